This design comes from an exercise in tuning for small area, a short achievable clock period and few clock cycles on the open sky130 flow, not from production work.
At most, simulation tests tie the RTL to the original design; equivalence was not proved.
The runs stand in the order in which they began. Some may have run side by side, so a run need not build on the results above it, and the first need not be the original design.
The series may have gaps, and a smaller design here may also do less where the tests do not look.
Function not checked in runs 1 and 2: the RTL went through the layout flow alone.
Power is estimated from default activity; no workload was simulated.

`design/flow/design.v`:
```
module kspc_link (
    input  wire        clk,
    input  wire        reset,         
    input  wire        cmd_valid,
    output wire        cmd_ready,
    input  wire [23:0] cmd_word,
    output wire        rsp_valid,
    output reg  [15:0] rsp_word,
    input  wire        rx_avail,
    input  wire [7:0]  rx_data,
    output wire        rx_pop,
    output wire        tx_valid,
    output reg  [7:0]  tx_data,
    input  wire        tx_ready,
    input  wire [31:0] now,
    output wire        connected
);
    localparam [7:0]  SYNC0         = 8'hBE;
    localparam [7:0]  SYNC1         = 8'hEF;
    localparam [7:0]  HANDSHAKE_LEN = 8'd4;
    localparam [7:0]  TELEMETRY_LEN = 8'd64;
    localparam [7:0]  CONTROL_TAG   = 8'h65;
    localparam [7:0]  CONTROL_LEN   = 8'd16;
    localparam [7:0]  HS_M1         = 8'd3;
    localparam [7:0]  HS_M2         = 8'd1;
    localparam [7:0]  HS_M3         = 8'd4;
    localparam [31:0] IDLE_TIMEOUT  = 32'd2000;
    localparam integer TLEN = TELEMETRY_LEN;
    localparam integer CLEN = CONTROL_LEN;
    localparam integer SLEN = (TLEN > 4) ? TLEN : 4;
    localparam [2:0] SEEK0   = 3'd0;
    localparam [2:0] SEEK1   = 3'd1;
    localparam [2:0] LEN     = 3'd2;
    localparam [2:0] TAG     = 3'd3;
    localparam [2:0] PAYLOAD = 3'd4;
    localparam [2:0] CSUM    = 3'd5;
    localparam [7:0] OP_NOP   = 8'h00;
    localparam [7:0] OP_POLL  = 8'h01;
    localparam [7:0] OP_SENDC = 8'h02;
    localparam [7:0] OP_SENDH = 8'h03;
    localparam [7:0] OP_RST   = 8'h0F;
    localparam [7:0] OP_RDS   = 8'h10;
    localparam [7:0] OP_RDH   = 8'h11;
    localparam [7:0] OP_RDT   = 8'h12;
    localparam [7:0] OP_RDC   = 8'h13;
    localparam [7:0] OP_WRC   = 8'h20;
    localparam [7:0] ST_OK       = 8'h00;
    localparam [7:0] ST_NODATA   = 8'h10;
    localparam [7:0] ST_INCOMPL  = 8'h11;
    localparam [7:0] ST_ACCEPTED = 8'h12;
    localparam [7:0] ST_REJECTED = 8'h13;
    localparam [7:0] ST_ERROR    = 8'hE0;
    localparam [7:0] ERR_OPCODE  = 8'h01;
    localparam [7:0] ERR_OPERAND = 8'h02;
    localparam [7:0] ERR_RANGE   = 8'h03;
    localparam [7:0] ERR_RO      = 8'h04;
    localparam [7:0] REJ_LENGTH  = 8'h01;
    localparam [7:0] REJ_CSUM    = 8'h02;
    localparam [1:0] S_IDLE = 2'd0;
    localparam [1:0] S_POLL = 2'd1;
    localparam [1:0] S_TX   = 2'd2;
    reg  [1:0]          state;
    reg                 rsp_pending;      
    reg  [2:0]          rx_phase;
    reg  [7:0]          rx_len;
    reg  [7:0]          rx_idx;
    reg  [7:0]          rx_csum;
    reg  [8*SLEN-1:0]   scratch;          
    reg  [8*4-1:0]      hsreg;
    reg  [8*TLEN-1:0]   telem;
    reg  [8*CLEN-1:0]   ctrl;             
    reg                 conn;
    reg  [31:0]         last_ok;
    reg                 popped;           
    reg                 tx_ctrl;          
    reg  [8:0]          tx_pos;           
    reg  [7:0]          tx_acc;           
    reg  [15:0]         tx_rsp;           
    wire [7:0] op = cmd_word[23:16];
    wire [7:0] ca = cmd_word[15:8];
    wire [7:0] cd = cmd_word[7:0];
    assign cmd_ready = !reset && (state == S_IDLE);
    wire   accept    = cmd_valid && cmd_ready;
    reg  [7:0] op_size;
    always @(*) begin
        case (op)
            OP_RDS:  op_size = 8'd18;
            OP_RDH:  op_size = 8'd4;
            OP_RDT:  op_size = TELEMETRY_LEN;
            OP_RDC:  op_size = CONTROL_LEN;
            OP_WRC:  op_size = CONTROL_LEN;
            default: op_size = 8'd0;
        endcase
    end
    wire op_action = (op == OP_NOP) || (op == OP_POLL) || (op == OP_SENDC) ||
                     (op == OP_SENDH) || (op == OP_RST);
    wire op_read   = (op == OP_RDS) || (op == OP_RDH) || (op == OP_RDT) ||
                     (op == OP_RDC);
    wire op_write  = (op == OP_WRC);
    reg [7:0] cmd_err;    
    always @(*) begin
        if (!(op_action || op_read || op_write))
            cmd_err = ERR_OPCODE;
        else if (op_action && (ca != 8'd0 || cd != 8'd0))
            cmd_err = ERR_OPERAND;
        else if (op_read && cd != 8'd0)
            cmd_err = ERR_OPERAND;
        else if ((op_read || op_write) && ca >= op_size)
            cmd_err = ERR_RANGE;
        else if (op_write && ca == 8'd0)
            cmd_err = ERR_RO;
        else
            cmd_err = 8'd0;
    end
    wire cmd_ok = accept && (cmd_err == 8'd0);
    reg [7:0] csr_rd;
    always @(*) begin
        case (ca)
            8'd0:    csr_rd = {4'd0, rx_phase, conn};
            8'd1:    csr_rd = rx_len;
            8'd2:    csr_rd = rx_idx;
            8'd3:    csr_rd = rx_csum;
            8'd4:    csr_rd = last_ok[7:0];
            8'd5:    csr_rd = last_ok[15:8];
            8'd6:    csr_rd = last_ok[23:16];
            8'd7:    csr_rd = last_ok[31:24];
            8'd8:    csr_rd = TELEMETRY_LEN;
            8'd9:    csr_rd = CONTROL_LEN;
            8'd10:   csr_rd = CONTROL_TAG;
            8'd11:   csr_rd = HS_M1;
            8'd12:   csr_rd = HS_M2;
            8'd13:   csr_rd = HS_M3;
            8'd14:   csr_rd = IDLE_TIMEOUT[7:0];
            8'd15:   csr_rd = IDLE_TIMEOUT[15:8];
            8'd16:   csr_rd = IDLE_TIMEOUT[23:16];
            8'd17:   csr_rd = IDLE_TIMEOUT[31:24];
            default: csr_rd = 8'd0;
        endcase
    end
    wire [7:0] ctrl_byte_a = (ca == 8'd0) ? CONTROL_TAG : ctrl[8*ca +: 8];
    reg [7:0] rd_data;
    always @(*) begin
        case (op)
            OP_RDS:  rd_data = csr_rd;
            OP_RDH:  rd_data = hsreg[8*ca +: 8];
            OP_RDT:  rd_data = telem[8*ca +: 8];
            default: rd_data = ctrl_byte_a;
        endcase
    end
    wire rx_take = (state == S_POLL) && rx_avail;
    assign rx_pop = !reset && rx_take;
    wire [7:0] b = rx_data;
    wire [7:0] scratch_tag = scratch[7:0];
    wire len_match = ((b == 8'h00) && (rx_len == HANDSHAKE_LEN)) ||
                     ((b == 8'h01) && (rx_len == TELEMETRY_LEN));
    reg [2:0]  n_phase;
    reg [7:0]  n_len, n_idx, n_csum;
    reg        rx_done;       
    reg        rx_acc;        
    reg [15:0] rx_rsp;        
    always @(*) begin
        n_phase = rx_phase;
        n_len   = rx_len;
        n_idx   = rx_idx;
        n_csum  = rx_csum;
        rx_done = 1'b0;
        rx_acc  = 1'b0;
        rx_rsp  = 16'd0;
        case (rx_phase)
            SEEK0: begin
                if (b == SYNC0) n_phase = SEEK1;
            end
            SEEK1: begin
                if (b == SYNC1)      n_phase = LEN;
                else if (b == SYNC0) n_phase = SEEK1;
                else                 n_phase = SEEK0;
            end
            LEN: begin
                n_len   = b;
                n_phase = TAG;
            end
            TAG: begin
                if (len_match) begin
                    n_idx   = 8'd1;
                    n_csum  = rx_len ^ b;
                    n_phase = (rx_len == 8'd1) ? CSUM : PAYLOAD;
                end else begin
                    n_phase = SEEK0;
                    n_len   = 8'd0;
                    n_idx   = 8'd0;
                    n_csum  = 8'd0;
                    rx_done = 1'b1;
                    rx_rsp  = {ST_REJECTED, REJ_LENGTH};
                end
            end
            PAYLOAD: begin
                n_csum = rx_csum ^ b;
                n_idx  = rx_idx + 8'd1;
                if (rx_idx + 8'd1 == rx_len) n_phase = CSUM;
            end
            CSUM: begin
                n_phase = SEEK0;
                n_len   = 8'd0;
                n_idx   = 8'd0;
                n_csum  = 8'd0;
                rx_done = 1'b1;
                if (b == rx_csum) begin
                    rx_acc = 1'b1;
                    rx_rsp = {ST_ACCEPTED, scratch_tag};
                end else begin
                    rx_rsp = {ST_REJECTED, REJ_CSUM};
                end
            end
            default: ;
        endcase
    end
    wire [31:0] elapsed = now - last_ok;
    wire        expired = elapsed > IDLE_TIMEOUT;
    wire [7:0] tx_n = tx_ctrl ? CONTROL_LEN : HANDSHAKE_LEN;
    wire [8:0] rec_i = tx_pos - 9'd3;
    reg [7:0] rec_byte;
    always @(*) begin
        if (tx_ctrl) begin
            if (rec_i == 9'd0) rec_byte = CONTROL_TAG;
            else               rec_byte = ctrl[8*rec_i +: 8];
        end else begin
            case (rec_i[1:0])
                2'd0:    rec_byte = 8'h00;
                2'd1:    rec_byte = HS_M1;
                2'd2:    rec_byte = HS_M2;
                default: rec_byte = HS_M3;
            endcase
        end
    end
    wire tx_last = (tx_pos == {1'b0, tx_n} + 9'd3);
    always @(*) begin
        if (tx_pos == 9'd0)      tx_data = SYNC0;
        else if (tx_pos == 9'd1) tx_data = SYNC1;
        else if (tx_pos == 9'd2) tx_data = tx_n;
        else if (tx_last)        tx_data = tx_acc;
        else                     tx_data = rec_byte;
    end
    assign tx_valid = !reset && (state == S_TX);
    wire   tx_fire  = tx_valid && tx_ready;
    wire do_reset = reset || (cmd_ok && op == OP_RST);
    integer i;
    always @(posedge clk) begin
        rsp_pending <= 1'b0;
        if (do_reset) begin
            rx_phase <= SEEK0;
            rx_len   <= 8'd0;
            rx_idx   <= 8'd0;
            rx_csum  <= 8'd0;
            hsreg    <= {8*4{1'b0}};
            telem    <= {{8*(TLEN-1){1'b0}}, 8'h01};
            ctrl     <= {8*CLEN{1'b0}};
            conn     <= 1'b0;
            last_ok  <= 32'd0;
            state    <= S_IDLE;
            popped   <= 1'b0;
            tx_ctrl  <= 1'b0;
            tx_pos   <= 9'd0;
            tx_acc   <= 8'd0;
            tx_rsp   <= 16'd0;
            if (!reset) begin
                rsp_pending <= 1'b1;
                rsp_word    <= {ST_OK, 8'h00};
            end
        end else begin
            case (state)
                S_IDLE: begin
                    if (accept) begin
                        if (cmd_err != 8'd0) begin
                            rsp_pending <= 1'b1;
                            rsp_word    <= {ST_ERROR, cmd_err};
                        end else begin
                            case (op)
                                OP_POLL: begin
                                    state  <= S_POLL;
                                    popped <= 1'b0;
                                end
                                OP_SENDC, OP_SENDH: begin
                                    state   <= S_TX;
                                    tx_ctrl <= (op == OP_SENDC);
                                    tx_pos  <= 9'd0;
                                    tx_rsp  <= {ST_OK, 8'h00};
                                end
                                OP_WRC: begin
                                    ctrl[8*ca +: 8] <= cd;
                                    rsp_pending     <= 1'b1;
                                    rsp_word        <= {ST_OK, 8'h00};
                                end
                                OP_RDS, OP_RDH, OP_RDT, OP_RDC: begin
                                    rsp_pending <= 1'b1;
                                    rsp_word    <= {ST_OK, rd_data};
                                end
                                default: begin    
                                    rsp_pending <= 1'b1;
                                    rsp_word    <= {ST_OK, 8'h00};
                                end
                            endcase
                        end
                    end
                end
                S_POLL: begin
                    if (rx_take) begin
                        popped   <= 1'b1;
                        rx_phase <= n_phase;
                        rx_len   <= n_len;
                        rx_idx   <= n_idx;
                        rx_csum  <= n_csum;
                        if (rx_phase == TAG)
                            scratch[7:0] <= b;
                        if (rx_phase == PAYLOAD) begin
                            for (i = 1; i < SLEN; i = i + 1)
                                if (rx_idx == i)
                                    scratch[8*i +: 8] <= b;
                        end
                        if (rx_acc) begin
                            if (scratch_tag == 8'h00)
                                hsreg <= scratch[8*4-1:0];
                            else
                                telem <= scratch[8*TLEN-1:0];
                        end
                        if (rx_done) begin
                            if (rx_acc) begin
                                conn    <= 1'b1;
                                last_ok <= now;
                            end else if (expired) begin
                                conn    <= 1'b0;
                                last_ok <= now;
                            end
                            if (rx_acc && scratch_tag == 8'h00) begin
                                state   <= S_TX;
                                tx_ctrl <= 1'b0;
                                tx_pos  <= 9'd0;
                                tx_rsp  <= rx_rsp;
                            end else begin
                                state       <= S_IDLE;
                                rsp_pending <= 1'b1;
                                rsp_word    <= rx_rsp;
                            end
                        end
                    end else begin
                        if (expired) begin
                            conn    <= 1'b0;
                            last_ok <= now;
                        end
                        state       <= S_IDLE;
                        rsp_pending <= 1'b1;
                        rsp_word    <= popped ? {ST_INCOMPL, 8'h00}
                                              : {ST_NODATA, 8'h00};
                    end
                end
                S_TX: begin
                    if (tx_fire) begin
                        if (tx_pos == 9'd2)
                            tx_acc <= tx_data;
                        else if (!tx_last)
                            tx_acc <= tx_acc ^ tx_data;
                        tx_pos <= tx_pos + 9'd1;
                        if (tx_last) begin
                            state       <= S_IDLE;
                            rsp_pending <= 1'b1;
                            rsp_word    <= tx_rsp;
                        end
                    end
                end
                default: state <= S_IDLE;
            endcase
        end
    end
    assign rsp_valid = !reset && rsp_pending;
    assign connected = conn;
endmodule
```
`design/flow/run.sh`:
```
#!/bin/bash
# synth_recipe.tcl (not shown) runs the flow's synth.tcl, then flattens the netlist and writes it again
# the make line also repeats each setting of config.mk as NAME=value (left out here)
make -C /OpenROAD-flow-scripts/flow DESIGN_CONFIG=/design/flow/config.mk WORK_HOME=/design/flow/orfs CLKGATE_MAP_FILE= SYNTH_SCRIPT=/design/flow/synth_recipe.tcl finish
```
`design/flow/config.mk`:
```
export PLATFORM = sky130hd
export DESIGN_NAME = kspc_link
export DESIGN_NICKNAME = kspc_link
export VERILOG_FILES = /design/flow/design.v
export SDC_FILE = /design/flow/constraint.sdc
export NUM_CORES = 4
export LEC_CHECK = 0
export CAP_MARGIN = 20
export CORE_MARGIN = 2
export CORE_UTILIZATION = 40
export SLEW_MARGIN = 20
```
`design/flow/constraint.sdc`:
```
create_clock -name core_clock -period 10.0 [get_ports {clk}]
set_input_delay 2.0000 -clock core_clock [delete_from_list [all_inputs] [get_ports {clk}]]
set_output_delay 2.0000 -clock core_clock [all_outputs]
set_load 0.01 [all_outputs]
```
==> impl_metrics.tcl, run 1 <==
set metrics [dict create \
    vdd_ir_drop_max_mv 0.1609 \
    cts-resized-gates 0 \
    switching_power_uw 2743 \
    die_h_um 372.3 \
    grt_pass1_wl_um 231500 \
    avgSynthCellArea_sq_um 10.76 \
    multi_input_area_sq_um 21540 \
    ys_warn_count 1 \
    path_max_fanout 20 \
    synth.top_cell.area_share 0.2899 \
    seq_area_frac_synth 0.5718 \
    ys.flop_type "dfxtp_1" \
    synthCells 5046 \
    synthSimpleGateAreaFrac 0.1431 \
    final_util 0.4514 \
    fmax_mhz 138.9 \
    firstDrtPassIters 6 \
    postCtsSetupRepairBufs 0 \
    holdCritPathClass "reg -> reg" \
    synth.distinct_cells 97 \
    clockBufferDepth 3 \
    grt_usage 0.2196 \
    netSwitchingFraction 0.2397 \
    holdPathStages 2 \
    routed_wirelength_um 154400 \
    final-max-slew-violation-count 0 \
    routed_via_density 5.607 \
    synth.most_common_cell "nand2_1" \
    drc 0 \
    fin_nets 5115 \
    reg2reg_depth 7 \
    status "finished clean" \
    ys_top_cells_by_area "edfxtp_1, dfxtp_1, mux4_2" \
    hold_viol 0 \
    critPathCaptureType "flop" \
    finalSetupViolations 0 \
    htree_levels 4 \
    root_buffer "clkbuf_16" \
    skew_ns 0.02627 \
    clkSinkCount 1288 \
    cp_data_required_time_ns 10.37 \
    synth_mux_area_frac 0.1327 \
    register_area_sq_um 31030 \
    grt_start_max_net_pins 235 \
    grt_setup_unrepaired "no" \
    synth_top_cell_by_area "edfxtp_1" \
    p_int_uw 8699 \
    avgRoutedWirePerCell_um 22.43 \
    synth_edf_count 524 \
    syn_area_sq_um 54270 \
    synth_comb_area_leader "simple AND/OR/NAND/NOR gates" \
    worst_slack_ns 2.802 \
    cp-start-kind "input pin" \
    vias 38595 \
    p_clk_frac 0.438 \
    gp_congestion 0.9328 \
    grt-ovfl-total 0 \
    synthAdderAreaFrac 0.01328 \
    path_clk_slew_ns 0.06 \
    cap_viol_max_count 0 \
    hold_buffers 0 \
    worstSetupPathType "in -> reg" \
    tightest_slew_ns 1.288 \
    initial_utilization 0.4016 \
    row_count 135 \
    period_needed_ns 7.198 \
    ioPinCount 98 \
    dpl_worst_slack_ns 2.167 \
    antenna_found_initial 8 \
    seq_power_share 0.483 \
    synth_compound_area_frac 0.09844 \
    p_leak_uw 0.01992 \
    drive_above_1_share 0.1092 \
    drtIter0Drc 4259 \
    max-slew-margin-rel 0.1413 \
    ant_nets 0 \
    insertion_delay_ns 0.76 \
    ys_async_sr_fraction 0 \
    port_buffers 95 \
    die-area_sq_um 138600 \
    cts_tree "built" \
    n_antenna_cell 0 \
    area_delta_synth_final_pct 12.41 \
    core_sq_um 135100 \
    power.density_nw_per_um2 187.6 \
    critPathArrivalTime_ns 7.57 \
    synth_common_cells "nand2_1, dfxtp_1, a21oi_1" \
    combPwrFrac 0.079 \
    synth_seq_cells 1288 \
    fin_setup_tns_ns 0 \
    die_x_um 372.3 \
    fillers 12536 \
    post-route-period-util 0.7198 \
    synth_xor_area_frac 0.008231 \
    cts_buffers 137 \
    dp.final_hpwl_um 95770 \
    grt_pass1_vias 36557 \
]
==> cell type report <==
type,count,share of cell area
clock buffers,185,0.06182
clock inverters,67,0.01077
inverters,68,0.004184
multi-input cells,3335,0.3530
flip-flops and latches,1288,0.5087
well taps,1781,0.03653
repair buffers,159,0.02498
==> state kept, by name, summed over array words and instances (netlist names), 2 cells and up <==
signal    cells
hsreg        32
rx_len        8
tx_pos        9
last_ok      32
state         2
rx_csum       8
telem       512
rsp_word     12
scratch     512
rx_idx        8
tx_rsp       10
tx_acc        8
ctrl        128
rx_phase      3
==> cells in the final DEF, fill, tap and decap left out, types with 39 or more instances in the layout <==
master,count
clkbuf_16,139
mux2i_1,185
buf_4,64
dfxtp_1,763
o21ai_0,70
nor2_1,298
clkdlybuf4s50_1,83
a21oi_1,652
edfxtp_1,524
inv_1,66
nand3_1,39
nand2_1,1278
mux4_2,233
ha_1,55
==> critical path, cell delays in order <==
cell             delay, ns
clkdlybuf4s50_1       0.47
nor4_4                0.41
and3_1                0.79
inv_2                 0.45
ha_1                  0.43
o31ai_1               0.13
a31oi_2               0.27
and4bb_4              0.28
and4b_1               0.54
nand3_1               0.87
nor2_1                0.88
==> path summary, 6_finish.rpt <==
path | startpoint | endpoint | slack [ns]
setup reg to reg | state[1]$_SDFFE_PP0P_ | scratch[501]$_DFFE_PP_ | 5.59
hold / removal | telem[381]$_SDFFE_PP0P_ | telem[381]$_SDFFE_PP0P_ | 0.45
setup / recovery | cmd_word[19] | scratch[501]$_DFFE_PP_ | 2.80
hold reg to reg | telem[381]$_SDFFE_PP0P_ | telem[381]$_SDFFE_PP0P_ | 0.45
==> routing by layer <==
| metal | track usage | wire length, um | up-vias | share of wire |
|---|---|---|---|---|
| li1 | - | - | 17778 | - |
| met1 | 0.3160 | 69690 | 19143 | 0.45 |
| met2 | 0.3448 | 70540 | 1440 | 0.46 |
| met3 | 0.02989 | 10150 | 234 | 0.066 |
| met4 | 0.06549 | 4028 | 0 | 0.026 |
| met5 | 0 | 0 | - | 0 |
==> kinds of logic (layout without fill, tap and decap cells) <==
logic type                 Yosys count  after routing
and+or+nand+nor                   1855           1855
xor gates and xnor gates            51             51
AOI/OAI and AO/OA                  943            943
DFF                               1288           1288
buffers and inverters              424            479
muxes                              427            427
adders and majority gates           57             57
other                                1              2
==> power by group through the flow <==
stage / registers [uW] / clock network [uW] / logic (uW)
after CTS: 5530 / 5100 / 901
after global routing: 5530 / 5300 / 982
after global placement: 5640 / 0 / 895
after floorplan: 5640 / 0 / 570
final: 5530 / 5010 / 907
after detailed placement: 5640 / 0 / 898
==> metrics by stage <==
step / power [uW] / std cells / hold slack (ns) / instance area (sq um)
2_1_floorplan: 6210 / 5047 / 0.4287 / 54270
3_3_place_gp: 6536 / 6630 / 0.4343 / 56540
3_5_place_dp: 6539 / 6630 / 0.4418 / 56540
4_1_cts: 11530 / 6882 / 0.4490 / 60970
5_1_grt: 11810 / 6883 / 0.4585 / 61000
6_report: 11440 / 6883 / 0.4474 / 61000
==> run 2, diff against run 1 <==
==> design/flow/design.v (replaced) <==
module kspc_link (
    input  wire        clk,
    input  wire        reset,         
    input  wire        cmd_valid,
    output wire        cmd_ready,
    input  wire [23:0] cmd_word,
    output wire        rsp_valid,
    output wire [15:0] rsp_word,
    input  wire        rx_avail,
    input  wire [7:0]  rx_data,
    output wire        rx_pop,
    output wire        tx_valid,
    output wire [7:0]  tx_data,
    input  wire        tx_ready,
    input  wire [31:0] now,
    output wire        connected
);
    localparam [7:0]  SYNC0         = 8'hBE;
    localparam [7:0]  SYNC1         = 8'hEF;
    localparam [7:0]  HANDSHAKE_LEN = 8'd4;
    localparam [7:0]  TELEMETRY_LEN = 8'd64;
    localparam [7:0]  CONTROL_TAG   = 8'h65;
    localparam [7:0]  CONTROL_LEN   = 8'd16;
    localparam [7:0]  HS_M1         = 8'd3;
    localparam [7:0]  HS_M2         = 8'd1;
    localparam [7:0]  HS_M3         = 8'd4;
    localparam [31:0] IDLE_TIMEOUT  = 32'd2000;
    localparam integer TLEN = 64;
    localparam integer CLEN = 16;
    localparam [2:0] SEEK0   = 3'd0;
    localparam [2:0] SEEK1   = 3'd1;
    localparam [2:0] LEN     = 3'd2;
    localparam [2:0] TAG     = 3'd3;
    localparam [2:0] PAYLOAD = 3'd4;
    localparam [2:0] CSUM    = 3'd5;
    localparam [7:0] OP_NOP   = 8'h00;
    localparam [7:0] OP_POLL  = 8'h01;
    localparam [7:0] OP_SENDC = 8'h02;
    localparam [7:0] OP_SENDH = 8'h03;
    localparam [7:0] OP_RST   = 8'h0F;
    localparam [7:0] OP_RDS   = 8'h10;
    localparam [7:0] OP_RDH   = 8'h11;
    localparam [7:0] OP_RDT   = 8'h12;
    localparam [7:0] OP_RDC   = 8'h13;
    localparam [7:0] OP_WRC   = 8'h20;
    localparam [7:0] ST_OK       = 8'h00;
    localparam [7:0] ST_NODATA   = 8'h10;
    localparam [7:0] ST_INCOMPL  = 8'h11;
    localparam [7:0] ST_ACCEPTED = 8'h12;
    localparam [7:0] ST_REJECTED = 8'h13;
    localparam [7:0] ST_ERROR    = 8'hE0;
    localparam [7:0] ERR_OPCODE  = 8'h01;
    localparam [7:0] ERR_OPERAND = 8'h02;
    localparam [7:0] ERR_RANGE   = 8'h03;
    localparam [7:0] ERR_RO      = 8'h04;
    localparam [7:0] REJ_LENGTH  = 8'h01;
    localparam [7:0] REJ_CSUM    = 8'h02;
    reg                 rdy_q;            
    reg                 pop_q;            
    reg                 txv_q;            
    reg                 rst_q;            
    reg                 rspv_q;
    reg  [15:0]         rsp_q;
    reg  [2:0]          rx_phase;
    reg  [7:0]          rx_len;
    reg  [7:0]          rx_idx;
    reg  [7:0]          rx_csum;
    reg                 scr_tag;          
    reg  [7:0]          scr [1:63];       
    reg  [7:0]          tel [1:63];       
    reg                 tel_v;            
    reg  [7:0]          hsr [1:3];        
    reg                 hsr_v;            
    reg  [7:0]          ctl [1:15];       
    reg                 conn;
    reg  [31:0]         last_ok;
    reg                 tx_ctl;           
    reg                 tx_ack;           
    reg  [4:0]          tx_pos;           
    reg  [7:0]          tx_q;
    reg  [7:0]          tx_acc;           
    assign cmd_ready = rdy_q;
    assign rx_pop    = pop_q;
    assign tx_valid  = txv_q;
    assign tx_data   = tx_q;
    assign rsp_valid = rspv_q;
    assign rsp_word  = rsp_q;
    assign connected = conn;
    wire do_reset = reset || rst_q;
    wire [7:0] op = cmd_word[23:16];
    wire [7:0] ca = cmd_word[15:8];
    wire [7:0] cd = cmd_word[7:0];
    wire accept = cmd_valid && rdy_q;
    reg  [7:0] op_size;
    always @(*) begin
        case (op)
            OP_RDS:  op_size = 8'd18;
            OP_RDH:  op_size = 8'd4;
            OP_RDT:  op_size = TELEMETRY_LEN;
            OP_RDC:  op_size = CONTROL_LEN;
            OP_WRC:  op_size = CONTROL_LEN;
            default: op_size = 8'd0;
        endcase
    end
    wire op_action = (op == OP_NOP) || (op == OP_POLL) || (op == OP_SENDC) ||
                     (op == OP_SENDH) || (op == OP_RST);
    wire op_read   = (op == OP_RDS) || (op == OP_RDH) || (op == OP_RDT) ||
                     (op == OP_RDC);
    wire op_write  = (op == OP_WRC);
    reg [7:0] cmd_err;    
    always @(*) begin
        if (!(op_action || op_read || op_write))
            cmd_err = ERR_OPCODE;
        else if (op_action && (ca != 8'd0 || cd != 8'd0))
            cmd_err = ERR_OPERAND;
        else if (op_read && cd != 8'd0)
            cmd_err = ERR_OPERAND;
        else if ((op_read || op_write) && ca >= op_size)
            cmd_err = ERR_RANGE;
        else if (op_write && ca == 8'd0)
            cmd_err = ERR_RO;
        else
            cmd_err = 8'd0;
    end
    wire cmd_ok = accept && (cmd_err == 8'd0);
    reg [7:0] csr_rd;
    always @(*) begin
        case (ca[4:0])
            5'd0:    csr_rd = {4'd0, rx_phase, conn};
            5'd1:    csr_rd = rx_len;
            5'd2:    csr_rd = rx_idx;
            5'd3:    csr_rd = rx_csum;
            5'd4:    csr_rd = last_ok[7:0];
            5'd5:    csr_rd = last_ok[15:8];
            5'd6:    csr_rd = last_ok[23:16];
            5'd7:    csr_rd = last_ok[31:24];
            5'd8:    csr_rd = TELEMETRY_LEN;
            5'd9:    csr_rd = CONTROL_LEN;
            5'd10:   csr_rd = CONTROL_TAG;
            5'd11:   csr_rd = HS_M1;
            5'd12:   csr_rd = HS_M2;
            5'd13:   csr_rd = HS_M3;
            5'd14:   csr_rd = IDLE_TIMEOUT[7:0];
            5'd15:   csr_rd = IDLE_TIMEOUT[15:8];
            5'd16:   csr_rd = IDLE_TIMEOUT[23:16];
            5'd17:   csr_rd = IDLE_TIMEOUT[31:24];
            default: csr_rd = 8'd0;
        endcase
    end
    wire [3:0] ctl_i  = txv_q ? (tx_pos[3:0] - 4'd2) : ca[3:0];
    wire [7:0] ctl_rd = (ctl_i == 4'd0) ? CONTROL_TAG : ctl[ctl_i];
    wire [7:0] tel_rd = (ca[5:0] == 6'd0) ? 8'h01 :
                        (tel_v ? tel[ca[5:0]] : 8'h00);
    wire [7:0] hsr_rd = (ca[1:0] == 2'd0 || !hsr_v) ? 8'h00 : hsr[ca[1:0]];
    reg [7:0] rd_data;
    always @(*) begin
        case (op[1:0])
            2'd0:    rd_data = csr_rd;    
            2'd1:    rd_data = hsr_rd;    
            2'd2:    rd_data = tel_rd;    
            default: rd_data = ctl_rd;    
        endcase
    end
    wire [7:0] b    = rx_data;
    wire       take = pop_q && rx_avail;
    wire len_match = ((b == 8'h00) && (rx_len == HANDSHAKE_LEN)) ||
                     ((b == 8'h01) && (rx_len == TELEMETRY_LEN));
    wire csum_ok   = (b == rx_csum);
    wire pay_last  = (rx_idx + 8'd1 == rx_len);
    wire in_tag  = (rx_phase == TAG);
    wire in_pay  = (rx_phase == PAYLOAD);
    wire in_csum = (rx_phase == CSUM);
    wire rx_done = in_csum || (in_tag && !len_match);    
    wire rx_acc  = in_csum && csum_ok;
    wire commit_t = take && rx_acc &&  scr_tag;
    wire commit_h = take && rx_acc && !scr_tag;
    wire [31:0] elapsed = now - last_ok;
    wire        expired = elapsed > IDLE_TIMEOUT;
    wire tx_last = tx_ctl ? (tx_pos == 5'd19) : (tx_pos == 5'd7);
    wire tx_fire = txv_q && tx_ready;
    reg [7:0] tx_nxt;
    always @(*) begin
        if (tx_ctl) begin
            case (tx_pos)
                5'd0:    tx_nxt = SYNC1;
                5'd1:    tx_nxt = CONTROL_LEN;
                5'd2:    tx_nxt = CONTROL_TAG;
                5'd18:   tx_nxt = tx_acc ^ tx_q;
                default: tx_nxt = ctl_rd;
            endcase
        end else begin
            case (tx_pos[2:0])
                3'd0:    tx_nxt = SYNC1;
                3'd1:    tx_nxt = HANDSHAKE_LEN;
                3'd2:    tx_nxt = 8'h00;
                3'd3:    tx_nxt = HS_M1;
                3'd4:    tx_nxt = HS_M2;
                3'd5:    tx_nxt = HS_M3;
                default: tx_nxt = 8'h02;    
            endcase
        end
    end
    always @(posedge clk) begin
        rspv_q <= 1'b0;
        if (do_reset) begin
            rdy_q    <= 1'b1;
            pop_q    <= 1'b0;
            txv_q    <= 1'b0;
            rst_q    <= 1'b0;
            rx_phase <= SEEK0;
            rx_len   <= 8'd0;
            rx_idx   <= 8'd0;
            rx_csum  <= 8'd0;
            conn     <= 1'b0;
            last_ok  <= 32'd0;
            if (!reset) begin
                rspv_q <= 1'b1;
                rsp_q  <= {ST_OK, 8'h00};
            end
        end else begin
            if (accept) begin
                rsp_q <= {ST_OK, 8'h00};
                if (cmd_err != 8'd0) begin
                    rspv_q <= 1'b1;
                    rsp_q  <= {ST_ERROR, cmd_err};
                end else begin
                    case (op)
                        OP_POLL: begin
                            if (rx_avail) begin
                                rdy_q <= 1'b0;
                                pop_q <= 1'b1;
                            end else begin
                                rspv_q <= 1'b1;
                                rsp_q  <= {ST_NODATA, 8'h00};
                                if (expired) begin
                                    conn    <= 1'b0;
                                    last_ok <= now;
                                end
                            end
                        end
                        OP_SENDC, OP_SENDH: begin
                            rdy_q  <= 1'b0;
                            txv_q  <= 1'b1;
                            tx_ctl <= (op == OP_SENDC);
                            tx_ack <= 1'b0;
                            tx_pos <= 5'd0;
                            tx_q   <= SYNC0;
                            tx_acc <= 8'd0;
                        end
                        OP_RST: begin
                            rdy_q <= 1'b0;
                            rst_q <= 1'b1;
                        end
                        OP_RDS, OP_RDH, OP_RDT, OP_RDC: begin
                            rspv_q <= 1'b1;
                            rsp_q  <= {ST_OK, rd_data};
                        end
                        default: begin    
                            rspv_q <= 1'b1;
                        end
                    endcase
                end
            end
            if (pop_q) begin
                if (rx_avail) begin
                    case (rx_phase)
                        SEEK0: begin
                            if (b == SYNC0) rx_phase <= SEEK1;
                        end
                        SEEK1: begin
                            if (b == SYNC1)      rx_phase <= LEN;
                            else if (b != SYNC0) rx_phase <= SEEK0;
                        end
                        LEN: begin
                            rx_len   <= b;
                            rx_phase <= TAG;
                        end
                        TAG: begin
                            if (len_match) begin
                                rx_idx   <= 8'd1;
                                rx_csum  <= rx_len ^ b;
                                rx_phase <= PAYLOAD;
                            end
                        end
                        PAYLOAD: begin
                            rx_csum <= rx_csum ^ b;
                            rx_idx  <= rx_idx + 8'd1;
                            if (pay_last) rx_phase <= CSUM;
                        end
                        default: ;
                    endcase
                    if (rx_done) begin
                        rx_phase <= SEEK0;
                        rx_len   <= 8'd0;
                        rx_idx   <= 8'd0;
                        rx_csum  <= 8'd0;
                        pop_q    <= 1'b0;
                        if (rx_acc) begin
                            conn    <= 1'b1;
                            last_ok <= now;
                        end else if (expired) begin
                            conn    <= 1'b0;
                            last_ok <= now;
                        end
                        if (rx_acc && !scr_tag) begin
                            txv_q  <= 1'b1;
                            tx_ctl <= 1'b0;
                            tx_ack <= 1'b1;
                            tx_pos <= 5'd0;
                            tx_q   <= SYNC0;
                        end else begin
                            rdy_q  <= 1'b1;
                            rspv_q <= 1'b1;
                            rsp_q  <= !in_csum ? {ST_REJECTED, REJ_LENGTH} :
                                      rx_acc   ? {ST_ACCEPTED, 7'd0, scr_tag} :
                                                 {ST_REJECTED, REJ_CSUM};
                        end
                    end
                end else begin
                    pop_q  <= 1'b0;
                    rdy_q  <= 1'b1;
                    rspv_q <= 1'b1;
                    rsp_q  <= {ST_INCOMPL, 8'h00};
                    if (expired) begin
                        conn    <= 1'b0;
                        last_ok <= now;
                    end
                end
            end
            if (tx_fire) begin
                if (tx_last) begin
                    txv_q  <= 1'b0;
                    rdy_q  <= 1'b1;
                    rspv_q <= 1'b1;
                    rsp_q  <= tx_ack ? {ST_ACCEPTED, 8'h00} : {ST_OK, 8'h00};
                end else begin
                    tx_pos <= tx_pos + 5'd1;
                    tx_q   <= tx_nxt;
                    if (tx_pos >= 5'd2)
                        tx_acc <= tx_acc ^ tx_q;
                end
            end
        end
    end
    integer i;
    always @(posedge clk) begin
        if (take && in_tag)
            scr_tag <= b[0];
        if (take && in_pay) begin
            scr[1] <= b;
            for (i = 2; i < 64; i = i + 1)
                scr[i] <= scr[i-1];
        end
    end
    always @(posedge clk) begin
        if (commit_t) begin
            tel_v <= 1'b1;
            for (i = 1; i < 64; i = i + 1)
                tel[i] <= scr[64-i];
        end
        if (do_reset) tel_v <= 1'b0;
    end
    always @(posedge clk) begin
        if (commit_h) begin
            hsr_v <= 1'b1;
            for (i = 1; i < 4; i = i + 1)
                hsr[i] <= scr[4-i];
        end
        if (do_reset) hsr_v <= 1'b0;
    end
    wire       wr_ok = cmd_ok && op_write;
    wire [7:0] ctl_d = cd & {8{!do_reset}};
    always @(posedge clk) begin
        for (i = 1; i < 16; i = i + 1)
            if (do_reset || (wr_ok && ca[3:0] == i))
                ctl[i] <= ctl_d;
    end
endmodule
==> impl_metrics.tcl, run 2 <==
set metrics [dict create \
    status "finished clean" \
    crit_path_frequent_cell "o31a_1" \
    m1WireLength_um 60050 \
    cap_viol_max_count 0 \
    p_int_uw 8491 \
    critical_path.top_delay_family "simple AND/OR/NAND/NOR gates" \
    hold_buffers 0 \
    vdd_ir_drop_max_mv 0.1725 \
    synth.distinct_cells 83 \
    holdCritPathClass "reg -> reg" \
    layout_commonest_cell "edfxtp_1" \
    crit_chain "clkdlybuf4s50_1 > nor2_1 > inv_1 > nor3_1 > and3b_1 > nand2_1 > ha_1 > a21boi_0 > o31a_1 > o31a_1 > or3_1 > a211oi_2 > and3_1 > nand3_1 > o21ai_0" \
    grt_setup_unrepaired "no" \
    period_needed_ns 6.298 \
    ys_warn_count 29 \
    gp_congestion 0.9471 \
    area_delta_synth_final_pct 15.46 \
    hold_viol 0 \
    row_count 127 \
    synth.top_cell.area_share 0.7453 \
    max_stage_delay_ns 0.96 \
    routed_via_density 6.040 \
    synth.most_common_cell "edfxtp_1" \
    path_clk_slew_ns 0.06 \
    fillers 10339 \
    synth_edf_count 1192 \
    ioPinCount 98 \
    grt-ovfl-total 0 \
    synth_common_cells "edfxtp_1, a22oi_1, nor2_1" \
    clockBufferDepth 3 \
    worstSetupPathType "in -> reg" \
    post-route-period-util 0.6298 \
    grt_pass1_vias 27722 \
    max-slew-margin-rel 0.1914 \
    postCtsSetupRepairBufs 0 \
    fmax_mhz 158.8 \
    synthCells 3024 \
    antenna_found_initial 3 \
    die_h_um 350.5 \
    fin_setup_tns_ns 0 \
    critPathBufInv 2 \
    ant_nets 0 \
    cts_buffers 120 \
    timing.rr.start "last_ok[0]$_SDFF_PN0_" \
    initial_utilization 0.4019 \
    routed_wirelength_um 145300 \
    cts-resized-gates 0 \
    seq_power_share 0.538 \
    combPwrFrac 0.037 \
    final-max-slew-violation-count 0 \
    dp.final_hpwl_um 97000 \
    avgSynthCellArea_sq_um 15.88 \
    die-area_sq_um 122900 \
    grt_usage 0.2315 \
    syn_area_sq_um 48030 \
    avgRoutedWirePerCell_um 29.44 \
    root_buffer "clkbuf_16" \
    cp_slowest_cell "o21ai_0" \
    layout_common_cells "edfxtp_1, a22oi_1, nand2_1, nor2_1, a21oi_1" \
    drc 0 \
    wl_met3_um 15380 \
    reg.largest.list "scr (504), tel (504), ctl (120)" \
    die_x_um 350.5 \
    firstDrtPassIters 9 \
    port_buffers 97 \
    fin_nets 3334 \
    vias 29802 \
    ys.flop_type "edfxtp_1" \
    cp-start-kind "input pin" \
    multi_input_area_sq_um 10440 \
    finalSetupViolations 0 \
    htree_levels 3 \
    synth_seq_cells 1259 \
    power.density_nw_per_um2 194.1 \
    cp_data_required_time_ns 10.36 \
    skew_ns 0.08216 \
    top_layer_used "met5" \
    critPathCaptureType "flop" \
    switching_power_uw 2271 \
    grt_pass1_wl_um 204000 \
    ys_top_cells_by_area "edfxtp_1, a22oi_1, dfxtp_1" \
    insertion_delay_ns 0.74 \
    seq_area_frac_synth 0.7732 \
    register_area_sq_um 37140 \
    path_max_fanout 8 \
    core_sq_um 119500 \
    p_leak_uw 0.01684 \
    drive_above_1_share 0.1010 \
    hold_ws_ns 0.4165 \
    cts_tree "built" \
    synth_top_cell_by_area "edfxtp_1" \
    ys_async_sr_fraction 0 \
    wl_met2_um 64010 \
    grt_start_max_net_pins 183 \
    hp-start "scr[8][1]$_DFFE_PP_" \
    netSwitchingFraction 0.2110 \
    clkSinkCount 1259 \
    p_clk_frac 0.426 \
    crit_start "cmd_word[19]" \
    critPathArrivalTime_ns 6.66 \
    tightest_slew_ns 1.204 \
    drtIter0Drc 4646 \
]
[run 2: changes by cell type after synthesis, moves of 174 or more]
| cell | change |
|---|---|
| clkbuf_1 | -174 |
| a22oi_1 | +263 |
| nand2_1 | -1117 |
| edfxtp_1 | +668 |
| mux4_2 | -233 |
| dfxtp_1 | -697 |
| a21oi_1 | -506 |
[run 2: logic make-up after synthesis]
kind of cell | after synthesis | share of synthesized area
compound gates | 787 | 0.1141
xor+xnor | 46 | 0.008389
fa+ha+maj | 45 | 0.01188
buf+inv | 168 | 0.01430
flops | 1259 | 0.7732
mux | 37 | 0.007920
simple gates | 682 | 0.07023
[run 2: layout make-up]
type / count / area share
Antenna cell: 4 / 0.0001805
Clock buffer: 148 / 0.05605
Clock inverter: 72 / 0.01539
Inverter: 60 / 0.004129
Multi-Input combinational cell: 1597 / 0.1882
Sequential cell: 1259 / 0.6697
Tap cell: 1612 / 0.03637
Timing Repair Buffer: 182 / 0.03003
[run 2: worst paths after layout]
kind,endpoint,slack [ns],cells after the start
worst min-delay path,scr[9][1]$_DFFE_PP_,0.42,0
worst max register to register,last_ok[15]$_SDFF_PN0_,5.73,14
worst min register to register,scr[9][1]$_DFFE_PP_,0.42,0
worst max-delay path,ctl[14][4]$_DFFE_PP_,3.70,15
[run 2: worst register-to-register path: stages (launching register included)]
cell and delay (ns):
dfxtp_1 0.38, ha_1 0.19, inv_1 0.05, fa_1 0.41, a21o_1 0.23, a221oi_2 0.35
o211a_1 0.46, o21ai_0 0.33, xnor2_1 0.27, o2111ai_1 0.14, or4_4 0.45, nor4_4 0.14
buf_4 0.40, o211ai_1 0.15, a21oi_1 0.17
[run 2: layer usage]
layer,up-vias,global-route usage
li1,12561,-
met1,15006,0.3339
met2,1910,0.3470
met3,323,0.04888
met4,2,0.08119
met5,-,0.003140
[run 2: power by group through the flow]
stage	combinational, uW	clock [uW]	sequential, uW
5_1_grt	420	4860	5790
3_5_place_dp	386	0	5900
6_report	396	4580	5790
3_3_place_gp	386	0	5900
4_1_cts	388	4650	5780
2_1_floorplan	216	0	5880
[run 2: through the flow]
| stage | cells | power [uW] | instance area [sq um] | worst slack (ns) | util |
|---|---|---|---|---|---|
| floorplan | 3024 | 6097 | 48090 | -1.015 | - |
| global placement | 4709 | 6284 | 51470 | 3.122 | 0.4307 |
| detailed placement | 4710 | 6282 | 51480 | 2.966 | 0.4308 |
| CTS | 4930 | 10820 | 55440 | 3.793 | 0.4640 |
| global route | 4930 | 11060 | 55440 | 3.476 | 0.4640 |
| finish | 4934 | 10760 | 55450 | 3.702 | 0.4641 |
==> run 3, diff against run 2 <==
==> design/flow/design.v (replaced) <==
module kspc_link (
    input  wire        clk,
    input  wire        reset,         
    input  wire        cmd_valid,
    output wire        cmd_ready,
    input  wire [23:0] cmd_word,
    output wire        rsp_valid,
    output wire [15:0] rsp_word,
    input  wire        rx_avail,
    input  wire [7:0]  rx_data,
    output wire        rx_pop,
    output wire        tx_valid,
    output wire [7:0]  tx_data,
    input  wire        tx_ready,
    input  wire [31:0] now,
    output wire        connected
);
    localparam [7:0]  SYNC0         = 8'hBE;
    localparam [7:0]  SYNC1         = 8'hEF;
    localparam [7:0]  HANDSHAKE_LEN = 8'd4;
    localparam [7:0]  TELEMETRY_LEN = 8'd64;
    localparam [7:0]  CONTROL_TAG   = 8'h65;
    localparam [7:0]  CONTROL_LEN   = 8'd16;
    localparam [7:0]  HS_M1         = 8'd3;
    localparam [7:0]  HS_M2         = 8'd1;
    localparam [7:0]  HS_M3         = 8'd4;
    localparam [31:0] IDLE_TIMEOUT  = 32'd2000;
    localparam integer TLEN = 64;
    localparam integer CLEN = 16;
    localparam [2:0] SEEK0   = 3'd0;
    localparam [2:0] SEEK1   = 3'd1;
    localparam [2:0] LEN     = 3'd2;
    localparam [2:0] TAG     = 3'd3;
    localparam [2:0] PAYLOAD = 3'd4;
    localparam [2:0] CSUM    = 3'd5;
    localparam [7:0] OP_NOP   = 8'h00;
    localparam [7:0] OP_POLL  = 8'h01;
    localparam [7:0] OP_SENDC = 8'h02;
    localparam [7:0] OP_SENDH = 8'h03;
    localparam [7:0] OP_RST   = 8'h0F;
    localparam [7:0] OP_RDS   = 8'h10;
    localparam [7:0] OP_RDH   = 8'h11;
    localparam [7:0] OP_RDT   = 8'h12;
    localparam [7:0] OP_RDC   = 8'h13;
    localparam [7:0] OP_WRC   = 8'h20;
    localparam [7:0] ST_OK       = 8'h00;
    localparam [7:0] ST_NODATA   = 8'h10;
    localparam [7:0] ST_INCOMPL  = 8'h11;
    localparam [7:0] ST_ACCEPTED = 8'h12;
    localparam [7:0] ST_REJECTED = 8'h13;
    localparam [7:0] ST_ERROR    = 8'hE0;
    localparam [7:0] ERR_OPCODE  = 8'h01;
    localparam [7:0] ERR_OPERAND = 8'h02;
    localparam [7:0] ERR_RANGE   = 8'h03;
    localparam [7:0] ERR_RO      = 8'h04;
    localparam [7:0] REJ_LENGTH  = 8'h01;
    localparam [7:0] REJ_CSUM    = 8'h02;
    reg                 rdy_q;            
    reg                 pop_q;            
    reg                 txv_q;            
    reg                 rst_q;            
    reg                 rspv_q;
    reg  [15:0]         rsp_q;
    reg  [2:0]          rx_phase;
    reg  [7:0]          rx_len;
    reg  [7:0]          rx_idx;
    reg  [7:0]          rx_csum;
    reg                 scr_tag;          
    reg  [7:0]          scr [1:63];       
    reg  [7:0]          tel [1:63];       
    reg                 tel_v;            
    reg  [7:0]          hsr [1:3];        
    reg                 hsr_v;            
    reg  [7:0]          ctl [1:15];       
    reg                 conn;
    reg  [31:0]         last_ok;
    reg                 popped;           
    reg                 tx_ctl;           
    reg                 tx_ack;           
    reg  [4:0]          tx_pos;           
    reg  [7:0]          tx_q;
    reg  [7:0]          tx_acc;           
    assign cmd_ready = rdy_q;
    assign rx_pop    = pop_q;
    assign tx_valid  = txv_q;
    assign tx_data   = tx_q;
    assign rsp_valid = rspv_q;
    assign rsp_word  = rsp_q;
    assign connected = conn;
    wire do_reset = reset || rst_q;
    wire [7:0] op = cmd_word[23:16];
    wire [7:0] ca = cmd_word[15:8];
    wire [7:0] cd = cmd_word[7:0];
    wire accept = cmd_valid && rdy_q;
    wire is_nop   = (op == OP_NOP);
    wire is_poll  = (op == OP_POLL);
    wire is_sendc = (op == OP_SENDC);
    wire is_sendh = (op == OP_SENDH);
    wire is_rst   = (op == OP_RST);
    wire is_rds   = (op == OP_RDS);
    wire is_rdh   = (op == OP_RDH);
    wire is_rdt   = (op == OP_RDT);
    wire is_rdc   = (op == OP_RDC);
    wire is_wrc   = (op == OP_WRC);
    wire op_action = is_nop || is_poll || is_sendc || is_sendh || is_rst;
    wire op_read   = is_rds || is_rdh || is_rdt || is_rdc;
    wire a_zero = (ca == 8'd0);
    wire d_zero = (cd == 8'd0);
    wire lt4    = (ca[7:2] == 6'd0);
    wire lt16   = (ca[7:4] == 4'd0);
    wire lt18   = (ca[7:5] == 3'd0) && (!ca[4] || ca[3:1] == 3'd0);
    wire lt64   = (ca[7:6] == 2'd0);
    wire in_rng = (is_rds && lt18) || (is_rdh && lt4) || (is_rdt && lt64) ||
                  ((is_rdc || is_wrc) && lt16);
    reg [7:0] cmd_err;    
    always @(*) begin
        if (!(op_action || op_read || is_wrc))
            cmd_err = ERR_OPCODE;
        else if ((op_action && !(a_zero && d_zero)) || (op_read && !d_zero))
            cmd_err = ERR_OPERAND;
        else if (!op_action && !in_rng)
            cmd_err = ERR_RANGE;
        else if (is_wrc && a_zero)
            cmd_err = ERR_RO;
        else
            cmd_err = 8'd0;
    end
    wire cmd_ok = accept && (cmd_err == 8'd0);
    reg [7:0] csr_rd;
    always @(*) begin
        case (ca[4:0])
            5'd0:    csr_rd = {4'd0, rx_phase, conn};
            5'd1:    csr_rd = rx_len;
            5'd2:    csr_rd = rx_idx;
            5'd3:    csr_rd = rx_csum;
            5'd4:    csr_rd = last_ok[7:0];
            5'd5:    csr_rd = last_ok[15:8];
            5'd6:    csr_rd = last_ok[23:16];
            5'd7:    csr_rd = last_ok[31:24];
            5'd8:    csr_rd = TELEMETRY_LEN;
            5'd9:    csr_rd = CONTROL_LEN;
            5'd10:   csr_rd = CONTROL_TAG;
            5'd11:   csr_rd = HS_M1;
            5'd12:   csr_rd = HS_M2;
            5'd13:   csr_rd = HS_M3;
            5'd14:   csr_rd = IDLE_TIMEOUT[7:0];
            5'd15:   csr_rd = IDLE_TIMEOUT[15:8];
            5'd16:   csr_rd = IDLE_TIMEOUT[23:16];
            5'd17:   csr_rd = IDLE_TIMEOUT[31:24];
            default: csr_rd = 8'd0;
        endcase
    end
    reg        rd_q;          
    reg        rd_t;          
    reg  [5:0] ra_q;          
    wire [3:0] ctl_i  = txv_q ? (tx_pos[3:0] - 4'd2) : ra_q[3:0];
    wire [7:0] ctl_rd = (ctl_i == 4'd0) ? CONTROL_TAG : ctl[ctl_i];
    wire [7:0] tel_rd = (ra_q == 6'd0) ? 8'h01 :
                        (tel_v ? tel[ra_q] : 8'h00);
    wire [7:0] late_rd = rd_t ? tel_rd : ctl_rd;
    wire [7:0] hsr_rd = (ca[1:0] == 2'd0 || !hsr_v) ? 8'h00 : hsr[ca[1:0]];
    wire [7:0] rd_data = op[0] ? hsr_rd : csr_rd;    
    wire [7:0] b    = rx_data;
    wire       take = pop_q && rx_avail;
    wire len_match = ((b == 8'h00) && (rx_len == HANDSHAKE_LEN)) ||
                     ((b == 8'h01) && (rx_len == TELEMETRY_LEN));
    wire csum_ok   = (b == rx_csum);
    wire pay_last  = (rx_idx + 8'd1 == rx_len);
    wire in_tag  = (rx_phase == TAG);
    wire in_pay  = (rx_phase == PAYLOAD);
    wire in_csum = (rx_phase == CSUM);
    wire rx_done = in_csum || (in_tag && !len_match);    
    wire rx_acc  = in_csum && csum_ok;
    wire commit_t = take && rx_acc &&  scr_tag;
    wire commit_h = take && rx_acc && !scr_tag;
    reg  [31:0] lo_end;
    reg         lo_wrap;
    wire        ge_lo = (now >= last_ok);
    wire        le_hi = (now <= lo_end);
    reg         expired;
    always @(posedge clk)
        expired <= lo_wrap ? !(ge_lo || le_hi) : !(ge_lo && le_hi);
    wire [32:0] now_end = {1'b0, now} + {1'b0, IDLE_TIMEOUT};
    wire tx_last = tx_ctl ? (tx_pos == 5'd19) : (tx_pos == 5'd7);
    wire tx_fire = txv_q && tx_ready;
    reg [7:0] tx_nxt;
    always @(*) begin
        if (tx_ctl) begin
            case (tx_pos)
                5'd0:    tx_nxt = SYNC1;
                5'd1:    tx_nxt = CONTROL_LEN;
                5'd2:    tx_nxt = CONTROL_TAG;
                5'd18:   tx_nxt = tx_acc ^ tx_q;
                default: tx_nxt = ctl_rd;
            endcase
        end else begin
            case (tx_pos[2:0])
                3'd0:    tx_nxt = SYNC1;
                3'd1:    tx_nxt = HANDSHAKE_LEN;
                3'd2:    tx_nxt = 8'h00;
                3'd3:    tx_nxt = HS_M1;
                3'd4:    tx_nxt = HS_M2;
                3'd5:    tx_nxt = HS_M3;
                default: tx_nxt = 8'h02;    
            endcase
        end
    end
    wire poll_end = pop_q && (!rx_avail || rx_done);    
    wire hs_reply = take && rx_acc && !scr_tag;          
    wire [15:0] idle_rsp = (cmd_err != 8'd0)    ? {ST_ERROR, cmd_err} :
                           (is_rds || is_rdh)   ? {ST_OK, rd_data}    :
                                                  {ST_OK, 8'h00};
    wire [15:0] poll_rsp = !rx_avail ? (popped ? {ST_INCOMPL, 8'h00}
                                               : {ST_NODATA, 8'h00}) :
                           !in_csum  ? {ST_REJECTED, REJ_LENGTH} :
                           csum_ok   ? {ST_ACCEPTED, 7'd0, scr_tag} :
                                       {ST_REJECTED, REJ_CSUM};
    wire [15:0] tx_rsp   = tx_ack ? {ST_ACCEPTED, 8'h00} : {ST_OK, 8'h00};
    always @(posedge clk) begin
        if (do_reset)   rsp_q <= {ST_OK, 8'h00};
        else if (rdy_q) rsp_q <= idle_rsp;
        else if (rd_q)  rsp_q <= {ST_OK, late_rd};
        else if (pop_q) rsp_q <= poll_rsp;
        else            rsp_q <= tx_rsp;
    end
    wire multi = is_poll || is_sendc || is_sendh || is_rst || is_rdt || is_rdc;
    always @(posedge clk) begin
        if (do_reset) begin
            rdy_q    <= 1'b1;
            pop_q    <= 1'b0;
            txv_q    <= 1'b0;
            rst_q    <= 1'b0;
            rspv_q   <= !reset;
            rx_phase <= SEEK0;
            rx_len   <= 8'd0;
            rx_idx   <= 8'd0;
            rx_csum  <= 8'd0;
            conn     <= 1'b0;
            last_ok  <= 32'd0;
            lo_end   <= IDLE_TIMEOUT;
            lo_wrap  <= 1'b0;
            rd_q     <= 1'b0;
            tx_pos   <= 5'd0;
            tx_q     <= SYNC0;
            tx_acc   <= 8'd0;
        end else begin
            rspv_q <= 1'b0;
            if (accept) begin
                if (cmd_err != 8'd0 || !multi) begin
                    rspv_q <= 1'b1;
                end else begin
                    rdy_q  <= 1'b0;
                    pop_q  <= is_poll;
                    txv_q  <= is_sendc || is_sendh;
                    rst_q  <= is_rst;
                    rd_q   <= is_rdt || is_rdc;
                    rd_t   <= is_rdt;
                    ra_q   <= ca[5:0];
                    tx_ctl <= is_sendc;
                    tx_ack <= 1'b0;
                    popped <= 1'b0;
                end
            end
            if (rd_q) begin
                rd_q   <= 1'b0;
                rdy_q  <= 1'b1;
                rspv_q <= 1'b1;
            end
            if (take) begin
                popped <= 1'b1;
                case (rx_phase)
                    SEEK0: begin
                        if (b == SYNC0) rx_phase <= SEEK1;
                    end
                    SEEK1: begin
                        if (b == SYNC1)      rx_phase <= LEN;
                        else if (b != SYNC0) rx_phase <= SEEK0;
                    end
                    LEN: begin
                        rx_len   <= b;
                        rx_phase <= TAG;
                    end
                    TAG: begin
                        if (len_match) begin
                            rx_idx   <= 8'd1;
                            rx_csum  <= rx_len ^ b;
                            rx_phase <= PAYLOAD;
                        end
                    end
                    PAYLOAD: begin
                        rx_csum <= rx_csum ^ b;
                        rx_idx  <= rx_idx + 8'd1;
                        if (pay_last) rx_phase <= CSUM;
                    end
                    default: ;
                endcase
                if (rx_done) begin
                    rx_phase <= SEEK0;
                    rx_len   <= 8'd0;
                    rx_idx   <= 8'd0;
                    rx_csum  <= 8'd0;
                end
            end
            if (poll_end) begin
                pop_q <= 1'b0;
                if (take && rx_acc) begin
                    conn    <= 1'b1;
                    begin last_ok <= now; lo_end <= now_end[31:0]; lo_wrap <= now_end[32]; end
                end else if (expired) begin
                    conn    <= 1'b0;
                    begin last_ok <= now; lo_end <= now_end[31:0]; lo_wrap <= now_end[32]; end
                end
                if (hs_reply) begin
                    txv_q  <= 1'b1;
                    tx_ctl <= 1'b0;
                    tx_ack <= 1'b1;
                end else begin
                    rdy_q  <= 1'b1;
                    rspv_q <= 1'b1;
                end
            end
            if (tx_fire) begin
                if (tx_last) begin
                    txv_q  <= 1'b0;
                    rdy_q  <= 1'b1;
                    rspv_q <= 1'b1;
                    tx_pos <= 5'd0;
                    tx_q   <= SYNC0;
                    tx_acc <= 8'd0;
                end else begin
                    tx_pos <= tx_pos + 5'd1;
                    tx_q   <= tx_nxt;
                    if (tx_pos >= 5'd2)
                        tx_acc <= tx_acc ^ tx_q;
                end
            end
        end
    end
    integer i;
    always @(posedge clk) begin
        if (take && in_tag)
            scr_tag <= b[0];
        if (take && in_pay) begin
            scr[1] <= b;
            for (i = 2; i < 64; i = i + 1)
                scr[i] <= scr[i-1];
        end
    end
    always @(posedge clk) begin
        if (commit_t) begin
            tel_v <= 1'b1;
            for (i = 1; i < 64; i = i + 1)
                tel[i] <= scr[64-i];
        end
        if (do_reset) tel_v <= 1'b0;
    end
    always @(posedge clk) begin
        if (commit_h) begin
            hsr_v <= 1'b1;
            for (i = 1; i < 4; i = i + 1)
                hsr[i] <= scr[4-i];
        end
        if (do_reset) hsr_v <= 1'b0;
    end
    wire       wr_ok = accept && is_wrc;
    wire [7:0] ctl_d = cd & {8{!do_reset}};
    always @(posedge clk) begin
        for (i = 1; i < 16; i = i + 1)
            if (do_reset || (wr_ok && ca == i))
                ctl[i] <= ctl_d;
    end
endmodule
==> design/flow/flow/run.sh (new file) <==
#!/bin/bash
# Standard ORFS layout (standard.sh, standard synthesis unchanged),
# with timing repair aimed below the design's period: repair_timing works on
# the worst endpoints until their slack reaches SETUP_SLACK_MARGIN.
set -euo pipefail
export SETUP_SLACK_MARGIN=7
export TNS_END_PERCENT=0
bash standard.sh finish > make_finish.log 2>&1
==> design/flow/standard.sh (new file) <==
#!/bin/bash
# synth_recipe.tcl (not shown) runs the flow's synth.tcl, then flattens the netlist and writes it again
# the make line also repeats each setting of config.mk as NAME=value (left out here)
make -C /OpenROAD-flow-scripts/flow DESIGN_CONFIG=/design/flow/config.mk WORK_HOME=/design/flow/orfs CLKGATE_MAP_FILE= SYNTH_SCRIPT=/design/flow/synth_recipe.tcl "${@:-finish}"
--- a/design/flow/config.mk
+++ b/design/flow/config.mk
@@ -9,3 +9,4 @@
 export CORE_MARGIN = 2
 export CORE_UTILIZATION = 40
 export SLEW_MARGIN = 20
+export TNS_END_PERCENT = 0
removed: design/flow/run.sh
==> impl_metrics.tcl, run 3 <==
set metrics [dict create \
    status "finished clean" \
    syn_area_sq_um 48240 \
    p_clk_frac 0.445 \
    synth_comb_area_leader "compound AO/OA/AOI/OAI gates" \
    root_buffer "clkbuf_16" \
    p_int_uw 8690 \
    cp_slowest_cell "buf_2" \
    register_area_sq_um 37570 \
    cts_tree "built" \
    grt_pass1_wl_um 203200 \
    hold_ws_ns 0.4191 \
    p_total_uw 10930 \
    critPathArrivalTime_ns 4.12 \
    vdd_ir_drop_max_mv 0.1624 \
    fin_cells 5088 \
    worstSetupPathType "in -> reg" \
    combPwrFrac 0.018 \
    path_clk_slew_ns 0.06 \
    htree_levels 4 \
    dpl_worst_slack_ns 3.739 \
    cts_buffers 130 \
    reg.largest.list "scr (504), tel (504), ctl (120)" \
    synthAdderAreaFrac 0.01810 \
    max_stage_delay_ns 0.43 \
    cp_data_required_time_ns 10.58 \
    synthCells 3054 \
    hold_buffers 0 \
    die_h_um 351.3 \
    avgRoutedWirePerCell_um 28.38 \
    synth.top_cell.area_share 0.7239 \
    drc 0 \
    grt_setup_unrepaired "yes" \
    synth_xor_area_frac 0.01017 \
    multi_input_area_sq_um 10660 \
    vias 29897 \
    clkSinkCount 1294 \
    max-slew-margin-rel 0.2732 \
    ys_warn_count 29 \
    timing.rr.start "tx_pos[2]$_SDFFE_PP0P_" \
    layout_commonest_cell "edfxtp_1" \
    holdCritPathClass "reg -> reg" \
    skew_ns 0.03590 \
    crit_path_frequent_cell "buf_4" \
    drive_above_1_share 0.1627 \
    synth_common_cells "edfxtp_1, a22oi_1, nand2_1" \
    hold_viol 0 \
    ant_nets 0 \
    drtIter0Drc 4500 \
    path_max_fanout 16 \
    synth_edf_count 1163 \
    initial_utilization 0.4026 \
    grt_usage 0.2308 \
    layout_common_cells "edfxtp_1, a22oi_1, nand2_1, buf_4, clkbuf_16" \
    fin_nets 3504 \
    synth.most_common_cell "edfxtp_1" \
    period_needed_ns 3.540 \
    seq_power_share 0.537 \
    seq_area_frac_synth 0.7783 \
    synth_compound_area_frac 0.09622 \
    die-area_sq_um 123400 \
    port_buffers 95 \
    tightest_slew_ns 1.090 \
    critPathCaptureType "flop" \
    antenna_found_initial 9 \
    dp.final_hpwl_um 89180 \
    gp_congestion 0.9002 \
    grt_pass1_vias 28375 \
    grt_start_max_net_pins 84 \
    final-max-slew-violation-count 0 \
    grt-ovfl-total 0 \
    ioPinCount 98 \
    crit_chain "buf_2 > nor3_4 > buf_4 > and3_1 > a2111oi_4 > nand3_2 > buf_4 > or3_1 > a21oi_1" \
    firstDrtPassIters 6 \
    switching_power_uw 2244 \
    synth_top_cell_by_area "edfxtp_1" \
    final_area_sq_um 57780 \
    cap_viol_max_count 0 \
    synthSimpleGateAreaFrac 0.07864 \
    finalSetupViolations 0 \
    fillers 10207 \
    dp.cells 4766 \
    area_delta_synth_final_pct 19.77 \
    hp-start "scr[63][4]$_DFFE_PP_" \
    power.density_nw_per_um2 189.2 \
    clockBufferDepth 3 \
    row_count 127 \
    synth.distinct_cells 77 \
    cp-start-kind "input pin" \
    die_x_um 351.3 \
    placed_area_sq_um 51830 \
    synth_seq_cells 1294 \
    synth_mux_area_frac 0.003216 \
    ys_async_sr_fraction 0 \
    fmax_mhz 282.5 \
    crit_start "cmd_word[12]" \
    p_leak_uw 0.01798 \
    routed_via_density 5.876 \
    post-route-period-util 0.3540 \
    insertion_delay_ns 0.74 \
    ys.flop_type "edfxtp_1" \
    ys_top_cells_by_area "edfxtp_1, dfxtp_1, a22oi_1" \
    worst_slack_ns 6.460 \
    avgSynthCellArea_sq_um 15.80 \
    netSwitchingFraction 0.2052 \
    core_sq_um 119800 \
    routed_wirelength_um 144400 \
]
[run 3: cell types whose count changed in the layout (fill, tap and decap cells not counted), moves of 22 or more]
cell / delta
dfxtp_1: +51
o211ai_1: -22
ha_1: +25
edfxtp_1: -29
and2_1: -22
nor2_2: +27
a21oi_1: -24
nand2_1: +43
buf_4: +58
inv_1: +32
dlygate4sd2_1: +44
clkdlybuf4s50_1: -84
[run 3: per-stage QoR]
stage            util  TNS [ns]
4_1_cts        0.4820         0
3_5_place_dp   0.4326         0
2_1_floorplan       -   -158.54
5_1_grt        0.4821         0
3_3_place_gp   0.4325         0
6_report       0.4822         0
[run 3: path summary, 6_finish.rpt]
kind,slack [ns],end,cells past startpoint
worst max register to register,6.51,rsp_q[0]$_SDFF_PP0_,9
worst max-delay path,6.46,tx_ctl$_DFFE_PN_,9
worst min register to register,0.42,tel[1][4]$_DFFE_PP_,0
worst min-delay path,0.42,tel[1][4]$_DFFE_PP_,0
[run 3: cell families (layout without fill, tap and decap cells)]
family | after synthesis | count (layout)
AOI/OAI and AO/OA | 672 | 672
muxes | 15 | 15
and+or+nand+nor | 757 | 761
xor gates and xnor gates | 56 | 56
other | 1 | 6
DFF | 1294 | 1294
buffers and inverters | 189 | 602
adders and majority gates | 70 | 70
[run 3: layout make-up]
| cell class | count | share of cell area |
|---|---|---|
| Sequential cell | 1294 | 0.6503 |
| Multi-Input combinational cell | 1576 | 0.1846 |
| Clock buffer | 159 | 0.05945 |
| Timing Repair Buffer | 272 | 0.05026 |
| Tap cell | 1612 | 0.03491 |
| Clock inverter | 79 | 0.01416 |
| Inverter | 92 | 0.006172 |
| Antenna cell | 4 | 0.0001732 |
[run 3: repair_timing]
| action | 4_1_cts | 5_1_grt |
|---|---|---|
| resized for setup | 353 | 4 |
| setup endpoints to repair | 1441 | 1436 |
| setup buffers | 59 | 0 |
| pin swaps | 34 | 1 |
| cloned | 21 | 0 |
[run 3: layer usage]
layer / part of all wire / routed length (um) / track usage
met1: 0.40 / 58450 / 0.3193
met2: 0.45 / 64530 / 0.3498
met3: 0.11 / 15560 / 0.05547
met4: 0.041 / 5863 / 0.09567
met5: 0.00018 / 26 / 0
[run 3: power by group through the flow]
stage                     sequential [uW]  clock [uW]  combinational (uW)
final                                5870        4870                 198
after global routing                 5870        5160                 214
after CTS                            5870        4940                 194
after detailed placement             5990           0                 179
after global placement               5980           0                 178
after floorplan                      5980           0                88.0
[run 3: critical path: cells and delay by family]
kind	cells	cell delay [ns]
buffers and inverters	3	0.79
AOI/OAI and AO/OA	2	0.50
and+or+nand+nor	4	0.81
Testbench counts for the RTL of run 3, summed over its fixed seeds: cycles 350,585.
==> run 4, diff against run 3 <==
--- a/design/flow/design.v
+++ b/design/flow/design.v
@@ -59,13 +59,23 @@
     reg                 pop_q;            
     reg                 txv_q;            
     reg                 rst_q;            
+    reg                 rd_q;             
     reg                 rspv_q;
     reg  [15:0]         rsp_q;
+    reg  [1:0]          rop_q;            
+    reg  [5:0]          ra_q;             
+    reg                 we_q;             
+    reg  [3:0]          wa_q;
+    reg  [7:0]          wd_q;
     reg  [2:0]          rx_phase;
     reg  [7:0]          rx_len;
     reg  [7:0]          rx_idx;
     reg  [7:0]          rx_csum;
+    reg                 popped;           
     reg                 scr_tag;          
+    reg                 bv_q;             
+    reg  [7:0]          bq;
+    reg                 cm_t, cm_h;       
     reg  [7:0]          scr [1:63];       
     reg  [7:0]          tel [1:63];       
     reg                 tel_v;            
@@ -74,7 +84,6 @@
     reg  [7:0]          ctl [1:15];       
     reg                 conn;
     reg  [31:0]         last_ok;
-    reg                 popped;           
     reg                 tx_ctl;           
     reg                 tx_ack;           
     reg  [4:0]          tx_pos;           
@@ -94,41 +103,45 @@
     wire accept = cmd_valid && rdy_q;
     wire is_nop   = (op == OP_NOP);
     wire is_poll  = (op == OP_POLL);
-    wire is_sendc = (op == OP_SENDC);
-    wire is_sendh = (op == OP_SENDH);
+    wire is_send  = (op[7:1] == 7'h01);           
     wire is_rst   = (op == OP_RST);
     wire is_rds   = (op == OP_RDS);
     wire is_rdh   = (op == OP_RDH);
     wire is_rdt   = (op == OP_RDT);
     wire is_rdc   = (op == OP_RDC);
     wire is_wrc   = (op == OP_WRC);
-    wire op_action = is_nop || is_poll || is_sendc || is_sendh || is_rst;
-    wire op_read   = is_rds || is_rdh || is_rdt || is_rdc;
+    wire op_action = is_nop || is_poll || is_send || is_rst;
+    wire op_read   = (op[7:2] == 6'h04);          
     wire a_zero = (ca == 8'd0);
     wire d_zero = (cd == 8'd0);
+    wire ad_zero = a_zero && d_zero;
     wire lt4    = (ca[7:2] == 6'd0);
     wire lt16   = (ca[7:4] == 4'd0);
     wire lt18   = (ca[7:5] == 3'd0) && (!ca[4] || ca[3:1] == 3'd0);
     wire lt64   = (ca[7:6] == 2'd0);
-    wire in_rng = (is_rds && lt18) || (is_rdh && lt4) || (is_rdt && lt64) ||
-                  ((is_rdc || is_wrc) && lt16);
+    wire rd_ok   = d_zero && ((is_rds && lt18) || (is_rdh && lt4) ||
+                              (is_rdt && lt64) || (is_rdc && lt16));
+    wire poll_ok = is_poll && ad_zero;
+    wire send_ok = is_send && ad_zero;
+    wire rst_ok  = is_rst  && ad_zero;
+    wire wrc_ok  = is_wrc  && lt16 && !a_zero;
+    wire multi_ok = rd_ok || poll_ok || send_ok || rst_ok;    
     reg [7:0] cmd_err;    
     always @(*) begin
         if (!(op_action || op_read || is_wrc))
             cmd_err = ERR_OPCODE;
-        else if ((op_action && !(a_zero && d_zero)) || (op_read && !d_zero))
+        else if ((op_action && !ad_zero) || (op_read && !d_zero))
             cmd_err = ERR_OPERAND;
-        else if (!op_action && !in_rng)
+        else if ((op_read && !rd_ok) || (is_wrc && !lt16))
             cmd_err = ERR_RANGE;
         else if (is_wrc && a_zero)
             cmd_err = ERR_RO;
         else
             cmd_err = 8'd0;
     end
-    wire cmd_ok = accept && (cmd_err == 8'd0);
     reg [7:0] csr_rd;
     always @(*) begin
-        case (ca[4:0])
+        case (ra_q[4:0])
             5'd0:    csr_rd = {4'd0, rx_phase, conn};
             5'd1:    csr_rd = rx_len;
             5'd2:    csr_rd = rx_idx;
@@ -150,37 +163,39 @@
             default: csr_rd = 8'd0;
         endcase
     end
-    reg        rd_q;          
-    reg        rd_t;          
-    reg  [5:0] ra_q;          
     wire [3:0] ctl_i  = txv_q ? (tx_pos[3:0] - 4'd2) : ra_q[3:0];
     wire [7:0] ctl_rd = (ctl_i == 4'd0) ? CONTROL_TAG : ctl[ctl_i];
     wire [7:0] tel_rd = (ra_q == 6'd0) ? 8'h01 :
                         (tel_v ? tel[ra_q] : 8'h00);
-    wire [7:0] late_rd = rd_t ? tel_rd : ctl_rd;
-    wire [7:0] hsr_rd = (ca[1:0] == 2'd0 || !hsr_v) ? 8'h00 : hsr[ca[1:0]];
-    wire [7:0] rd_data = op[0] ? hsr_rd : csr_rd;    
+    wire [7:0] hsr_rd = (ra_q[1:0] == 2'd0 || !hsr_v) ? 8'h00 : hsr[ra_q[1:0]];
+    reg [7:0] rd_data;
+    always @(*) begin
+        case (rop_q)
+            2'd0:    rd_data = csr_rd;
+            2'd1:    rd_data = hsr_rd;
+            2'd2:    rd_data = tel_rd;
+            default: rd_data = ctl_rd;
+        endcase
+    end
     wire [7:0] b    = rx_data;
     wire       take = pop_q && rx_avail;
     wire len_match = ((b == 8'h00) && (rx_len == HANDSHAKE_LEN)) ||
                      ((b == 8'h01) && (rx_len == TELEMETRY_LEN));
     wire csum_ok   = (b == rx_csum);
-    wire pay_last  = (rx_idx + 8'd1 == rx_len);
+    wire pay_last  = rx_len[6] ? (rx_idx[5:0] == 6'd63) : (rx_idx[1:0] == 2'd3);
     wire in_tag  = (rx_phase == TAG);
     wire in_pay  = (rx_phase == PAYLOAD);
     wire in_csum = (rx_phase == CSUM);
     wire rx_done = in_csum || (in_tag && !len_match);    
     wire rx_acc  = in_csum && csum_ok;
-    wire commit_t = take && rx_acc &&  scr_tag;
-    wire commit_h = take && rx_acc && !scr_tag;
-    reg  [31:0] lo_end;
-    reg         lo_wrap;
-    wire        ge_lo = (now >= last_ok);
-    wire        le_hi = (now <= lo_end);
+    wire poll_end = pop_q && (!rx_avail || rx_done);    
+    wire hs_reply = take && rx_acc && !scr_tag;          
+    wire [32:0] lo_end = {1'b0, last_ok} + {1'b0, IDLE_TIMEOUT};
+    wire        ge_lo  = (now >= last_ok);
+    wire        le_hi  = (now <= lo_end[31:0]);
     reg         expired;
     always @(posedge clk)
-        expired <= lo_wrap ? !(ge_lo || le_hi) : !(ge_lo && le_hi);
-    wire [32:0] now_end = {1'b0, now} + {1'b0, IDLE_TIMEOUT};
+        expired <= lo_end[32] ? !(ge_lo || le_hi) : !(ge_lo && le_hi);
     wire tx_last = tx_ctl ? (tx_pos == 5'd19) : (tx_pos == 5'd7);
     wire tx_fire = txv_q && tx_ready;
     reg [7:0] tx_nxt;
@@ -205,31 +220,36 @@
             endcase
         end
     end
-    wire poll_end = pop_q && (!rx_avail || rx_done);    
-    wire hs_reply = take && rx_acc && !scr_tag;          
-    wire [15:0] idle_rsp = (cmd_err != 8'd0)    ? {ST_ERROR, cmd_err} :
-                           (is_rds || is_rdh)   ? {ST_OK, rd_data}    :
-                                                  {ST_OK, 8'h00};
     wire [15:0] poll_rsp = !rx_avail ? (popped ? {ST_INCOMPL, 8'h00}
                                                : {ST_NODATA, 8'h00}) :
                            !in_csum  ? {ST_REJECTED, REJ_LENGTH} :
                            csum_ok   ? {ST_ACCEPTED, 7'd0, scr_tag} :
                                        {ST_REJECTED, REJ_CSUM};
-    wire [15:0] tx_rsp   = tx_ack ? {ST_ACCEPTED, 8'h00} : {ST_OK, 8'h00};
     always @(posedge clk) begin
         if (do_reset)   rsp_q <= {ST_OK, 8'h00};
-        else if (rdy_q) rsp_q <= idle_rsp;
-        else if (rd_q)  rsp_q <= {ST_OK, late_rd};
+        else if (rdy_q) rsp_q <= (cmd_err != 8'd0) ? {ST_ERROR, cmd_err}
+                                                   : {ST_OK, 8'h00};
+        else if (rd_q)  rsp_q <= {ST_OK, rd_data};
         else if (pop_q) rsp_q <= poll_rsp;
-        else            rsp_q <= tx_rsp;
+        else            rsp_q <= tx_ack ? {ST_ACCEPTED, 8'h00} : {ST_OK, 8'h00};
+    end
+    always @(posedge clk) begin
+        if (rdy_q) begin
+            rop_q <= op[1:0];
+            ra_q  <= ca[5:0];
+            wa_q  <= ca[3:0];
+            wd_q  <= cd;
+        end
+        tx_ctl <= rdy_q ? !op[0] : (tx_ctl && !hs_reply);
     end
-    wire multi = is_poll || is_sendc || is_sendh || is_rst || is_rdt || is_rdc;
     always @(posedge clk) begin
         if (do_reset) begin
             rdy_q    <= 1'b1;
             pop_q    <= 1'b0;
             txv_q    <= 1'b0;
             rst_q    <= 1'b0;
+            rd_q     <= 1'b0;
+            we_q     <= 1'b0;
             rspv_q   <= !reset;
             rx_phase <= SEEK0;
             rx_len   <= 8'd0;
@@ -237,32 +257,27 @@
             rx_csum  <= 8'd0;
             conn     <= 1'b0;
             last_ok  <= 32'd0;
-            lo_end   <= IDLE_TIMEOUT;
-            lo_wrap  <= 1'b0;
-            rd_q     <= 1'b0;
             tx_pos   <= 5'd0;
             tx_q     <= SYNC0;
             tx_acc   <= 8'd0;
         end else begin
             rspv_q <= 1'b0;
+            rd_q   <= 1'b0;
+            we_q   <= accept && wrc_ok;
             if (accept) begin
-                if (cmd_err != 8'd0 || !multi) begin
+                if (!multi_ok) begin
                     rspv_q <= 1'b1;
                 end else begin
                     rdy_q  <= 1'b0;
-                    pop_q  <= is_poll;
-                    txv_q  <= is_sendc || is_sendh;
-                    rst_q  <= is_rst;
-                    rd_q   <= is_rdt || is_rdc;
-                    rd_t   <= is_rdt;
-                    ra_q   <= ca[5:0];
-                    tx_ctl <= is_sendc;
+                    pop_q  <= poll_ok;
+                    txv_q  <= send_ok;
+                    rst_q  <= rst_ok;
+                    rd_q   <= rd_ok;
                     tx_ack <= 1'b0;
                     popped <= 1'b0;
                 end
             end
             if (rd_q) begin
-                rd_q   <= 1'b0;
                 rdy_q  <= 1'b1;
                 rspv_q <= 1'b1;
             end
@@ -305,14 +320,13 @@
                 pop_q <= 1'b0;
                 if (take && rx_acc) begin
                     conn    <= 1'b1;
-                    begin last_ok <= now; lo_end <= now_end[31:0]; lo_wrap <= now_end[32]; end
+                    last_ok <= now;
                 end else if (expired) begin
                     conn    <= 1'b0;
-                    begin last_ok <= now; lo_end <= now_end[31:0]; lo_wrap <= now_end[32]; end
+                    last_ok <= now;
                 end
                 if (hs_reply) begin
                     txv_q  <= 1'b1;
-                    tx_ctl <= 1'b0;
                     tx_ack <= 1'b1;
                 end else begin
                     rdy_q  <= 1'b1;
@@ -340,33 +354,36 @@
     always @(posedge clk) begin
         if (take && in_tag)
             scr_tag <= b[0];
-        if (take && in_pay) begin
-            scr[1] <= b;
+        bq   <= b;
+        bv_q <= take && in_pay && !do_reset;
+        cm_t <= take && rx_acc &&  scr_tag && !do_reset;
+        cm_h <= take && rx_acc && !scr_tag && !do_reset;
+        if (bv_q) begin
+            scr[1] <= bq;
             for (i = 2; i < 64; i = i + 1)
                 scr[i] <= scr[i-1];
         end
     end
     always @(posedge clk) begin
-        if (commit_t) begin
-            tel_v <= 1'b1;
+        if (cm_t) begin
             for (i = 1; i < 64; i = i + 1)
                 tel[i] <= scr[64-i];
         end
-        if (do_reset) tel_v <= 1'b0;
+        if (do_reset)  tel_v <= 1'b0;
+        else if (cm_t) tel_v <= 1'b1;
     end
     always @(posedge clk) begin
-        if (commit_h) begin
-            hsr_v <= 1'b1;
+        if (cm_h) begin
             for (i = 1; i < 4; i = i + 1)
                 hsr[i] <= scr[4-i];
         end
-        if (do_reset) hsr_v <= 1'b0;
+        if (do_reset)  hsr_v <= 1'b0;
+        else if (cm_h) hsr_v <= 1'b1;
     end
-    wire       wr_ok = accept && is_wrc;
-    wire [7:0] ctl_d = cd & {8{!do_reset}};
+    wire [7:0] ctl_d = wd_q & {8{!do_reset}};
     always @(posedge clk) begin
         for (i = 1; i < 16; i = i + 1)
-            if (do_reset || (wr_ok && ca == i))
+            if (do_reset || (we_q && wa_q == i))
                 ctl[i] <= ctl_d;
     end
 endmodule
==> design/flow/flow/run.sh (replaced) <==
#!/bin/bash
# Standard ORFS layout (standard.sh, standard synthesis unchanged),
# with two changes to how the layout is made:
#  - timing repair aims below the design's period: repair_timing works on the
#    worst endpoints until their slack reaches SETUP_SLACK_MARGIN;
#  - every port still gets its own buffer, but a plain buf_4 instead of the
#    default delay-cell buffer, so it can be resized like any other buffer.
set -euo pipefail
export SETUP_SLACK_MARGIN=7
export TNS_END_PERCENT=0
export BUFFER_PORTS_ARGS="-buffer_cell sky130_fd_sc_hd__buf_4"
bash standard.sh finish > make_finish.log 2>&1
--- a/design/flow/config.mk
+++ b/design/flow/config.mk
@@ -7,6 +7,6 @@
 export LEC_CHECK = 0
 export CAP_MARGIN = 20
 export CORE_MARGIN = 2
-export CORE_UTILIZATION = 40
+export CORE_UTILIZATION = 60
 export SLEW_MARGIN = 20
 export TNS_END_PERCENT = 0
==> impl_metrics.tcl, run 4 <==
set metrics [dict create \
    status "finished clean" \
    grt_pass1_wl_um 192400 \
    max_stage_delay_ns 0.41 \
    p_int_uw 8469 \
    cap_viol_max_count 0 \
    tightest_slew_ns 1.122 \
    ys.flop_type "edfxtp_1" \
    grt_start_max_net_pins 195 \
    antenna_found_initial 1 \
    m1WireLength_um 52450 \
    clockBufferDepth 3 \
    cts_buffers 120 \
    synth.most_common_cell "edfxtp_1" \
    avgSynthCellArea_sq_um 16.37 \
    root_buffer "clkbuf_16" \
    ioPinCount 98 \
    grt_pass1_vias 27221 \
    vias 28663 \
    path_clk_slew_ns 0.07 \
    syn_area_sq_um 47570 \
    die_x_um 285.6 \
    wl_met2_um 63220 \
    htree_levels 3 \
    cts_tree "built" \
    holdCritPathClass "reg -> reg" \
    critPathArrivalTime_ns 1.40 \
    synth.distinct_cells 93 \
    hold_viol 0 \
    wl_met3_um 14410 \
    netSwitchingFraction 0.2132 \
    placed_area_sq_um 50290 \
    fin_setup_tns_ns 0 \
    final_area_sq_um 55030 \
    synth_seq_cells 1286 \
    seq_area_frac_synth 0.7876 \
    port_buffers 95 \
    reg.largest.list "scr (504), tel (504), ctl (120)" \
    p_clk_frac 0.420 \
    path_max_fanout 14 \
    cp_slowest_cell "dfxtp_4" \
    fmax_mhz 293.8 \
    top_layer_used "met5" \
    drive_above_1_share 0.1651 \
    cp_data_required_time_ns 8.00 \
    grt_usage 0.3312 \
    post-route-period-util 0.3404 \
    ys_warn_count 29 \
    synth_common_cells "edfxtp_1, a22oi_1, nand2_1" \
    final-max-slew-violation-count 0 \
    grt_setup_unrepaired "yes" \
    clkSinkCount 1286 \
    routed_via_density 6.661 \
    critPathCaptureType "output pin" \
    die-area_sq_um 81550 \
    routed_wirelength_um 136500 \
    fillers 5091 \
    period_needed_ns 3.404 \
    synthCells 2905 \
    p_leak_uw 0.01727 \
    hold_buffers 0 \
    die_h_um 285.6 \
    layout_commonest_cell "edfxtp_1" \
    max-slew-margin-rel 0.2494 \
    vdd_ir_drop_max_mv 0.2000 \
    power.density_nw_per_um2 195.6 \
    cp-start-kind "flop" \
    combPwrFrac 0.036 \
    drtIter0Drc 4597 \
    layout_common_cells "edfxtp_1, a22oi_1, nand2_1, buf_4, a21oi_1" \
    finalSetupViolations 0 \
    fin_nets 3291 \
    skew_ns 0.03357 \
    dp.final_hpwl_um 86610 \
    row_count 103 \
    avgRoutedWirePerCell_um 31.73 \
    firstDrtPassIters 6 \
    seq_power_share 0.543 \
    core_sq_um 78740 \
    crit_chain "buf_12 > buf_4" \
    grt-ovfl-total 0 \
    gp_congestion 0.9235 \
    drc 0 \
    area_delta_synth_final_pct 15.70 \
    ys_async_sr_fraction 0 \
    ys_top_cells_by_area "edfxtp_1, dfxtp_1, a22oi_1" \
    ant_nets 0 \
    synth_edf_count 1171 \
    worstSetupPathType "reg -> out" \
    switching_power_uw 2294 \
    synth_top_cell_by_area "edfxtp_1" \
    insertion_delay_ns 0.70 \
    synth.top_cell.area_share 0.7392 \
    initial_utilization 0.6041 \
]
==> run 4: final timing paths <==
check,start,to,slack (ns),cells after the start
max,rdy_q$_SDFF_PN1_,cmd_ready,6.60,2
min,scr[18][6]$_DFFE_PP_,scr[19][6]$_DFFE_PP_,0.42,0
max reg2reg,wa_q[0]$_DFFE_PP_,rsp_q[1]$_SDFF_PN0_,6.63,10
min reg2reg,scr[18][6]$_DFFE_PP_,scr[19][6]$_DFFE_PP_,0.42,0
==> run 4: power groups by stage <==
stage | registers (uW) | logic, uW | clock network [uW]
global route | 5850 | 406 | 4760
global placement | 5960 | 346 | 0
CTS | 5850 | 369 | 4560
detailed placement | 5960 | 352 | 0
finish | 5850 | 391 | 4520
floorplan | 5960 | 174 | 0
==> run 4: repair_timing <==
item / 4_1_cts / 5_1_grt
gates cloned: 2 / 2
gates resized for setup: 56 / 72
setup buffers: 17 / 7
pin swaps: 17 / 13
setup endpoints to repair: 428 / 451
==> run 4: per-stage QoR <==
step	util	std cells	power (uW)	hold slack, ns	worst slack (ns)
5_1_grt	0.6989	4302	11020	0.4321	6.562
4_1_cts	0.6942	4293	10780	0.4163	6.531
3_3_place_gp	0.6378	4046	6309	0.4024	5.453
6_report	0.6989	4303	10760	0.4191	6.596
2_1_floorplan	-	2906	6132	0.3855	5.850
3_5_place_dp	0.6386	4052	6316	0.4045	5.395
==> run 4: cells by family (layout without fill, tap and decap cells) <==
| logic type | Yosys count | after routing | synth area share |
|---|---|---|---|
| AND/OR/NAND/NOR | 701 | 703 | 0.07341 |
| adder cells (fa/ha/maj) | 71 | 71 | 0.01862 |
| multiplexers | 19 | 19 | 0.004366 |
| XOR/XNOR | 51 | 51 | 0.009943 |
| buffers and inverters | 138 | 481 | 0.01320 |
| flip-flops | 1286 | 1286 | 0.7876 |
| other | 1 | 3 | 0.00007884 |
| AO/OA/AOI/OAI | 638 | 639 | 0.09272 |
==> run 4: metal layers <==
layer / vias up / GRT usage
li1: 12080 / -
met1: 14400 / 0.4689
met2: 1828 / 0.5103
met3: 353 / 0.06396
met4: 2 / 0.1435
met5: - / 0
==> run 4: critical path: cells and delay by family (launching register included) <==
family / cells / cell delay, ns
buf+inv: 2 / 0.30
flops: 1 / 0.41
==> run 4: cell type report <==
class	instances	area, sq um	share of cell area
well taps	1050	1314	0.02387
flip-flops and latches	1286	37490	0.6813
repair buffers	206	1780	0.03235
diodes	1	2.502	0.00004547
clock buffers	145	3118	0.05666
clock inverters	77	790.8	0.01437
multi-input cells	1485	10330	0.1878
inverters	53	198.9	0.003615
Testbench counts for the RTL of run 4, summed over its fixed seeds: cycles 352,496.
==> run 5, diff against run 4 <==
--- a/design/flow/design.v
+++ b/design/flow/design.v
@@ -69,6 +69,7 @@
     reg  [7:0]          wd_q;
     reg  [2:0]          rx_phase;
     reg  [7:0]          rx_len;
+    reg                 len4, len64;      
     reg  [7:0]          rx_idx;
     reg  [7:0]          rx_csum;
     reg                 popped;           
@@ -179,10 +180,9 @@
     end
     wire [7:0] b    = rx_data;
     wire       take = pop_q && rx_avail;
-    wire len_match = ((b == 8'h00) && (rx_len == HANDSHAKE_LEN)) ||
-                     ((b == 8'h01) && (rx_len == TELEMETRY_LEN));
+    wire len_match = (b[7:1] == 7'd0) && (b[0] ? len64 : len4);
     wire csum_ok   = (b == rx_csum);
-    wire pay_last  = rx_len[6] ? (rx_idx[5:0] == 6'd63) : (rx_idx[1:0] == 2'd3);
+    wire pay_last  = len64 ? (rx_idx[5:0] == 6'd63) : (rx_idx[1:0] == 2'd3);
     wire in_tag  = (rx_phase == TAG);
     wire in_pay  = (rx_phase == PAYLOAD);
     wire in_csum = (rx_phase == CSUM);
@@ -293,6 +293,8 @@
                     end
                     LEN: begin
                         rx_len   <= b;
+                        len4     <= (b == HANDSHAKE_LEN);
+                        len64    <= (b == TELEMETRY_LEN);
                         rx_phase <= TAG;
                     end
                     TAG: begin
--- a/design/flow/config.mk
+++ b/design/flow/config.mk
@@ -8,5 +8,8 @@
 export CAP_MARGIN = 20
 export CORE_MARGIN = 2
 export CORE_UTILIZATION = 60
+export CTS_BUF_LIST = sky130_fd_sc_hd__clkbuf_16
+export CTS_CLUSTER_DIAMETER = 100
+export CTS_CLUSTER_SIZE = 20
 export SLEW_MARGIN = 20
 export TNS_END_PERCENT = 0
==> impl_metrics.tcl, run 5 <==
set metrics [dict create \
    gp_congestion 0.9251 \
    synth_comb_area_leader "compound AO/OA/AOI/OAI gates" \
    cp_slowest_cell "or4_4" \
    crit_chain "buf_12 > or4_4 > nor4b_4 > o21ai_1 > nand2_2 > a21boi_4 > o21ai_4 > buf_12 > buf_16 > nand2_4 > a21oi_2" \
    synthSimpleGateAreaFrac 0.07756 \
    routed_wirelength_um 134600 \
    vdd_ir_drop_max_mv 0.1941 \
    dp.final_hpwl_um 85730 \
    ys_warn_count 29 \
    synth.most_common_cell "edfxtp_1" \
    p_clk_frac 0.330 \
    cts_tree "built" \
    row_count 103 \
    grt_pass1_vias 26919 \
    ys_async_sr_fraction 0 \
    reg2reg_depth 11 \
    drc 0 \
    drive_above_1_share 0.1605 \
    synth_top_cell_by_area "edfxtp_1" \
    synthCells 2930 \
    die_x_um 286.3 \
    ys_top_cells_by_area "edfxtp_1, dfxtp_1, a22oi_1" \
    fin_cells 4216 \
    avgSynthCellArea_sq_um 16.32 \
    antenna_found_initial 4 \
    path_depth 11 \
    clockBufferDepth 3 \
    grt_usage 0.3254 \
    timing.rr.start "wa_q[2]$_DFFE_PP_" \
    fillers 5325 \
    seq_area_frac_synth 0.7848 \
    dp.cells 4060 \
    fin_nets 3275 \
    crit_start "rx_data[4]" \
    path_clk_slew_ns 0.08 \
    synth_seq_cells 1288 \
    status "finished clean" \
    reg.largest.list "scr (504), tel (504), ctl (120)" \
    vias 28405 \
    die-area_sq_um 81970 \
    insertion_delay_ns 0.67 \
    hold_ws_ns 0.4136 \
    critical_path.top_delay_family "simple AND/OR/NAND/NOR gates" \
    synth_common_cells "edfxtp_1, a22oi_1, nand2_1" \
    reg2reg_to "rsp_q[0]$_SDFF_PN0_" \
    synth_mux_area_frac 0.005861 \
    tightest_slew_ns 1.214 \
    grt-ovfl-total 0 \
    hold_viol 0 \
    switching_power_uw 1979 \
    met2_usage 0.4997 \
    routed_via_density 6.737 \
    synth.distinct_cells 98 \
    cap_viol_max_count 0 \
    avgRoutedWirePerCell_um 31.92 \
    seq_power_share 0.628 \
    syn_area_sq_um 47820 \
    synth_edf_count 1173 \
    p_leak_uw 0.01661 \
    ys.flop_type "edfxtp_1" \
    root_buffer "clkbuf_16" \
    final-max-slew-violation-count 0 \
    power.density_nw_per_um2 173.2 \
    worstSetupPathType "in -> reg" \
    ant_nets 0 \
    cp_data_required_time_ns 10.57 \
    port_buffers 95 \
    worst-r2r-setup-slack_ns 6.68 \
    synth_compound_area_frac 0.09083 \
    post-route-period-util 0.3340 \
    p_int_uw 7329 \
    grt_pass1_wl_um 189900 \
    hold_buffers 0 \
    use_met3 0.06121 \
    layout_commonest_cell "edfxtp_1" \
    grt_start_max_net_pins 191 \
    synthAdderAreaFrac 0.01853 \
    area_delta_synth_final_pct 12.40 \
    firstDrtPassIters 7 \
    max-slew-margin-rel 0.1905 \
    combPwrFrac 0.042 \
    initial_utilization 0.6053 \
    clkSinkCount 1288 \
    cp-start-kind "input pin" \
    drtIter0Drc 4570 \
    synth_xor_area_frac 0.009656 \
    ioPinCount 98 \
    critPathCaptureType "flop" \
    endpoint "last_ok[19]$_SDFFE_PN0P_" \
    die_h_um 286.3 \
    netSwitchingFraction 0.2126 \
    skew_ns 0.03420 \
    crit_path_frequent_cell "buf_12" \
    layout_common_cells "edfxtp_1, a22oi_1, nand2_1, buf_4, nor2_1" \
    max_stage_delay_ns 0.56 \
    fmax_mhz 299.4 \
    period_needed_ns 3.340 \
    finalSetupViolations 0 \
    core_sq_um 79000 \
    synth.top_cell.area_share 0.7367 \
    path_max_fanout 8 \
    htree_levels 3 \
    holdCritPathClass "reg -> reg" \
    cts_buffers 74 \
    grt.busiest_layer "met2" \
    fin_setup_tns_ns 0 \
    met1_usage 0.4637 \
    critPathBufInv 3 \
    grt_setup_unrepaired "yes" \
    critPathArrivalTime_ns 3.91 \
]
-- run 5: cell types whose count changed in the layout (fill, tap and decap cells not counted), moves of 21 or more --
cell / before / now
nand4_1: 73 / 45
nor2_2: 5 / 29
clkbuf_1: 24 / 0
and3_1: 8 / 36
nand2_1: 232 / 209
a22oi_1: 278 / 239
a21oi_1: 125 / 101
nor3_4: 43 / 5
clkinv_2: 26 / 0
nor2_4: 3 / 24
nand3_1: 42 / 75
nor3_1: 64 / 30
clkbuf_16: 122 / 76
-- run 5: how the worst min path moves through the flow --
stage	cells past startpoint	slack, ns	end	start
2_1_floorplan	0	0.39	scr[1][0]$_DFFE_PP_	bq[0]$_DFF_P_
3_3_place_gp	0	0.40	tel[1][2]$_DFFE_PP_	scr[63][2]$_DFFE_PP_
3_5_place_dp	0	0.39	scr[1][1]$_DFFE_PP_	bq[1]$_DFF_P_
4_1_cts	0	0.42	scr[1][1]$_DFFE_PP_	bq[1]$_DFF_P_
5_1_grt	0	0.44	scr[1][1]$_DFFE_PP_	bq[1]$_DFF_P_
6_report	0	0.41	scr[1][1]$_DFFE_PP_	bq[1]$_DFF_P_
-- run 5: what timing repair did --
item                                    in CTS  in global routing
cloned                                       5                  2
pin swaps                                   23                 49
endpoints found under the setup margin     211                383
setup buffers                               20                 20
gates resized for setup                    145                 78
-- run 5: cell type report --
type | count | area, sq um | share of cell area
Timing Repair Buffer | 212 | 1912 | 0.03557
Multi-Input combinational cell | 1511 | 10670 | 0.1985
Inverter | 49 | 186.4 | 0.003469
Sequential cell | 1288 | 37570 | 0.6991
Clock inverter | 30 | 214.0 | 0.003981
Clock buffer | 75 | 1877 | 0.03492
Tap cell | 1050 | 1314 | 0.02444
Antenna cell | 1 | 2.502 | 0.00004656
-- run 5: stage by stage --
step             util  power [uW]  worst slack [ns]  area [sq um]
3_5_place_dp   0.6345        6313             5.406         50130
2_1_floorplan       -        6145             5.850         47830
3_3_place_gp   0.6341        6308             5.511         50100
4_1_cts        0.6733        9315             6.717         53190
5_1_grt        0.6803        9529             6.599         53740
6_report       0.6803        9308             6.660         53740
-- run 5: cell families after synthesis --
kind of cell    count (synthesis)
xor+xnor                       51
mux                            26
flops                        1288
compound gates                623
buf+inv                       135
fa+ha+maj                      71
other cells                     1
simple gates                  735
-- run 5: per-layer routing --
| layer | up-vias | part of all wire |
|---|---|---|
| met2 | 1780 | 0.46 |
| met4 | 0 | 0.046 |
| li1 | 12013 | - |
| met5 | - | 0 |
| met3 | 302 | 0.10 |
| met1 | 14310 | 0.39 |
-- run 5: power by group through the flow --
stage	combinational, uW	clock [uW]	sequential [uW]
final	390	3070	5850
after global routing	406	3270	5850
after CTS	371	3100	5850
after detailed placement	341	0	5970
after global placement	336	0	5970
after floorplan	178	0	5970
Testbench counts for the RTL of run 5, summed over its fixed seeds: cycles 352,496.

## port drivers added, routing unchanged
The results above use ideal ports. As a check the final layouts listed here were re-extracted and re-timed, cells and wires unchanged. Step 1: set_driving_cell puts a clkbuf_16 on clk and a buf_2 on each other input, an assumption about the parent block. Step 2 times the ports against the registers' clock, not the clock port: input delays grow and output delays shrink by t, the midpoint of the rising clock arrivals with the driver on. a / b / c = ideal / step 1 / step 2; a / b = the first two.
| run | shift t [ns] | slack for setup (ns) | worst setup path at the end | worst slew at a driven data input, ns | cell pins on the clock port's net |
|---|---|---|---|---|---|
| run 1 | 0.827 | 2.802 / 2.751 / 2.024 | input to register | 0.13 | 1 |
| run 2 | 0.771 | 3.702 / 3.744 / 2.973 | input to register | 0.09 | 1 |
| run 3 | 0.790 | 6.460 / 6.451 / 5.661 | input to register | 0.10 | 1 |
| run 4 | 0.759 | 6.596 / 6.527 / 5.880 | input to register | 0.07 | 1 |
| run 5 | 0.722 | 6.660 / 6.634 / 5.954 | input to register | 0.09 | 1 |
After both steps setup and hold are still met in every run listed. For run 3, which loses most, drivers alone change the setup slack by -0.009 ns; drivers and shift together by -0.799 ns.
